What follows belongs to an exercise in optimizing a design on an open flow for small area, a short achievable clock period and few clock cycles per item; a production flow would make more cautious choices. Where RTL was checked, it was by simulation tests only, not by an equivalence proof against the original. The runs stand in the order in which they began. Some may have run side by side, so a run need not build on the results above it, and the first need not be the original design. Some runs may be left out. An edit can pass the tests and still lose a function that they never use. The RTL of run 1 was laid out without a check of its function.

==> design.v <==
module modular_reduction_divider (
    input  wire         clk,
    input  wire         rst_n,       
    input  wire [383:0] x,
    input  wire         x_valid,
    output reg  [255:0] e,
    output reg          e_valid
);
    localparam [254:0] P = 255'h30644e72e131a029b85045b68181585d97816a916871ca8d3c208c16d87cfd47;
    reg         busy;
    reg [8:0]   bit_cnt;     
    reg [383:0] x_sh;        
    reg [253:0] rem;         
    wire [254:0] rem2 = {rem, x_sh[383]};
    wire [255:0] diff = {1'b0, rem2} - {1'b0, P};
    wire         ge   = ~diff[255];
    wire [253:0] rem_next = ge ? diff[253:0] : rem2[253:0];
    always @(posedge clk) begin
        if (!rst_n) begin
            busy    <= 1'b0;
            bit_cnt <= 9'd0;
            e_valid <= 1'b0;
        end else begin
            e_valid <= 1'b0;
            if (!busy) begin
                if (x_valid) begin
                    busy    <= 1'b1;
                    bit_cnt <= 9'd384;
                    x_sh    <= x;
                    rem     <= 254'd0;
                end
            end else begin
                rem     <= rem_next;
                x_sh    <= {x_sh[382:0], 1'b0};
                bit_cnt <= bit_cnt - 9'd1;
                if (bit_cnt == 9'd1) begin
                    busy    <= 1'b0;
                    e_valid <= 1'b1;
                    e       <= {2'b00, rem_next};
                end
            end
        end
    end
endmodule
==> run.sh <==
#!/bin/bash
# synth_recipe.tcl (not shown) runs the flow's synth.tcl, then flattens the netlist and writes it again
# the make line also repeats each setting of config.mk as NAME=value (left out here)
make -C /OpenROAD-flow-scripts/flow DESIGN_CONFIG=/design/flow/config.mk WORK_HOME=/design/flow/orfs CLKGATE_MAP_FILE= SYNTH_SCRIPT=/design/flow/synth_recipe.tcl finish
==> config.mk <==
export PLATFORM = sky130hd
export DESIGN_NAME = modular_reduction_divider
export DESIGN_NICKNAME = modular_reduction_divider
export VERILOG_FILES = /design/flow/design.v
export SDC_FILE = /design/flow/constraint.sdc
export NUM_CORES = 4
export LEC_CHECK = 0
export CAP_MARGIN = 20
export CORE_MARGIN = 2
export CORE_UTILIZATION = 40
export SLEW_MARGIN = 20
==> constraint.sdc <==
create_clock -name core_clock -period 6.5 [get_ports {clk}]
set_input_delay 1.3000 -clock core_clock [delete_from_list [all_inputs] [get_ports {clk}]]
set_output_delay 1.3000 -clock core_clock [all_outputs]
set_load 0.01 [all_outputs]
==> flow_summary.json, run 1 <==
{
  "postSynthCellCount": 4445,
  "cts.reportedPaths.clkPinSlew_ns": 0.06,
  "critPathKind": "reg -> reg",
  "fill_cells": 11400,
  "die_w_um": 358,
  "dp_hpwl_um": 153000,
  "antenna_left": 0,
  "wl_um": 198000,
  "crit_arrival_ns": 5.82,
  "r2r_cells": 11,
  "synth_edf_count": 892,
  "portBuffers": 641,
  "final_area_sq_um": 61600,
  "ys_warn_count": 1,
  "syn_avg_cell_area_sq_um": 11.3,
  "final_nets": 5364,
  "yosys-top-cells-area": "edfxtp_1 53%, mux2_2 8.6%, and2_1 3.2%",
  "grt_pass1_vias": 39100,
  "firstDrtPassIters": 6,
  "cts_tree": "done",
  "drc": 0,
  "coreArea_sq_um": 125000,
  "gr-usage-all-layers": 0.299,
  "clkLatencyLatePin_ns": 0.75,
  "htreeDepth": 3,
  "start_util": 0.402,
  "globalplace.congestion": 1.01,
  "period_minus_slack_ns": 5.38,
  "holdBufCountCts": 0,
  "dpl_cell_area_sq_um": 58400,
  "cts_resized": 0,
  "grt_pass1_wl_um": 280000,
  "min_period_over_period": 0.827,
  "clock_skew_ns": 0.0597,
  "synth_ff_type": "edfxtp_1",
  "synth_cell_types": 95,
  "postSynth.asyncResetShare": 0,
  "clock_path_buffers": 3,
  "fmax_mhz": 186,
  "synth_most_common_cell": "edfxtp_1",
  "core.rowCount": 130,
  "cp.required_ns": 6.95,
  "hold_viol": 0,
  "wl_per_cell_um": 29.5,
  "area_growth_pct": 22.6,
  "drv_slew": 0,
  "cts-buffers-inserted": 98,
  "yosys_register_bits": 903,
  "hold_depth": 2,
  "drt_iter0_markers": 4565,
  "avgViaCountPerCell": 6.02,
  "worstSetupStartpointType": "flop",
  "antenna_found_initial": 16,
  "synth_area_sq_um": 50200,
  "yosysSeqAreaShare": 0.538,
  "cp_max_fo": 51,
  "die_area_sq_um": 128000,
  "grt_max_degree": 194,
  "clockRootBuffer": "clkbuf_16",
  "setup_viol": 0,
  "num_io_pins": 644,
  "cts_setup_buffers": 0,
  "post-synth-top-area-cell": "edfxtp_1",
  "finalSetupTns_ns": 0,
  "slew_headroom": 0.215,
  "tightestPinTransition_ns": 1.17,
  "drive_above_1_share": 0.140,
  "drv_cap": 0,
  "run_status": "complete, no violations",
  "rsz0062_at_grt": "false",
  "num_vias": 40400,
  "worstSetupEndpointType": "flop",
  "die-height_um": 358,
  "synth_top_cell_area_share": 0.533,
  "synth_common_cells": "892 x edfxtp_1, 385 x mux2_2, 320 x nand2_1, 291 x nor2_1, 255 x clkbuf_1",
  "hp-class": "reg -> reg",
  "overflow": 0,
  "cts.sinks": 903
}
cells by family after synthesis:
kind of cell | after synthesis | share of synthesized area
AND/OR/NAND/NOR | 1700 | 0.187
flip-flops | 903 | 0.538
AO/OA/AOI/OAI | 847 | 0.113
multiplexers | 416 | 0.0925
buffers and inverters | 334 | 0.0265
XOR/XNOR | 241 | 0.0422
adder cells (fa/ha/maj) | 3 | 0.000747
other | 1 | 0.0000747
critical path, stage by stage (launching register included):
cell	delay, ns
edfxtp_1	0.60
nor4bb_1	0.96
nand2_1	0.18
a21oi_1	0.48
a211oi_1	0.14
o31a_1	0.36
o31a_1	0.40
nand2_4	0.54
buf_12	0.34
nand2_1	0.08
nor3_1	0.83
mux2i_1	0.17
cell type report:
type                       instances  area, sq um  share of cell area
multi-input combinational       3209        21900               0.356
clock inverter                    63          638              0.0104
timing repair buffer             722         7210               0.117
inverter                          40          150             0.00244
sequential                       903        27000               0.439
tap                             1650         2060              0.0335
clock buffer                     118         2550              0.0414
antenna                            3         7.51            0.000122
per-stage QoR:
stage               setup slack (ns)  hold slack [ns]  cells   util
detailed placement              1.29            0.470   6524  0.467
floorplan                      0.108            0.444   4446      -
finish                          1.12            0.470   6708  0.492
CTS                             1.28            0.478   6705  0.492
global route                   0.977            0.510   6706  0.492
global placement                1.28            0.457   6523  0.466
registers in the layout (all words and copies together), names as in the netlist:
name and count:
bit_cnt 9, busy 1, e 254, e_valid 1, rem 254, x_sh 384
path summary, 6_finish.rpt:
check	from	to	slack [ns]
max	rem[179]$_SDFFCE_PN0P_	rem[214]$_SDFFCE_PN0P_	1.12
min	bit_cnt[2]$_SDFFE_PN0N_	bit_cnt[2]$_SDFFE_PN0N_	0.47
max reg2reg	rem[179]$_SDFFCE_PN0P_	rem[214]$_SDFFCE_PN0P_	1.12
min reg2reg	bit_cnt[2]$_SDFFE_PN0N_	bit_cnt[2]$_SDFFE_PN0N_	0.47
placed cells by master, fill, tap and decap left out, types with 31 or more instances in the layout:
cell type,Yosys,routed
xor2_1,128,128
nand3_1,107,107
nand4_1,58,58
o211ai_1,46,46
o21a_1,32,31
a21o_1,44,44
edfxtp_1,892,892
nor2_1,291,291
or4_1,37,37
or2_2,43,43
inv_1,40,40
or3_1,52,52
nor4_1,69,68
and2_1,254,252
a21oi_1,189,189
and3_1,52,52
nand2b_1,53,53
nor3_1,138,138
mux2i_1,31,31
clkdlybuf4s50_1,0,641
a31oi_1,48,48
clkbuf_16,0,99
buf_4,2,66
xnor2_1,112,112
nand2_1,320,319
mux2_2,385,385
o21ai_0,184,182
a211oi_1,54,54
nor4bb_1,36,36
routing by layer:
metal	up-vias	GRT usage	share of wire
li1	17900	-	-
met1	20100	0.404	0.42
met2	1999	0.474	0.46
met3	354	0.0678	0.086
met4	18	0.100	0.037
met5	-	0	0.00063
Power of run 1 is not shown: the default activity estimate is doubtful for this run.
## Run 2: large edit since run 1, in outline
design.v: 44 -> 2144 lines; modules unchanged: 0
  modular_reduction_divider: edited, 44 -> 2144 lines, shown in part
==> module modular_reduction_divider, changes in run 2, first 33 of 2160 lines <==
@@ -3,40 +3,2140 @@
     input  wire         rst_n,       
     input  wire [383:0] x,
     input  wire         x_valid,
-    output reg  [255:0] e,
+    output wire [255:0] e,
     output reg          e_valid
 );
-    localparam [254:0] P = 255'h30644e72e131a029b85045b68181585d97816a916871ca8d3c208c16d87cfd47;
+    localparam [254:0] P1 = 255'h30644e72e131a029b85045b68181585d97816a916871ca8d3c208c16d87cfd47;
+    localparam [254:0] P2 = 255'h60c89ce5c263405370a08b6d0302b0bb2f02d522d0e3951a7841182db0f9fa8e;
     reg         busy;
-    reg [8:0]   bit_cnt;     
-    reg [383:0] x_sh;        
-    reg [253:0] rem;         
-    wire [254:0] rem2 = {rem, x_sh[383]};
-    wire [255:0] diff = {1'b0, rem2} - {1'b0, P};
-    wire         ge   = ~diff[255];
-    wire [253:0] rem_next = ge ? diff[253:0] : rem2[253:0];
+    reg [4:0]   cnt;         
+    reg [263:0] v;           
+    reg [129:0] xr;          
+    reg [1:0]   jr;          
+    reg         f0, f1;      
+    wire        fin = f0 | f1;
+    wire [5:0]  t   = fin ? (f1 ? {5'b11111, jr[1]} & {6{|jr}} : 6'd0) : v[254:249];
+    wire [253:0] k =
+        ({254{t == 6'd1}} & 254'hf9bb18d1ece5fd647afba497e7ea7a2687e956e978e3572c3df73e9278302b9) |
+        ({254{t == 6'd2}} & 254'h1f37631a3d9cbfac8f5f7492fcfd4f44d0fd2add2f1c6ae587bee7d24f060572) |
+        ({254{t == 6'd3}} & 254'h2ed314a75c6b1f82d70f2edc7b7bf6e7397bc04bc6aaa0584b9e5bbb7689082b) |
+        ({254{t == 6'd4}} & 254'he0a77c19a07df2f666ea36f7879462c0a78eb28f5c70b3dd35d438dc58f0d9d) |
+        ({254{t == 6'd5}} & 254'h1da6294eb8d63f05ae1e5db8f6f7edce72f780978d5540b0973cb776ed121056) |
+        ({254{t == 6'd6}} & 254'h2d41dadbd7a49edbf5ce180275769570db76160624e376235b1c2b601495130f) |
==> flow_summary.json, run 2 <==
{
  "dp_hpwl_um": 241000,
  "cts.sinks": 405,
  "grt_max_degree": 140,
  "yosys_register_bits": 405,
  "core.rowCount": 109,
  "htreeDepth": 2,
  "postSynth.asyncResetShare": 0,
  "synth_area_sq_um": 35900,
  "placedCellCount": 7883,
  "overflow": 12,
  "gr-usage-all-layers": 0.685,
  "synth_common_cells": "552 x nand2_1, 433 x nor2_1, 405 x dfxtp_1, 299 x mux2_2, 261 x ha_1",
  "run_status": "aborted with a tool error",
  "syn_avg_cell_area_sq_um": 7.72,
  "synth_top_cell_area_share": 0.226,
  "grt_pass1_vias": 58300,
  "synth_most_common_cell": "nand2_1",
  "clockRootBuffer": "clkbuf_16",
  "ys_warn_count": 1,
  "postSynthCellCount": 4654,
  "globalplace.congestion": 1.52,
  "grt_pass1_wl_um": 451000,
  "die_w_um": 304,
  "die-height_um": 304,
  "synth_ff_type": "dfxtp_1",
  "place_ws_ns": -1.01,
  "error": "[ERROR GRT-0116] Global routing finished with congestion. Check the congestion regions in the DRC Viewer.",
  "post-synth-top-area-cell": "dfxtp_1",
  "num_io_pins": 644,
  "failing_step": "5_1_grt",
  "synth_edf_count": 0,
  "start_util": 0.405,
  "synth_cell_types": 105,
  "portBuffers": 641,
  "yosysSeqAreaShare": 0.226,
  "holdBufCountCts": 0,
  "clock_path_buffers": 3,
  "cts-buffers-inserted": 46,
  "yosys-top-cells-area": "dfxtp_1 23%, mux2_2 9.4%, ha_1 9.1%"
}
## run 2: repair_timing
| action | CTS |
|---|---|
| gates resized for setup | 416 |
| cloned | 1 |
| endpoints found under the setup margin | 221 |
| pin swaps | 173 |
| setup buffers | 87 |
## run 2: logic make-up after synthesis
logic type / count (synthesis) / synth area share
and+or+nand+nor: 2231 / 0.313
AOI/OAI and AO/OA: 782 / 0.149
buffers and inverters: 468 / 0.0742
DFF: 405 / 0.226
muxes: 303 / 0.0949
adders and majority gates: 270 / 0.0960
xor gates and xnor gates: 194 / 0.0473
other: 1 / 0.000104
## run 2: through the flow
step / instance area (sq um) / hold WS [ns]
4_1_cts: 59800 / 0.457
3_5_place_dp: 55800 / 0.439
3_3_place_gp: 55800 / 0.436
2_1_floorplan: 36000 / 0.418
## run 2: worst min path at each step
stage,depth (start not counted),slack (ns),to
after CTS,1,0.46,xr[9]$_DFF_P_
after global placement,1,0.44,xr[96]$_DFF_P_
after detailed placement,1,0.44,xr[81]$_DFF_P_
after floorplan,1,0.42,f0$_SDFF_PN0_
## run 2: routing by layer
layer / global-route usage / GRT overflow
met1: 0.687 / 0
met3: 0.508 / 1
met5: 0.240 / 0
met2: 0.877 / 8
met4: 0.656 / 3
Testbench counts for the RTL of run 2, summed over its fixed seeds: cycles 22,280, items 768.
--- run 3: outline of the changes from run 2 ---
design.v: 2144 -> 1396 lines; modules unchanged: 0
  modular_reduction_divider: edited, 2144 -> 1396 lines, shown in part
==> module modular_reduction_divider, changes in run 3, first 32 of 3385 lines <==
@@ -6,16 +6,17 @@
     output wire [255:0] e,
     output reg          e_valid
 );
-    localparam [254:0] P1 = 255'h30644e72e131a029b85045b68181585d97816a916871ca8d3c208c16d87cfd47;
-    localparam [254:0] P2 = 255'h60c89ce5c263405370a08b6d0302b0bb2f02d522d0e3951a7841182db0f9fa8e;
     reg         busy;
     reg [4:0]   cnt;         
+    reg         f0, f1, f2;  
     reg [263:0] v;           
-    reg [129:0] xr;          
+    reg [49:1]  cr;          
+    reg [124:0] xr;          
     reg [1:0]   jr;          
-    reg         f0, f1;      
+    reg         c254;        
     wire        fin = f0 | f1;
-    wire [5:0]  t   = fin ? (f1 ? {5'b11111, jr[1]} & {6{|jr}} : 6'd0) : v[254:249];
+    wire [5:0]  t   = !busy ? {1'b0, x[383:379]} :
+                      fin   ? (f1 ? {5'b11111, jr[1]} & {6{|jr}} : 6'd0) : v[254:249];
     wire [253:0] k =
         ({254{t == 6'd1}} & 254'hf9bb18d1ece5fd647afba497e7ea7a2687e956e978e3572c3df73e9278302b9) |
         ({254{t == 6'd2}} & 254'h1f37631a3d9cbfac8f5f7492fcfd4f44d0fd2add2f1c6ae587bee7d24f060572) |
@@ -73,2068 +74,1319 @@
         ({254{t == 6'd54}} & 254'h142e3e238b3c946de1bcaa6215207e0afb1b71ac0870d2d452f925a9f555c14f) |
         ({254{t == 6'd55}} & 254'h23c9efb0aa0af444296c64ab939f25ad639a071a9fff084716d899931cd8c408) |
         ({254{t == 6'd56}} & 254'h30152cae7a7b3f0b8cbd93e909c74f2349731f7cf1b732c9e9781656bdec97a) |
+        ({254{t == 6'd57}} & 254'h129d0458067613c7007b93880f1b1c949d15c76666a9a89f6276f54e9361cc33) |
         ({254{t == 6'd62}} & 254'h2ec6347b397f591ebee925f9fa9e89a1fa55ba5e38d5cb0f7dcfa49e0c0ae400) |
         ({254{t == 6'd63}} & 254'h1d8c68f672feb23d7dd24bf3f53d1343f4ab74bc71ab961efb9f493c1815c800);
-    wire [253:0] a = {v[248:0], xr[129:125]};
-    wire [253:0] g0 = a & k;
--- a/config.mk
+++ b/config.mk
@@ -7,5 +7,5 @@
 export LEC_CHECK = 0
 export CAP_MARGIN = 20
 export CORE_MARGIN = 2
-export CORE_UTILIZATION = 40
+export CORE_UTILIZATION = 30
 export SLEW_MARGIN = 20
==> flow_summary.json, run 3 <==
{
  "grt_max_degree": 137,
  "clock_skew_ns": 0.0262,
  "yosysSeqAreaShare": 0.163,
  "synth_common_cells": "751 x nand2_1, 614 x nor2_1, 586 x a21oi_1, 456 x o21ai_0, 451 x dfxtp_1",
  "synth_area_sq_um": 55300,
  "cp-endpoint": "v[254]$_DFF_P_",
  "drv_slew": 0,
  "start_util": 0.302,
  "hold_viol": 0,
  "highest_layer": "met5",
  "portBuffers": 641,
  "yosys_register_bits": 451,
  "die-height_um": 433,
  "largest_reg_flops": 264,
  "num_vias": 72900,
  "die_area_sq_um": 188000,
  "overflow": 0,
  "clock_path_buffers": 3,
  "postSynthCellCount": 7448,
  "crit_path_start": "f1$_SDFF_PN0_",
  "drc": 0,
  "worstSetupEndpointType": "flop",
  "synth_top_cell_area_share": 0.163,
  "wl_met2_um": 196000,
  "run_status": "failed layout checks",
  "rsz0062_at_grt": "false",
  "globalplace.congestion": 1.19,
  "synth_ff_type": "dfxtp_1",
  "cts_setup_buffers": 0,
  "failed_checks": "negative setup slack",
  "regMostFlops": "v",
  "gr-usage-all-layers": 0.503,
  "coreArea_sq_um": 183000,
  "cts-buffers-inserted": 53,
  "clkLatencyLatePin_ns": 0.74,
  "wl_um": 490000,
  "core.rowCount": 157,
  "postSynth.asyncResetShare": 0,
  "syn_avg_cell_area_sq_um": 7.42,
  "synth_cell_types": 109,
  "wl_met3_um": 55500,
  "slew_headroom": 0.0709,
  "drive_above_1_share": 0.259,
  "synth_most_common_cell": "nand2_1",
  "cts.reportedPaths.clkPinSlew_ns": 0.06,
  "r2r-start": "f1$_SDFF_PN0_",
  "firstDrtPassIters": 10,
  "grt_pass1_wl_um": 634000,
  "clockRootBuffer": "clkbuf_16",
  "antenna_found_initial": 112,
  "tightestPinTransition_ns": 1.38,
  "avgViaCountPerCell": 6.21,
  "r2r_cells": 26,
  "grt_pass1_vias": 68600,
  "post-synth-top-area-cell": "dfxtp_1",
  "hp-class": "reg -> reg",
  "synth_edf_count": 0,
  "antenna_left": 0,
  "area_growth_pct": 42.0,
  "fmax_mhz": 154,
  "final_cell_mix": "1597 x buf_4, 751 x nand2_1, 641 x clkdlybuf4s50_1",
  "cts_tree": "done",
  "setup_viol": 1,
  "drt_iter0_markers": 10500,
  "dp_hpwl_um": 410000,
  "num_io_pins": 644,
  "reg.largest.list": "v: 264 flops, xr: 125 flops, cr: 49 flops",
  "cp.required_ns": 7.12,
  "yosys-top-cells-area": "dfxtp_1 16%, ha_1 8.1%, mux2_2 7.2%",
  "critPathKind": "reg -> reg",
  "cp_max_fo": 11,
  "final_nets": 9998,
  "period_minus_slack_ns": 6.51,
  "min_period_over_period": 1.00,
  "reg2reg_slack_ns": -0.01,
  "r2r_end": "v[254]$_DFF_P_",
  "fill_cells": 18600,
  "crit_arrival_ns": 7.13,
  "wl_met1_um": 191000,
  "cts.sinks": 451,
  "ys_warn_count": 1,
  "worstSetupStartpointType": "flop",
  "wl_per_cell_um": 41.7,
  "finish.utilization": 0.429,
  "drv_cap": 0,
  "die_w_um": 433,
  "htreeDepth": 2,
  "worst_slack_ns": -0.0120,
  "layout_commonest_cell": "buf_4"
}
-- run 3: cell type report --
type                       instances  area [sq um]  share of cell area
multi-input combinational       6027         42100               0.537
timing repair buffer            2392         21500               0.273
sequential                       451          9040               0.115
tap                             2464          3080              0.0393
clock buffer                      68          1440              0.0184
inverter                         226           848              0.0108
clock inverter                    24           338             0.00430
antenna                           77           193             0.00245
-- run 3: critical path, cell delays in order, from the launching register on --
cell	delay [ns]
dfxtp_1	0.33
buf_12	0.15
nor2_1	0.41
buf_4	0.27
a21oi_1	0.19
a21o_4	0.32
buf_4	0.21
nand2_1	0.10
buf_4	0.16
nor2_1	0.06
buf_4	0.16
nand2_1	0.14
buf_4	0.21
nand2_1	0.08
nor4_1	0.48
nand3_1	0.24
nor4_2	0.87
buf_4	0.29
fa_1	0.18
inv_1	0.07
fa_1	0.46
xor2_1	0.28
and4_1	0.30
nand3_1	0.11
xor2_1	0.17
nand2_1	0.07
o21ai_0	0.06
-- run 3: per-stage QoR --
stage               setup WS, ns  TNS, ns  area, sq um  instances  hold WS, ns
floorplan                   1.43        0        55300       7449        0.419
global placement           -1.06   -13.04        76500      11600        0.437
detailed placement        -0.480    -5.33        76500      11600        0.436
CTS                        0.188        0        78300      11700        0.455
global route              0.0225        0        78400      11700        0.462
finish                   -0.0120  -0.0120        78500      11700        0.453
-- run 3: kinds of logic (layout without fill, tap and decap cells) --
group | after synthesis | after routing | share of synthesized area
simple gates | 2707 | 2707 | 0.242
compound gates | 1780 | 1780 | 0.201
buf+inv | 971 | 2710 | 0.0843
xor+xnor | 535 | 535 | 0.0847
mux | 529 | 529 | 0.104
fa+ha+maj | 474 | 474 | 0.120
flops | 451 | 451 | 0.163
other cells | 1 | 79 | 0.0000678
-- run 3: timing repair --
item                       4_1_cts  5_1_grt
hold buffers                     0        0
resized for setup                0        3
setup endpoints to repair        0        6
-- run 3: worst min path at each step --
stage	startpoint	end	depth (start not counted)
CTS	xr[42]$_DFF_P_	xr[47]$_DFF_P_	1
finish	xr[51]$_DFF_P_	xr[56]$_DFF_P_	1
floorplan	cnt[4]$_SDFFE_PN0P_	f0$_SDFF_PN0_	1
global route	xr[57]$_DFF_P_	xr[62]$_DFF_P_	1
detailed placement	cnt[4]$_SDFFE_PN0P_	f0$_SDFF_PN0_	1
global placement	xr[90]$_DFF_P_	xr[95]$_DFF_P_	1
-- run 3: metal layers --
metal  global-route usage  vias to the layer above
li1                     -                    30100
met1                0.616                    35600
met2                0.712                     5536
met3                0.172                     1538
met4                0.398                       56
met5               0.0177                        -
Testbench counts for the RTL of run 3, summed over its fixed seeds: cycles 22,280, items 768.
Power of run 3 is not shown: the default activity estimate is doubtful for this run.
==> run 4, diff against run 3 <==
--- a/config.mk
+++ b/config.mk
@@ -8,4 +8,6 @@
 export CAP_MARGIN = 20
 export CORE_MARGIN = 2
 export CORE_UTILIZATION = 30
+export CTS_BUF_LIST = sky130_fd_sc_hd__clkbuf_4 sky130_fd_sc_hd__clkbuf_8
+export SETUP_SLACK_MARGIN = 1.0
 export SLEW_MARGIN = 20
==> flow_summary.json, run 4 <==
{
  "synth_top_cell_area_share": 0.163,
  "place_ws_ns": -0.480,
  "min_to": "xr[122]$_DFF_P_",
  "run_status": "complete, no violations",
  "antenna_found_initial": 90,
  "final_cell_mix": "1592 x buf_4, 740 x nand2_1, 641 x clkdlybuf4s50_1",
  "slew_headroom": 0.119,
  "post-synth-top-area-cell": "dfxtp_1",
  "cp_max_fo": 17,
  "hold_depth": 1,
  "postSynth.asyncResetShare": 0,
  "clkLatencyLatePin_ns": 0.92,
  "setup_viol": 0,
  "core.rowCount": 157,
  "fmax_mhz": 177,
  "synthAdderAreaFrac": 0.120,
  "worstSetupEndpointType": "flop",
  "die_area_sq_um": 188000,
  "yosys_register_bits": 451,
  "area_growth_pct": 43.6,
  "coreArea_sq_um": 183000,
  "firstDrtPassIters": 7,
  "yosys-top-cells-area": "dfxtp_1 16%, ha_1 8.1%, mux2_2 7.2%",
  "finalSetupTns_ns": 0,
  "min_from": "xr[117]$_DFF_P_",
  "cts_tree": "done",
  "num_io_pins": 644,
  "r2r_cells": 29,
  "syn_avg_cell_area_sq_um": 7.42,
  "drt_iter0_markers": 10200,
  "yosys.area_share.simple": 0.242,
  "gr-usage-all-layers": 0.506,
  "portBuffers": 641,
  "reg2reg_slack_ns": 0.88,
  "yosysSeqAreaShare": 0.163,
  "min_period_over_period": 0.871,
  "start_util": 0.302,
  "slowest_stage": "nor2_1",
  "final_nets": 10000,
  "rsz0062_at_grt": "true",
  "synth_common_cells": "751 x nand2_1, 614 x nor2_1, 586 x a21oi_1, 456 x o21ai_0, 451 x dfxtp_1",
  "worst_slack_ns": 0.838,
  "globalplace.congestion": 1.19,
  "grt_max_degree": 137,
  "die_w_um": 433,
  "hold_slack_ns": 0.438,
  "synth_comb_area_leader": "simple AND/OR/NAND/NOR gates",
  "reg.largest.list": "v: 264 flops, xr: 125 flops, cr: 49 flops",
  "htreeDepth": 3,
  "synth_most_common_cell": "nand2_1",
  "regMostFlops": "v",
  "num_vias": 73400,
  "cts.sinks": 451,
  "wl_per_cell_um": 41.6,
  "drc": 0,
  "synth_xor_area_frac": 0.0847,
  "drv_cap": 0,
  "ys_warn_count": 1,
  "clock_skew_ns": 0.106,
  "worstSetupStartpointType": "input port",
  "synth_cell_types": 109,
  "drv_slew": 0,
  "hp-class": "reg -> reg",
  "die-height_um": 433,
  "synth_mux_area_frac": 0.104,
  "hold_viol": 0,
  "synth_ff_type": "dfxtp_1",
  "overflow": 0,
  "synth_edf_count": 0,
  "cp.required_ns": 7.25,
  "cp_common_cell": "buf_4",
  "clock_path_buffers": 3,
  "wl_um": 491000,
  "r2r-start": "f1$_SDFF_PN0_",
  "grt_pass1_vias": 69000,
  "placedCellCount": 11600,
  "drive_above_1_share": 0.274,
  "max_stage_delay_ns": 0.53,
  "critPathKind": "in -> reg",
  "avgViaCountPerCell": 6.22,
  "postSynthCellCount": 7448,
  "r2r_end": "v[254]$_DFF_P_",
  "fin_cells": 11800,
  "layout_commonest_cell": "buf_4",
  "tightestPinTransition_ns": 1.32,
  "antenna_left": 0,
  "dp_hpwl_um": 410000,
  "cts-buffers-inserted": 86,
  "period_minus_slack_ns": 5.66,
  "cp_cell_sequence": "clkdlybuf4s50_1 -> nor2_1 -> a21o_2 -> buf_12 -> buf_4 -> nor2_1 -> nand3_1 -> buf_4 -> buf_4 -> nand2_1 -> nor2_1 -> buf_4 -> nand4_1 -> ha_1 -> o21ai_0 -> nand2b_1 -> a21o_1 -> a21o_1 -> and4_1 -> nand3_1 -> xor2_1 -> nand2_1 -> o21ai_0",
  "crit_arrival_ns": 6.41,
  "cts.reportedPaths.clkPinSlew_ns": 0.07,
  "largest_reg_flops": 264,
  "holdBufCountCts": 0,
  "synth_compound_area_frac": 0.201,
  "clockRootBuffer": "clkbuf_8",
  "synth_area_sq_um": 55300,
  "grt_pass1_wl_um": 636000
}
run 4: cell counts after synthesis:
No cell type changed its count.
run 4: per-layer routing:
layer / track usage / wire, um / share of wire / vias to the layer above
li1: - / - / - / 30200
met1: 0.620 / 191000 / 0.39 / 35800
met2: 0.711 / 196000 / 0.40 / 5750
met3: 0.173 / 55900 / 0.11 / 1581
met4: 0.411 / 48400 / 0.099 / 42
met5: 0.00885 / 352 / 0.00072 / -
run 4: cell type report:
class / instances / area, sq um
clock inverter: 36 / 494
fill: 18500 / 104000
clock buffer: 123 / 1560
tap: 2464 / 3080
inverter: 226 / 848
timing repair buffer: 2402 / 21600
antenna: 65 / 163
sequential: 451 / 9040
multi-input combinational: 6027 / 42600
run 4: stage by stage:
| stage | area, sq um | util |
|---|---|---|
| 2_1_floorplan | 55300 | - |
| 3_3_place_gp | 76500 | 0.418 |
| 3_5_place_dp | 76500 | 0.418 |
| 4_1_cts | 78900 | 0.431 |
| 5_1_grt | 79300 | 0.433 |
| 6_report | 79400 | 0.434 |
run 4: critical path: cells and delay by family:
family | cells | cell delay (ns)
buf+inv | 6 | 1.51
xor+xnor | 1 | 0.20
fa+ha+maj | 1 | 0.47
simple gates | 10 | 2.09
compound gates | 5 | 0.80
run 4: kinds of logic (layout without fill, tap and decap cells):
logic type,after synthesis,after routing
other,1,67
flip-flops,451,451
AND/OR/NAND/NOR,2707,2707
AO/OA/AOI/OAI,1780,1780
buffers and inverters,971,2787
XOR/XNOR,535,535
multiplexers,529,529
adder cells (fa/ha/maj),474,474
run 4: worst max-delay path by stage:
stage,from,end,cells after the start
after floorplan,x[379],v[252]$_DFF_P_,19
after global placement,x[382],v[213]$_DFF_P_,20
after detailed placement,x[382],v[254]$_DFF_P_,23
after CTS,f1$_SDFF_PN0_,v[158]$_DFF_P_,28
after global routing,x[381],v[254]$_DFF_P_,27
final,x[381],v[254]$_DFF_P_,23
run 4: what timing repair did:
item,CTS,global route
resized for setup,72,58
endpoints found under the setup margin,131,108
pin swaps,10,14
setup buffers,3,6
Power of run 4 is not shown: the default activity estimate is doubtful for this run.
==> run 5, diff against run 4 <==
--- a/design.v
+++ b/design.v
@@ -1208,153 +1208,55 @@
     wire cp6_49 = cp5_49 & cp5_31;
     wire [253:0] bsum;
     assign bsum[3:0] = dm[3:0];
-    wire [4:0] bs0_1 = dm[8:4] + {4'd0, cm[1]};
-    wire [4:0] bs1_1 = bs0_1 + 5'd1;
-    assign bsum[8:4] = bg[0] ? bs1_1 : bs0_1;
-    wire [4:0] bs0_2 = dm[13:9] + {4'd0, cm[2]};
-    wire [4:0] bs1_2 = bs0_2 + 5'd1;
-    assign bsum[13:9] = cg1_1 ? bs1_2 : bs0_2;
-    wire [4:0] bs0_3 = dm[18:14] + {4'd0, cm[3]};
-    wire [4:0] bs1_3 = bs0_3 + 5'd1;
-    assign bsum[18:14] = cg2_2 ? bs1_3 : bs0_3;
-    wire [4:0] bs0_4 = dm[23:19] + {4'd0, cm[4]};
-    wire [4:0] bs1_4 = bs0_4 + 5'd1;
-    assign bsum[23:19] = cg2_3 ? bs1_4 : bs0_4;
-    wire [4:0] bs0_5 = dm[28:24] + {4'd0, cm[5]};
-    wire [4:0] bs1_5 = bs0_5 + 5'd1;
-    assign bsum[28:24] = cg3_4 ? bs1_5 : bs0_5;
-    wire [4:0] bs0_6 = dm[33:29] + {4'd0, cm[6]};
-    wire [4:0] bs1_6 = bs0_6 + 5'd1;
-    assign bsum[33:29] = cg3_5 ? bs1_6 : bs0_6;
-    wire [4:0] bs0_7 = dm[38:34] + {4'd0, cm[7]};
-    wire [4:0] bs1_7 = bs0_7 + 5'd1;
-    assign bsum[38:34] = cg3_6 ? bs1_7 : bs0_7;
-    wire [4:0] bs0_8 = dm[43:39] + {4'd0, cm[8]};
-    wire [4:0] bs1_8 = bs0_8 + 5'd1;
-    assign bsum[43:39] = cg3_7 ? bs1_8 : bs0_8;
-    wire [4:0] bs0_9 = dm[48:44] + {4'd0, cm[9]};
-    wire [4:0] bs1_9 = bs0_9 + 5'd1;
-    assign bsum[48:44] = cg4_8 ? bs1_9 : bs0_9;
-    wire [4:0] bs0_10 = dm[53:49] + {4'd0, cm[10]};
-    wire [4:0] bs1_10 = bs0_10 + 5'd1;
-    assign bsum[53:49] = cg4_9 ? bs1_10 : bs0_10;
-    wire [4:0] bs0_11 = dm[58:54] + {4'd0, cm[11]};
-    wire [4:0] bs1_11 = bs0_11 + 5'd1;
-    assign bsum[58:54] = cg4_10 ? bs1_11 : bs0_11;
-    wire [4:0] bs0_12 = dm[63:59] + {4'd0, cm[12]};
-    wire [4:0] bs1_12 = bs0_12 + 5'd1;
-    assign bsum[63:59] = cg4_11 ? bs1_12 : bs0_12;
-    wire [4:0] bs0_13 = dm[68:64] + {4'd0, cm[13]};
-    wire [4:0] bs1_13 = bs0_13 + 5'd1;
-    assign bsum[68:64] = cg4_12 ? bs1_13 : bs0_13;
-    wire [4:0] bs0_14 = dm[73:69] + {4'd0, cm[14]};
-    wire [4:0] bs1_14 = bs0_14 + 5'd1;
-    assign bsum[73:69] = cg4_13 ? bs1_14 : bs0_14;
-    wire [4:0] bs0_15 = dm[78:74] + {4'd0, cm[15]};
-    wire [4:0] bs1_15 = bs0_15 + 5'd1;
-    assign bsum[78:74] = cg4_14 ? bs1_15 : bs0_15;
-    wire [4:0] bs0_16 = dm[83:79] + {4'd0, cm[16]};
-    wire [4:0] bs1_16 = bs0_16 + 5'd1;
-    assign bsum[83:79] = cg4_15 ? bs1_16 : bs0_16;
-    wire [4:0] bs0_17 = dm[88:84] + {4'd0, cm[17]};
-    wire [4:0] bs1_17 = bs0_17 + 5'd1;
-    assign bsum[88:84] = cg5_16 ? bs1_17 : bs0_17;
-    wire [4:0] bs0_18 = dm[93:89] + {4'd0, cm[18]};
-    wire [4:0] bs1_18 = bs0_18 + 5'd1;
-    assign bsum[93:89] = cg5_17 ? bs1_18 : bs0_18;
-    wire [4:0] bs0_19 = dm[98:94] + {4'd0, cm[19]};
-    wire [4:0] bs1_19 = bs0_19 + 5'd1;
-    assign bsum[98:94] = cg5_18 ? bs1_19 : bs0_19;
-    wire [4:0] bs0_20 = dm[103:99] + {4'd0, cm[20]};
-    wire [4:0] bs1_20 = bs0_20 + 5'd1;
-    assign bsum[103:99] = cg5_19 ? bs1_20 : bs0_20;
-    wire [4:0] bs0_21 = dm[108:104] + {4'd0, cm[21]};
-    wire [4:0] bs1_21 = bs0_21 + 5'd1;
-    assign bsum[108:104] = cg5_20 ? bs1_21 : bs0_21;
-    wire [4:0] bs0_22 = dm[113:109] + {4'd0, cm[22]};
-    wire [4:0] bs1_22 = bs0_22 + 5'd1;
-    assign bsum[113:109] = cg5_21 ? bs1_22 : bs0_22;
-    wire [4:0] bs0_23 = dm[118:114] + {4'd0, cm[23]};
-    wire [4:0] bs1_23 = bs0_23 + 5'd1;
-    assign bsum[118:114] = cg5_22 ? bs1_23 : bs0_23;
-    wire [4:0] bs0_24 = dm[123:119] + {4'd0, cm[24]};
-    wire [4:0] bs1_24 = bs0_24 + 5'd1;
-    assign bsum[123:119] = cg5_23 ? bs1_24 : bs0_24;
-    wire [4:0] bs0_25 = dm[128:124] + {4'd0, cm[25]};
-    wire [4:0] bs1_25 = bs0_25 + 5'd1;
-    assign bsum[128:124] = cg5_24 ? bs1_25 : bs0_25;
-    wire [4:0] bs0_26 = dm[133:129] + {4'd0, cm[26]};
-    wire [4:0] bs1_26 = bs0_26 + 5'd1;
-    assign bsum[133:129] = cg5_25 ? bs1_26 : bs0_26;
-    wire [4:0] bs0_27 = dm[138:134] + {4'd0, cm[27]};
-    wire [4:0] bs1_27 = bs0_27 + 5'd1;
-    assign bsum[138:134] = cg5_26 ? bs1_27 : bs0_27;
-    wire [4:0] bs0_28 = dm[143:139] + {4'd0, cm[28]};
-    wire [4:0] bs1_28 = bs0_28 + 5'd1;
-    assign bsum[143:139] = cg5_27 ? bs1_28 : bs0_28;
-    wire [4:0] bs0_29 = dm[148:144] + {4'd0, cm[29]};
-    wire [4:0] bs1_29 = bs0_29 + 5'd1;
-    assign bsum[148:144] = cg5_28 ? bs1_29 : bs0_29;
-    wire [4:0] bs0_30 = dm[153:149] + {4'd0, cm[30]};
-    wire [4:0] bs1_30 = bs0_30 + 5'd1;
-    assign bsum[153:149] = cg5_29 ? bs1_30 : bs0_30;
-    wire [4:0] bs0_31 = dm[158:154] + {4'd0, cm[31]};
-    wire [4:0] bs1_31 = bs0_31 + 5'd1;
-    assign bsum[158:154] = cg5_30 ? bs1_31 : bs0_31;
-    wire [4:0] bs0_32 = dm[163:159] + {4'd0, cm[32]};
-    wire [4:0] bs1_32 = bs0_32 + 5'd1;
-    assign bsum[163:159] = cg5_31 ? bs1_32 : bs0_32;
-    wire [4:0] bs0_33 = dm[168:164] + {4'd0, cm[33]};
-    wire [4:0] bs1_33 = bs0_33 + 5'd1;
-    assign bsum[168:164] = cg6_32 ? bs1_33 : bs0_33;
-    wire [4:0] bs0_34 = dm[173:169] + {4'd0, cm[34]};
-    wire [4:0] bs1_34 = bs0_34 + 5'd1;
-    assign bsum[173:169] = cg6_33 ? bs1_34 : bs0_34;
-    wire [4:0] bs0_35 = dm[178:174] + {4'd0, cm[35]};
-    wire [4:0] bs1_35 = bs0_35 + 5'd1;
-    assign bsum[178:174] = cg6_34 ? bs1_35 : bs0_35;
-    wire [4:0] bs0_36 = dm[183:179] + {4'd0, cm[36]};
-    wire [4:0] bs1_36 = bs0_36 + 5'd1;
-    assign bsum[183:179] = cg6_35 ? bs1_36 : bs0_36;
-    wire [4:0] bs0_37 = dm[188:184] + {4'd0, cm[37]};
-    wire [4:0] bs1_37 = bs0_37 + 5'd1;
-    assign bsum[188:184] = cg6_36 ? bs1_37 : bs0_37;
-    wire [4:0] bs0_38 = dm[193:189] + {4'd0, cm[38]};
-    wire [4:0] bs1_38 = bs0_38 + 5'd1;
-    assign bsum[193:189] = cg6_37 ? bs1_38 : bs0_38;
-    wire [4:0] bs0_39 = dm[198:194] + {4'd0, cm[39]};
-    wire [4:0] bs1_39 = bs0_39 + 5'd1;
-    assign bsum[198:194] = cg6_38 ? bs1_39 : bs0_39;
-    wire [4:0] bs0_40 = dm[203:199] + {4'd0, cm[40]};
-    wire [4:0] bs1_40 = bs0_40 + 5'd1;
-    assign bsum[203:199] = cg6_39 ? bs1_40 : bs0_40;
-    wire [4:0] bs0_41 = dm[208:204] + {4'd0, cm[41]};
-    wire [4:0] bs1_41 = bs0_41 + 5'd1;
-    assign bsum[208:204] = cg6_40 ? bs1_41 : bs0_41;
-    wire [4:0] bs0_42 = dm[213:209] + {4'd0, cm[42]};
-    wire [4:0] bs1_42 = bs0_42 + 5'd1;
-    assign bsum[213:209] = cg6_41 ? bs1_42 : bs0_42;
-    wire [4:0] bs0_43 = dm[218:214] + {4'd0, cm[43]};
-    wire [4:0] bs1_43 = bs0_43 + 5'd1;
-    assign bsum[218:214] = cg6_42 ? bs1_43 : bs0_43;
-    wire [4:0] bs0_44 = dm[223:219] + {4'd0, cm[44]};
-    wire [4:0] bs1_44 = bs0_44 + 5'd1;
-    assign bsum[223:219] = cg6_43 ? bs1_44 : bs0_44;
-    wire [4:0] bs0_45 = dm[228:224] + {4'd0, cm[45]};
-    wire [4:0] bs1_45 = bs0_45 + 5'd1;
-    assign bsum[228:224] = cg6_44 ? bs1_45 : bs0_45;
-    wire [4:0] bs0_46 = dm[233:229] + {4'd0, cm[46]};
-    wire [4:0] bs1_46 = bs0_46 + 5'd1;
-    assign bsum[233:229] = cg6_45 ? bs1_46 : bs0_46;
-    wire [4:0] bs0_47 = dm[238:234] + {4'd0, cm[47]};
-    wire [4:0] bs1_47 = bs0_47 + 5'd1;
-    assign bsum[238:234] = cg6_46 ? bs1_47 : bs0_47;
-    wire [4:0] bs0_48 = dm[243:239];
-    wire [4:0] bs1_48 = bs0_48 + 5'd1;
-    assign bsum[243:239] = cg6_47 ? bs1_48 : bs0_48;
-    wire [9:0] bs0_49 = dm[253:244] + {9'd0, c254};
-    wire [9:0] bs1_49 = bs0_49 + 10'd1;
-    assign bsum[253:244] = cg6_48 ? bs1_49 : bs0_49;
+    assign bsum[8:4] = dm[8:4] + {4'd0, cm[1]} + {4'd0, bg[0]};
+    assign bsum[13:9] = dm[13:9] + {4'd0, cm[2]} + {4'd0, cg1_1};
+    assign bsum[18:14] = dm[18:14] + {4'd0, cm[3]} + {4'd0, cg2_2};
+    assign bsum[23:19] = dm[23:19] + {4'd0, cm[4]} + {4'd0, cg2_3};
+    assign bsum[28:24] = dm[28:24] + {4'd0, cm[5]} + {4'd0, cg3_4};
+    assign bsum[33:29] = dm[33:29] + {4'd0, cm[6]} + {4'd0, cg3_5};
+    assign bsum[38:34] = dm[38:34] + {4'd0, cm[7]} + {4'd0, cg3_6};
+    assign bsum[43:39] = dm[43:39] + {4'd0, cm[8]} + {4'd0, cg3_7};
+    assign bsum[48:44] = dm[48:44] + {4'd0, cm[9]} + {4'd0, cg4_8};
+    assign bsum[53:49] = dm[53:49] + {4'd0, cm[10]} + {4'd0, cg4_9};
+    assign bsum[58:54] = dm[58:54] + {4'd0, cm[11]} + {4'd0, cg4_10};
+    assign bsum[63:59] = dm[63:59] + {4'd0, cm[12]} + {4'd0, cg4_11};
+    assign bsum[68:64] = dm[68:64] + {4'd0, cm[13]} + {4'd0, cg4_12};
+    assign bsum[73:69] = dm[73:69] + {4'd0, cm[14]} + {4'd0, cg4_13};
+    assign bsum[78:74] = dm[78:74] + {4'd0, cm[15]} + {4'd0, cg4_14};
+    assign bsum[83:79] = dm[83:79] + {4'd0, cm[16]} + {4'd0, cg4_15};
+    assign bsum[88:84] = dm[88:84] + {4'd0, cm[17]} + {4'd0, cg5_16};
+    assign bsum[93:89] = dm[93:89] + {4'd0, cm[18]} + {4'd0, cg5_17};
+    assign bsum[98:94] = dm[98:94] + {4'd0, cm[19]} + {4'd0, cg5_18};
+    assign bsum[103:99] = dm[103:99] + {4'd0, cm[20]} + {4'd0, cg5_19};
+    assign bsum[108:104] = dm[108:104] + {4'd0, cm[21]} + {4'd0, cg5_20};
+    assign bsum[113:109] = dm[113:109] + {4'd0, cm[22]} + {4'd0, cg5_21};
+    assign bsum[118:114] = dm[118:114] + {4'd0, cm[23]} + {4'd0, cg5_22};
+    assign bsum[123:119] = dm[123:119] + {4'd0, cm[24]} + {4'd0, cg5_23};
+    assign bsum[128:124] = dm[128:124] + {4'd0, cm[25]} + {4'd0, cg5_24};
+    assign bsum[133:129] = dm[133:129] + {4'd0, cm[26]} + {4'd0, cg5_25};
+    assign bsum[138:134] = dm[138:134] + {4'd0, cm[27]} + {4'd0, cg5_26};
+    assign bsum[143:139] = dm[143:139] + {4'd0, cm[28]} + {4'd0, cg5_27};
+    assign bsum[148:144] = dm[148:144] + {4'd0, cm[29]} + {4'd0, cg5_28};
+    assign bsum[153:149] = dm[153:149] + {4'd0, cm[30]} + {4'd0, cg5_29};
+    assign bsum[158:154] = dm[158:154] + {4'd0, cm[31]} + {4'd0, cg5_30};
+    assign bsum[163:159] = dm[163:159] + {4'd0, cm[32]} + {4'd0, cg5_31};
+    assign bsum[168:164] = dm[168:164] + {4'd0, cm[33]} + {4'd0, cg6_32};
+    assign bsum[173:169] = dm[173:169] + {4'd0, cm[34]} + {4'd0, cg6_33};
+    assign bsum[178:174] = dm[178:174] + {4'd0, cm[35]} + {4'd0, cg6_34};
+    assign bsum[183:179] = dm[183:179] + {4'd0, cm[36]} + {4'd0, cg6_35};
+    assign bsum[188:184] = dm[188:184] + {4'd0, cm[37]} + {4'd0, cg6_36};
+    assign bsum[193:189] = dm[193:189] + {4'd0, cm[38]} + {4'd0, cg6_37};
+    assign bsum[198:194] = dm[198:194] + {4'd0, cm[39]} + {4'd0, cg6_38};
+    assign bsum[203:199] = dm[203:199] + {4'd0, cm[40]} + {4'd0, cg6_39};
+    assign bsum[208:204] = dm[208:204] + {4'd0, cm[41]} + {4'd0, cg6_40};
+    assign bsum[213:209] = dm[213:209] + {4'd0, cm[42]} + {4'd0, cg6_41};
+    assign bsum[218:214] = dm[218:214] + {4'd0, cm[43]} + {4'd0, cg6_42};
+    assign bsum[223:219] = dm[223:219] + {4'd0, cm[44]} + {4'd0, cg6_43};
+    assign bsum[228:224] = dm[228:224] + {4'd0, cm[45]} + {4'd0, cg6_44};
+    assign bsum[233:229] = dm[233:229] + {4'd0, cm[46]} + {4'd0, cg6_45};
+    assign bsum[238:234] = dm[238:234] + {4'd0, cm[47]} + {4'd0, cg6_46};
+    assign bsum[243:239] = dm[243:239] + {4'd0, cg6_47};
+    assign bsum[253:244] = dm[253:244] + {9'd0, c254} + {9'd0, cg6_48};
     assign e = {2'b00, v[253:0]};
     always @(posedge clk) begin
         v[263:254] <= {top[9:1], fin ? top[0] : tn[5]};
==> flow_summary.json, run 5 <==
{
  "run_status": "complete, no violations",
  "cp_max_fo": 8,
  "overflow": 0,
  "portBuffers": 641,
  "postSynth.asyncResetShare": 0,
  "drc": 0,
  "globalplace.congestion": 1.25,
  "tightestPinTransition_ns": 1.15,
  "yosysSeqAreaShare": 0.187,
  "yosys-top-cells-area": "dfxtp_1 19%, mux2_2 8.8%, ha_1 6.9%",
  "clock_path_buffers": 3,
  "cts-buffers-inserted": 82,
  "avgViaCountPerCell": 6.17,
  "final_nets": 8957,
  "clockRootBuffer": "clkbuf_8",
  "reg2reg_slack_ns": 0.86,
  "hp-class": "reg -> reg",
  "critPathKind": "in -> reg",
  "die_area_sq_um": 164000,
  "fill_cells": 15700,
  "slowest_stage": "clkdlybuf4s50_1",
  "hold_viol": 0,
  "cts.reportedPaths.clkPinSlew_ns": 0.06,
  "synth_cell_types": 106,
  "die-height_um": 405,
  "drv_cap": 0,
  "seq_area_sq_um": 9040,
  "drv_slew": 0,
  "die_w_um": 405,
  "synth_top_cell_area_share": 0.187,
  "postSynthCellCount": 6348,
  "rsz0062_at_grt": "true",
  "coreArea_sq_um": 160000,
  "fmax_mhz": 173,
  "wl_per_cell_um": 41.6,
  "r2r_cells": 25,
  "htreeDepth": 3,
  "firstDrtPassIters": 7,
  "wl_um": 431000,
  "slew_headroom": 0.225,
  "r2r-start": "f1$_SDFF_PN0_",
  "cp.required_ns": 7.17,
  "clock_skew_ns": 0.0586,
  "start_util": 0.301,
  "num_io_pins": 644,
  "synth_ff_type": "dfxtp_1",
  "post-synth-top-area-cell": "dfxtp_1",
  "antenna_found_initial": 89,
  "synth_common_cells": "725 x nand2_1, 548 x nor2_1, 451 x dfxtp_1, 376 x mux2_2, 343 x nand3_1",
  "period_minus_slack_ns": 5.77,
  "synth_area_sq_um": 48200,
  "num_vias": 63900,
  "antenna_left": 0,
  "drt_iter0_markers": 10100,
  "area_growth_pct": 47.4,
  "grt_pass1_vias": 60100,
  "dp_hpwl_um": 362000,
  "setup_viol": 0,
  "gr-usage-all-layers": 0.508,
  "min_period_over_period": 0.887,
  "core.rowCount": 147,
  "ys_warn_count": 1,
  "drive_above_1_share": 0.299,
  "r2r_end": "v[28]$_DFF_P_",
  "cp_common_cell": "buf_4",
  "synth_most_common_cell": "nand2_1",
  "clkLatencyLatePin_ns": 0.86,
  "cts_tree": "done",
  "synth_edf_count": 0,
  "yosys_register_bits": 451,
  "worstSetupStartpointType": "input port",
  "largest_reg_flops": 264,
  "fin_cells": 10400,
  "placedCellCount": 10100,
  "crit_path_start": "x[379]",
  "multi_input_area_sq_um": 36000,
  "worstSetupEndpointType": "flop",
  "max_stage_delay_ns": 0.59,
  "syn_avg_cell_area_sq_um": 7.59,
  "layout_commonest_cell": "buf_4",
  "crit_arrival_ns": 6.43,
  "holdBufCountCts": 0,
  "final_cell_mix": "1566 x buf_4, 711 x nand2_1, 641 x clkdlybuf4s50_1",
  "grt_max_degree": 201,
  "cp-endpoint": "v[28]$_DFF_P_",
  "grt_pass1_wl_um": 553000,
  "cts.sinks": 451,
  "regMostFlops": "v",
  "reg.largest.list": "v: 264 flops, xr: 125 flops, cr: 49 flops",
  "finish.utilization": 0.444
}
## run 5: changes by cell type after synthesis, sizes merged, moves of 36 or more
cell and change:
nor4 +45, o22ai -63, o21ai -118, ha -93, a31oi -36, nand3 +52
xor2 -114, fa +47, clkbuf -102, buf -36, nand4 +37, mux2i -101
a21oi -289, nor2 -63
## run 5: critical path, delay by kind of cell
family | cells | cell delay [ns]
buffers and inverters | 10 | 2.10
AND/OR/NAND/NOR | 8 | 1.58
adder cells (fa/ha/maj) | 2 | 0.62
AO/OA/AOI/OAI | 4 | 0.57
XOR/XNOR | 1 | 0.20
## run 5: logic make-up (layout without fill, tap and decap cells)
kind of cell    after synthesis  after routing  synth area share
compound gates             1056           1056             0.134
xor+xnor                    404            404            0.0734
mux                         451            451             0.103
flops                       451            451             0.187
fa+ha+maj                   435            435             0.135
other cells                   1             60         0.0000778
buf+inv                     841           2706            0.0864
simple gates               2709           2709             0.280
## run 5: routing by layer
layer | part of all wire | track usage
met5 | 0.0015 | 0.00833
met3 | 0.13 | 0.205
met2 | 0.39 | 0.704
met1 | 0.39 | 0.622
met4 | 0.093 | 0.388
## run 5: layout make-up
cell class | count | area share
multi-input combinational | 5057 | 0.507
timing repair buffer | 2330 | 0.290
sequential | 451 | 0.127
tap | 2086 | 0.0367
clock buffer | 125 | 0.0224
inverter | 234 | 0.0124
clock inverter | 17 | 0.00220
antenna | 58 | 0.00204
## run 5: per-stage QoR
stage | setup WS [ns] | cell area, sq um | hold WS [ns] | TNS, ns
2_1_floorplan | 1.50 | 48200 | 0.419 | 0
3_3_place_gp | -1.05 | 68400 | 0.437 | -11.15
3_5_place_dp | -0.467 | 68400 | 0.440 | -5.80
4_1_cts | 1.00 | 70400 | 0.430 | 0
5_1_grt | 0.823 | 71000 | 0.449 | 0
6_report | 0.734 | 71000 | 0.442 | 0
## run 5: timing repair
action                                  4_1_cts  5_1_grt
endpoints found under the setup margin      128       92
gates cloned                                  0        0
resized for setup                            46       89
setup buffers                                 1       11
pin swaps                                     4       11
## run 5: how the worst min path moves through the flow
stage / from / endpoint / slack, ns / cells past startpoint
6_report: xr[40]$_DFF_P_ / xr[45]$_DFF_P_ / 0.44 / 1
4_1_cts: xr[40]$_DFF_P_ / xr[45]$_DFF_P_ / 0.43 / 1
3_5_place_dp: xr[65]$_DFF_P_ / xr[70]$_DFF_P_ / 0.44 / 1
5_1_grt: xr[17]$_DFF_P_ / xr[22]$_DFF_P_ / 0.45 / 1
3_3_place_gp: xr[15]$_DFF_P_ / xr[20]$_DFF_P_ / 0.44 / 1
2_1_floorplan: cnt[4]$_SDFFE_PN0P_ / f0$_SDFF_PN0_ / 0.42 / 1
Testbench counts for the RTL of run 5, summed over its fixed seeds: cycles 22,280, items 768.
Power of run 5 is not shown: the default activity estimate is doubtful for this run.
==> run 6, diff against run 5 <==
--- a/config.mk
+++ b/config.mk
@@ -5,9 +5,10 @@
 export SDC_FILE = /design/flow/constraint.sdc
 export NUM_CORES = 4
 export LEC_CHECK = 0
+export ABC_AREA = 1
 export CAP_MARGIN = 20
 export CORE_MARGIN = 2
 export CORE_UTILIZATION = 30
 export CTS_BUF_LIST = sky130_fd_sc_hd__clkbuf_4 sky130_fd_sc_hd__clkbuf_8
-export SETUP_SLACK_MARGIN = 1.0
+export SETUP_SLACK_MARGIN = 2.0
 export SLEW_MARGIN = 20
==> flow_summary.json, run 6 <==
{
  "ys_warn_count": 1,
  "holdBufCountCts": 0,
  "drive_above_1_share": 0.227,
  "tightestPinTransition_ns": 1.53,
  "min_from": "xr[67]$_DFF_P_",
  "reg.largest.list": "v: 264 flops, xr: 125 flops, cr: 49 flops",
  "postSynth.asyncResetShare": 0,
  "die_w_um": 419,
  "clockRootBuffer": "clkbuf_8",
  "synth_compound_area_frac": 0.110,
  "gr-usage-all-layers": 0.499,
  "slowest_stage": "nor2_1",
  "failed_checks": "max-capacitance violations, max-slew violations",
  "grt_pass1_wl_um": 591000,
  "synth_area_sq_um": 51700,
  "synth_xor_area_frac": 0.0135,
  "r2r_cells": 26,
  "synthAdderAreaFrac": 0.122,
  "cp-endpoint": "v[158]$_DFF_P_",
  "crit_arrival_ns": 5.84,
  "largest_reg_flops": 264,
  "critPathKind": "reg -> reg",
  "worstSetupEndpointType": "flop",
  "avgViaCountPerCell": 5.74,
  "clock_skew_ns": 0.0944,
  "crit_path_start": "f1$_SDFF_PN0_",
  "wl_um": 457000,
  "regMostFlops": "v",
  "antenna_found_initial": 85,
  "postSynthCellCount": 8901,
  "hold_depth": 2,
  "hp-class": "reg -> reg",
  "drc": 0,
  "setup_viol": 0,
  "grt_pass1_vias": 69200,
  "final_nets": 11500,
  "antenna_left": 0,
  "min_period_over_period": 0.772,
  "post-synth-top-area-cell": "nand2_1",
  "synth_top_cell_area_share": 0.204,
  "die_area_sq_um": 176000,
  "clock_path_buffers": 3,
  "synth_common_cells": "2811 x nand2_1, 1127 x inv_1, 1006 x nor2_1, 676 x nand3_1, 507 x o21ai_0",
  "firstDrtPassIters": 8,
  "r2r-start": "f1$_SDFF_PN0_",
  "drt_iter0_markers": 10700,
  "worstSetupStartpointType": "flop",
  "rsz0062_at_grt": "true",
  "r2r_end": "v[158]$_DFF_P_",
  "htreeDepth": 3,
  "fmax_mhz": 199,
  "run_status": "failed layout checks",
  "num_io_pins": 644,
  "cp_max_fo": 9,
  "final_cell_mix": "2676 x nand2_1, 1276 x buf_4, 1047 x inv_1",
  "syn_avg_cell_area_sq_um": 5.81,
  "start_util": 0.302,
  "hold_viol": 0,
  "period_minus_slack_ns": 5.02,
  "die-height_um": 419,
  "core.rowCount": 152,
  "area_growth_pct": 47.9,
  "synth_comb_area_leader": "simple AND/OR/NAND/NOR gates",
  "globalplace.congestion": 1.24,
  "synth_most_common_cell": "nand2_1",
  "cp_common_cell": "nand2_1",
  "yosysSeqAreaShare": 0.175,
  "fill_cells": 17400,
  "max_stage_delay_ns": 1.13,
  "cp.required_ns": 7.32,
  "synth_cell_types": 65,
  "grt_max_degree": 151,
  "dp_hpwl_um": 383000,
  "synth_ff_type": "dfxtp_1",
  "yosys.area_share.simple": 0.435,
  "wl_per_cell_um": 35.0,
  "cts-buffers-inserted": 86,
  "coreArea_sq_um": 172000,
  "num_vias": 75200,
  "drv_cap": 1,
  "clkLatencyLatePin_ns": 0.94,
  "cts.sinks": 451,
  "synth_edf_count": 0,
  "portBuffers": 641,
  "final_area_sq_um": 76500,
  "yosys-top-cells-area": "nand2_1 20%, dfxtp_1 17%, inv_1 8.2%",
  "synth_mux_area_frac": 0.00116,
  "overflow": 0,
  "cts.reportedPaths.clkPinSlew_ns": 0.07,
  "dpl_cell_area_sq_um": 68000,
  "yosys_register_bits": 451,
  "drv_slew": 4,
  "slew_headroom": -0.0250,
  "cts_tree": "done",
  "layout_commonest_cell": "nand2_1",
  "reg2reg_slack_ns": 1.48
}
[run 6: cell types whose count changed after synthesis, moves of 83 or more]
cell,delta
mux2_2,-376
clkbuf_1,-114
nor2_1,+458
a21o_1,-132
nand3_1,+333
nand2_1,+2086
xnor2_1,-239
o22ai_1,+83
xor2_1,-85
o21ai_0,+191
inv_1,+896
a21oi_1,-94
[run 6: how the worst min path moves through the flow]
stage / end / slack [ns]
global route: xr[53]$_DFF_P_ / 0.44
detailed placement: xr[99]$_DFF_P_ / 0.41
global placement: xr[60]$_DFF_P_ / 0.41
finish: xr[72]$_DFF_P_ / 0.42
floorplan: xr[87]$_DFF_P_ / 0.40
CTS: xr[101]$_DFF_P_ / 0.42
[run 6: logic make-up after synthesis]
| group | after synthesis |
|---|---|
| AO/OA/AOI/OAI | 1001 |
| XOR/XNOR | 80 |
| adder cells (fa/ha/maj) | 414 |
| buffers and inverters | 1683 |
| flip-flops | 451 |
| multiplexers | 6 |
| other | 1 |
| AND/OR/NAND/NOR | 5265 |
[run 6: stage by stage]
| stage | instances | setup TNS (ns) | util | setup WS [ns] | hold WS [ns] |
|---|---|---|---|---|---|
| after floorplan | 8902 | 0 | - | 2.06 | 0.399 |
| after detailed placement | 12600 | 0 | 0.397 | 0.00482 | 0.409 |
| after global routing | 13000 | 0 | 0.446 | 1.41 | 0.439 |
| after CTS | 12900 | 0 | 0.422 | 1.93 | 0.422 |
| after global placement | 12600 | -0.867 | 0.397 | -0.473 | 0.408 |
| final | 13100 | 0 | 0.446 | 1.48 | 0.422 |
[run 6: what timing repair did]
item,CTS,global route
endpoints found under the setup margin,278,198
gates cloned,3,2
setup buffers,113,163
hold endpoints to repair,0,0
resized for setup,365,632
pin swaps,73,168
[run 6: final cells by class]
type,instances,area (sq um),share of cell area
multi-input cells,6770,38200,0.499
repair buffers,2157,19700,0.257
flip-flops and latches,451,9070,0.118
inverters,1186,4680,0.0612
well taps,2310,2890,0.0378
clock buffers,127,1590,0.0208
clock inverters,23,294,0.00384
diodes,58,145,0.00190
[run 6: routing by layer]
metal	wire [um]	vias up	track usage	share of wire
li1	-	32100	-	-
met1	171000	35600	0.594	0.37
met2	181000	5820	0.711	0.40
met3	57800	1620	0.186	0.13
met4	47400	48	0.410	0.10
met5	315	-	0.00417	0.00069
[run 6: critical path: cells and delay by family (launching register included)]
| kind | cells | cell delay [ns] |
|---|---|---|
| buffers and inverters | 9 | 1.12 |
| adder cells (fa/ha/maj) | 2 | 0.64 |
| AO/OA/AOI/OAI | 4 | 0.65 |
| flip-flops | 1 | 0.39 |
| AND/OR/NAND/NOR | 11 | 2.14 |
Power of run 6 is not shown: the default activity estimate is doubtful for this run.
==> run 7, diff against run 6 <==
--- a/config.mk
+++ b/config.mk
@@ -5,10 +5,10 @@
 export SDC_FILE = /design/flow/constraint.sdc
 export NUM_CORES = 4
 export LEC_CHECK = 0
-export ABC_AREA = 1
 export CAP_MARGIN = 20
 export CORE_MARGIN = 2
 export CORE_UTILIZATION = 30
 export CTS_BUF_LIST = sky130_fd_sc_hd__clkbuf_4 sky130_fd_sc_hd__clkbuf_8
-export SETUP_SLACK_MARGIN = 2.0
+export GPL_TIMING_DRIVEN = 0
+export SETUP_SLACK_MARGIN = 1.0
 export SLEW_MARGIN = 20
==> flow_summary.json, run 7 <==
{
  "hold_viol": 0,
  "crit_arrival_ns": 6.63,
  "clock_skew_ns": 0.0369,
  "dpl_cell_area_sq_um": 59000,
  "die-height_um": 405,
  "slew_headroom": 0.112,
  "clkLatencyLatePin_ns": 0.89,
  "synth_ff_type": "dfxtp_1",
  "hold_slack_ns": 0.451,
  "synth_top_cell_area_share": 0.187,
  "min_period_over_period": 0.898,
  "syn_avg_cell_area_sq_um": 7.59,
  "final_cell_mix": "640 x clkdlybuf4s50_1, 590 x nand2_1, 449 x dfxtp_1",
  "ys_warn_count": 1,
  "avgViaCountPerCell": 6.28,
  "drive_above_1_share": 0.235,
  "core.rowCount": 147,
  "cts.sinks": 451,
  "num_vias": 59800,
  "fill_cells": 16400,
  "post-synth-top-area-cell": "dfxtp_1",
  "drv_slew": 0,
  "firstDrtPassIters": 7,
  "yosys.area_share.simple": 0.280,
  "grt_max_degree": 15,
  "worstSetupStartpointType": "input port",
  "synth_cell_types": 106,
  "wl_um": 409000,
  "overflow": 0,
  "run_status": "complete, no violations",
  "layout_commonest_cell": "clkdlybuf4s50_1",
  "antenna_found_initial": 81,
  "drt_iter0_markers": 7805,
  "synth_compound_area_frac": 0.134,
  "holdBufCountCts": 0,
  "globalplace.congestion": 1.28,
  "cts.reportedPaths.clkPinSlew_ns": 0.06,
  "final_area_sq_um": 65500,
  "seq_area_sq_um": 9030,
  "clockRootBuffer": "clkbuf_8",
  "largest_reg_flops": 264,
  "synth_mux_area_frac": 0.103,
  "cp.required_ns": 7.30,
  "drv_cap": 0,
  "gr-usage-all-layers": 0.485,
  "portBuffers": 641,
  "multi_input_area_sq_um": 38200,
  "synth_xor_area_frac": 0.0734,
  "regMostFlops": "v",
  "synth_most_common_cell": "nand2_1",
  "hp-class": "reg -> reg",
  "dp_hpwl_um": 333000,
  "rsz0062_at_grt": "true",
  "cts-buffers-inserted": 90,
  "cp_max_fo": 9,
  "drc": 0,
  "postSynthCellCount": 6348,
  "yosys_register_bits": 451,
  "coreArea_sq_um": 160000,
  "cts_tree": "done",
  "worstSetupEndpointType": "flop",
  "period_minus_slack_ns": 5.84,
  "num_io_pins": 644,
  "grt_pass1_vias": 56300,
  "start_util": 0.301,
  "clock_path_buffers": 3,
  "final_nets": 8117,
  "synth_comb_area_leader": "simple AND/OR/NAND/NOR gates",
  "die_area_sq_um": 164000,
  "yosys-top-cells-area": "dfxtp_1 19%, mux2_2 8.8%, ha_1 6.9%",
  "fmax_mhz": 171,
  "area_growth_pct": 35.9,
  "tightestPinTransition_ns": 1.32,
  "die_w_um": 405,
  "synth_edf_count": 0,
  "reg.largest.list": "v: 264 flops, xr: 125 flops, cr: 49 flops",
  "synth_area_sq_um": 48200,
  "postSynth.asyncResetShare": 0,
  "htreeDepth": 3,
  "setup_viol": 0,
  "synthAdderAreaFrac": 0.135,
  "grt_pass1_wl_um": 527000,
  "yosysSeqAreaShare": 0.187,
  "critPathKind": "in -> reg",
  "synth_common_cells": "725 x nand2_1, 548 x nor2_1, 451 x dfxtp_1, 376 x mux2_2, 343 x nand3_1",
  "antenna_left": 0,
  "wl_per_cell_um": 43.0
}
[run 7: cell count changes after synthesis, sizes merged, moves of 85 or more]
cell    previous run  this run
a21oi            209       301
o21ai            518       348
xnor2             11       250
mux2               0       376
nand2           2871       728
clkbuf           181       296
nand3            679       343
xor2              69       154
a21o               4       136
inv             1181       233
nor2            1040       551
[run 7: kinds of logic (layout without fill, tap and decap cells)]
| logic type | after synthesis | in the layout |
|---|---|---|
| XOR/XNOR | 404 | 404 |
| flip-flops | 451 | 451 |
| buffers and inverters | 841 | 1880 |
| multiplexers | 451 | 451 |
| other | 1 | 54 |
| AND/OR/NAND/NOR | 2709 | 2709 |
| AO/OA/AOI/OAI | 1056 | 1056 |
| adder cells (fa/ha/maj) | 435 | 435 |
[run 7: per-layer routing]
metal	up-vias	GRT usage	part of all wire
met2	4575	0.669	0.39
li1	24400	-	-
met3	1295	0.222	0.13
met1	29500	0.583	0.39
met5	-	0	0.00078
met4	36	0.363	0.093
[run 7: through the flow]
step                setup WS, ns  instances  utilization  setup TNS [ns]
floorplan                   1.50       6349            -               0
global placement           -4.02       9076        0.358         -831.14
detailed placement         -2.21       9166        0.369         -319.68
CTS                        0.793       9420        0.400               0
global route               0.724       9489        0.409               0
finish                     0.663       9526        0.409               0
[run 7: final cells by class]
type                            count  share of cell area
Sequential cell                   451               0.138
Clock inverter                     26             0.00588
Clock buffer                      138              0.0270
Tap cell                         2086              0.0398
Inverter                          234              0.0134
Antenna cell                       52             0.00199
Timing Repair Buffer              875               0.135
Multi-Input combinational cell   5057               0.583
Buffer                            607              0.0564
[run 7: worst paths after layout]
| kind | start | to | slack [ns] | depth (start not counted) |
|---|---|---|---|---|
| worst max-delay path | x[383] | v[93]$_DFF_P_ | 0.66 | 13 |
| worst min-delay path | xr[55]$_DFF_P_ | xr[60]$_DFF_P_ | 0.45 | 1 |
| worst max register to register | busy$_SDFF_PN0_ | v[238]$_DFF_P_ | 0.68 | 15 |
| worst min register to register | xr[55]$_DFF_P_ | xr[60]$_DFF_P_ | 0.45 | 1 |
[run 7: critical path, cell delays in order]
cell and delay (ns):
clkdlybuf4s50_1 0.49, nor2b_4 0.19, a31oi_4 0.29, nor2_1 0.17
nand2_2 0.42, nand2_1 0.51, nor2_1 0.52, nand3_1 0.33
nor4_1 1.07, nand4_1 0.48, ha_1 0.45, xor2_1 0.17
o21ai_0 0.20
[run 7: what timing repair did]
action / 4_1_cts / 5_1_grt
setup buffers: 90 / 54
endpoints found under the setup margin: 306 / 147
pin swaps: 70 / 54
resized for setup: 531 / 217
Power of run 7 is not shown: the default activity estimate is doubtful for this run.
==> run 8, diff against run 7 <==
--- a/config.mk
+++ b/config.mk
@@ -5,10 +5,11 @@
 export SDC_FILE = /design/flow/constraint.sdc
 export NUM_CORES = 4
 export LEC_CHECK = 0
+export ABC_AREA = 1
 export CAP_MARGIN = 20
 export CORE_MARGIN = 2
 export CORE_UTILIZATION = 30
 export CTS_BUF_LIST = sky130_fd_sc_hd__clkbuf_4 sky130_fd_sc_hd__clkbuf_8
 export GPL_TIMING_DRIVEN = 0
-export SETUP_SLACK_MARGIN = 1.0
+export SETUP_SLACK_MARGIN = 2.0
 export SLEW_MARGIN = 20
==> flow_summary.json, run 8 <==
{
  "min_period_over_period": 0.758,
  "postSynthCellCount": 8901,
  "coreArea_sq_um": 172000,
  "antenna_found_initial": 86,
  "worstSetupEndpointType": "flop",
  "portBuffers": 641,
  "area_growth_pct": 41.2,
  "dp_hpwl_um": 398000,
  "synth_top_cell_area_share": 0.204,
  "synth_common_cells": "2811 x nand2_1, 1127 x inv_1, 1006 x nor2_1, 676 x nand3_1, 507 x o21ai_0",
  "cts-buffers-inserted": 83,
  "overflow": 0,
  "die_w_um": 419,
  "hold_slack_ns": 0.421,
  "cts_tree": "done",
  "drv_cap": 0,
  "worst_slack_ns": 1.58,
  "num_io_pins": 644,
  "syn_avg_cell_area_sq_um": 5.81,
  "drt_iter0_markers": 11000,
  "firstDrtPassIters": 8,
  "synth_edf_count": 0,
  "tightestPinTransition_ns": 1.33,
  "crit_arrival_ns": 5.75,
  "num_vias": 75100,
  "drc": 0,
  "setup_viol": 0,
  "grt_pass1_vias": 68700,
  "clkLatencyLatePin_ns": 0.96,
  "globalplace.congestion": 1.28,
  "final_nets": 10800,
  "final_cell_mix": "2593 x nand2_1, 1041 x inv_1, 881 x nor2_1",
  "place_ws_ns": -1.50,
  "grt_max_degree": 16,
  "yosysSeqAreaShare": 0.175,
  "gr-usage-all-layers": 0.540,
  "critPathKind": "in -> reg",
  "largest_reg_flops": 264,
  "dpl_cell_area_sq_um": 62100,
  "worstSetupStartpointType": "input port",
  "hold_viol": 0,
  "yosys_register_bits": 451,
  "placedCellCount": 11900,
  "rsz0062_at_grt": "true",
  "cp_max_fo": 10,
  "wl_per_cell_um": 39.4,
  "avgViaCountPerCell": 6.02,
  "run_status": "complete, no violations",
  "die-height_um": 419,
  "layout_commonest_cell": "nand2_1",
  "postSynth.asyncResetShare": 0,
  "ys_warn_count": 1,
  "grt_pass1_wl_um": 625000,
  "fill_cells": 17700,
  "slew_headroom": 0.113,
  "reg.largest.list": "v: 264 flops, xr: 125 flops, cr: 49 flops",
  "start_util": 0.302,
  "clock_skew_ns": 0.0896,
  "synth_cell_types": 65,
  "synth_area_sq_um": 51700,
  "cts.sinks": 451,
  "regMostFlops": "v",
  "period_minus_slack_ns": 4.92,
  "synth_most_common_cell": "nand2_1",
  "clock_path_buffers": 3,
  "fin_cells": 12500,
  "die_area_sq_um": 176000,
  "antenna_left": 0,
  "cts.reportedPaths.clkPinSlew_ns": 0.07,
  "hp-class": "reg -> reg",
  "fmax_mhz": 203,
  "core.rowCount": 152,
  "wl_um": 492000,
  "drv_slew": 0,
  "clockRootBuffer": "clkbuf_8",
  "htreeDepth": 3,
  "post-synth-top-area-cell": "nand2_1",
  "yosys-top-cells-area": "nand2_1 20%, dfxtp_1 17%, inv_1 8.2%",
  "synth_ff_type": "dfxtp_1",
  "cp.required_ns": 7.32,
  "drive_above_1_share": 0.181,
  "final_area_sq_um": 73100
}
## run 8: repair_timing
| action | 4_1_cts | 5_1_grt |
|---|---|---|
| resized for setup | 826 | 453 |
| pin swaps | 124 | 130 |
| setup endpoints to repair | 305 | 210 |
| gates cloned | 0 | 3 |
| setup buffers | 230 | 139 |
| hold buffers | 0 | 0 |
## run 8: cell families after synthesis
family | after synthesis | synth area share
adders and majority gates | 414 | 0.122
AOI/OAI and AO/OA | 1001 | 0.110
xor gates and xnor gates | 80 | 0.0135
muxes | 6 | 0.00116
DFF | 451 | 0.175
buffers and inverters | 1683 | 0.144
and+or+nand+nor | 5265 | 0.435
other | 1 | 0.0000725
## run 8: final cells by class
class,instances,area [sq um],share of cell area
Buffer,497,3680,0.0504
Tap cell,2310,2890,0.0396
Timing Repair Buffer,1059,10900,0.149
Clock inverter,23,303,0.00414
Sequential cell,451,9050,0.124
Antenna cell,69,173,0.00236
Multi-Input combinational cell,6770,39700,0.544
Inverter,1186,4800,0.0657
Clock buffer,123,1570,0.0215
## run 8: path summary, 6_finish.rpt
kind	from	to	slack (ns)	cells after the start
setup reg to reg	v[251]$_DFF_P_	v[28]$_DFF_P_	1.59	14
hold / removal	xr[45]$_DFF_P_	xr[50]$_DFF_P_	0.42	2
setup / recovery	x[383]	v[28]$_DFF_P_	1.58	15
hold reg to reg	xr[45]$_DFF_P_	xr[50]$_DFF_P_	0.42	2
## run 8: critical path: stages
cell,delay (ns)
dlygate4sd2_1,0.35
nand2_1,0.14
o21ai_4,0.10
buf_4,0.17
nor2_8,0.05
buf_6,0.19
nand3_4,0.25
buf_8,0.26
nand2_2,0.35
nor4_1,0.98
nand3_1,0.74
ha_1,0.60
nand2_1,0.06
nand2_1,0.06
o21ai_0,0.09
## run 8: through the flow
stage	utilization	TNS [ns]
finish	0.426	0
global route	0.425	0
CTS	0.406	0
detailed placement	0.362	-106.53
global placement	0.356	-213.47
floorplan	-	0
## run 8: routing by layer
metal / vias to the layer above / share of wire / GRT usage
li1: 30900 / - / -
met1: 35600 / 0.36 / 0.621
met2: 6609 / 0.38 / 0.743
met3: 1946 / 0.14 / 0.249
met4: 36 / 0.11 / 0.476
met5: - / 0.0012 / 0.0122
Power of run 8 is not shown: the default activity estimate is doubtful for this run.
==> run 9, diff against run 8 <==
--- a/config.mk
+++ b/config.mk
@@ -11,5 +11,5 @@
 export CORE_UTILIZATION = 30
 export CTS_BUF_LIST = sky130_fd_sc_hd__clkbuf_4 sky130_fd_sc_hd__clkbuf_8
 export GPL_TIMING_DRIVEN = 0
-export SETUP_SLACK_MARGIN = 2.0
+export SETUP_SLACK_MARGIN = 1.5
 export SLEW_MARGIN = 20
==> flow_summary.json, run 9 <==
{
  "max_stage_delay_ns": 0.85,
  "clockRootBuffer": "clkbuf_8",
  "antenna_left": 0,
  "slew_headroom": 0.0540,
  "cp_max_fo": 10,
  "core.rowCount": 152,
  "grt_pass1_vias": 67700,
  "drive_above_1_share": 0.133,
  "tightestPinTransition_ns": 1.42,
  "run_status": "complete, no violations",
  "die_w_um": 419,
  "regMostFlops": "v",
  "layout_commonest_cell": "nand2_1",
  "antenna_found_initial": 74,
  "hold_slack_ns": 0.421,
  "coreArea_sq_um": 172000,
  "synth_ff_type": "dfxtp_1",
  "ys_warn_count": 1,
  "clock_skew_ns": 0.0868,
  "place_ws_ns": -1.50,
  "cp_cell_sequence": "clkdlybuf4s50_1 -> inv_2 -> nor2_1 -> inv_1 -> nand2_4 -> nand2_8 -> buf_12 -> nor2_4 -> buf_12 -> nand2_8 -> clkbuf_2 -> nand2_1 -> inv_1 -> nand4_1 -> nor3_1 -> nand2_1 -> ha_1 -> a21oi_1 -> nand2_1 -> nand2_1 -> o22ai_1",
  "portBuffers": 641,
  "worstSetupStartpointType": "input port",
  "wl_um": 486000,
  "gr-usage-all-layers": 0.534,
  "yosys-top-cells-area": "nand2_1 20%, dfxtp_1 17%, inv_1 8.2%",
  "synth_area_sq_um": 51700,
  "dp_hpwl_um": 398000,
  "cts.sinks": 451,
  "start_util": 0.302,
  "synth_top_cell_area_share": 0.204,
  "synth_most_common_cell": "nand2_1",
  "fin_cells": 12300,
  "critPathKind": "in -> reg",
  "hold_viol": 0,
  "clock_path_buffers": 3,
  "post-synth-top-area-cell": "nand2_1",
  "yosys_register_bits": 451,
  "fmax_mhz": 187,
  "drv_cap": 0,
  "syn_avg_cell_area_sq_um": 5.81,
  "avgViaCountPerCell": 6.02,
  "worst_slack_ns": 1.15,
  "crit_arrival_ns": 6.10,
  "cts-buffers-inserted": 83,
  "htreeDepth": 3,
  "final_cell_mix": "2689 x nand2_1, 1079 x inv_1, 923 x nor2_1",
  "cts_tree": "done",
  "clkLatencyLatePin_ns": 0.93,
  "cp_common_cell": "nand2_1",
  "cp.required_ns": 7.25,
  "die-height_um": 419,
  "yosysSeqAreaShare": 0.175,
  "die_area_sq_um": 176000,
  "hp-class": "reg -> reg",
  "drv_slew": 0,
  "postSynthCellCount": 8901,
  "fill_cells": 18100,
  "largest_reg_flops": 264,
  "globalplace.congestion": 1.28,
  "synth_cell_types": 65,
  "drt_iter0_markers": 10900,
  "num_io_pins": 644,
  "placedCellCount": 11900,
  "wl_per_cell_um": 39.5,
  "final_nets": 10600,
  "firstDrtPassIters": 10,
  "grt_pass1_wl_um": 619000,
  "period_minus_slack_ns": 5.35,
  "area_growth_pct": 32.1,
  "overflow": 0,
  "drc": 0,
  "postSynth.asyncResetShare": 0,
  "num_vias": 73900,
  "synth_common_cells": "2811 x nand2_1, 1127 x inv_1, 1006 x nor2_1, 676 x nand3_1, 507 x o21ai_0",
  "synth_edf_count": 0,
  "min_period_over_period": 0.823,
  "finish.utilization": 0.398,
  "cts.reportedPaths.clkPinSlew_ns": 0.07,
  "setup_viol": 0,
  "grt_max_degree": 16,
  "slowest_stage": "nor3_1",
  "worstSetupEndpointType": "flop",
  "reg.largest.list": "v: 264 flops, xr: 125 flops, cr: 49 flops",
  "rsz0062_at_grt": "true"
}
==> run 9: cell counts after synthesis <==
Identical to the previous run, type by type.
==> run 9: path summary, 6_finish.rpt <==
| kind | startpoint | to | slack [ns] | cells after the start |
|---|---|---|---|---|
| worst max register to register | v[252]$_DFF_P_ | v[8]$_DFF_P_ | 1.23 | 19 |
| worst min register to register | xr[45]$_DFF_P_ | xr[50]$_DFF_P_ | 0.42 | 2 |
| worst max-delay path | x[380] | v[8]$_DFF_P_ | 1.15 | 21 |
| worst min-delay path | xr[45]$_DFF_P_ | xr[50]$_DFF_P_ | 0.42 | 2 |
==> run 9: logic make-up (layout without fill, tap and decap cells) <==
logic type / after synthesis / count (layout) / synth area share
and+or+nand+nor: 5265 / 5265 / 0.435
buffers and inverters: 1683 / 2682 / 0.144
AOI/OAI and AO/OA: 1001 / 1001 / 0.110
DFF: 451 / 451 / 0.175
adders and majority gates: 414 / 414 / 0.122
xor gates and xnor gates: 80 / 80 / 0.0135
muxes: 6 / 6 / 0.00116
other: 1 / 75 / 0.0000725
==> run 9: worst max-delay path, delay by kind of cell <==
family / cells / cell delay (ns)
AO/OA/AOI/OAI: 2 / 0.29
adder cells (fa/ha/maj): 1 / 0.46
buffers and inverters: 7 / 1.61
AND/OR/NAND/NOR: 11 / 2.35
==> run 9: area by class of cell <==
| type | instances | area, sq um | area share |
|---|---|---|---|
| Sequential cell | 451 | 9030 | 0.132 |
| Antenna cell | 73 | 183 | 0.00267 |
| Buffer | 497 | 3420 | 0.0500 |
| Inverter | 1186 | 4670 | 0.0684 |
| Tap cell | 2310 | 2890 | 0.0423 |
| Clock buffer | 123 | 1570 | 0.0230 |
| Clock inverter | 23 | 303 | 0.00443 |
| Multi-Input combinational cell | 6768 | 37600 | 0.550 |
| Timing Repair Buffer | 853 | 8700 | 0.127 |
==> run 9: layer usage <==
| metal | up-vias | global-route usage | wire length, um |
|---|---|---|---|
| li1 | 30500 | - | - |
| met1 | 35200 | 0.617 | 177000 |
| met2 | 6436 | 0.735 | 188000 |
| met3 | 1793 | 0.249 | 68100 |
| met4 | 54 | 0.463 | 52800 |
| met5 | - | 0.00806 | 738 |
==> run 9: repair_timing <==
item                       4_1_cts  5_1_grt
pin swaps                       42       52
setup buffers                   83       81
setup endpoints to repair      290      152
cloned                           0        0
resized for setup              474      197
hold buffers                     0        0
==> run 9: stage by stage <==
| step | TNS [ns] | instance area [sq um] |
|---|---|---|
| 4_1_cts | 0 | 66600 |
| 3_5_place_dp | -106.53 | 62100 |
| 2_1_floorplan | 0 | 51700 |
| 6_report | 0 | 68300 |
| 5_1_grt | 0 | 68200 |
| 3_3_place_gp | -213.47 | 61000 |
Power of run 9 is not shown: the default activity estimate is doubtful for this run.
==> run 10, diff against run 9 <==
--- a/config.mk
+++ b/config.mk
@@ -11,5 +11,5 @@
 export CORE_UTILIZATION = 30
 export CTS_BUF_LIST = sky130_fd_sc_hd__clkbuf_4 sky130_fd_sc_hd__clkbuf_8
 export GPL_TIMING_DRIVEN = 0
-export SETUP_SLACK_MARGIN = 1.5
+export SETUP_SLACK_MARGIN = 2.5
 export SLEW_MARGIN = 20
==> flow_summary.json, run 10 <==
{
  "start_util": 0.302,
  "yosysSeqAreaShare": 0.175,
  "met3_usage": 0.257,
  "r2r_cells": 27,
  "synth_ff_type": "dfxtp_1",
  "hold_depth": 2,
  "synth_most_common_cell": "nand2_1",
  "reg2reg_slack_ns": 1.42,
  "num_vias": 78900,
  "critPathKind": "reg -> reg",
  "fmax_mhz": 197,
  "largest_reg_flops": 264,
  "htreeDepth": 3,
  "drt_iter0_markers": 11900,
  "die_w_um": 419,
  "antenna_left": 0,
  "min_period_over_period": 0.781,
  "final_area_sq_um": 84500,
  "place_ws_ns": -1.32,
  "dp_hpwl_um": 402000,
  "finalSetupTns_ns": 0,
  "drv_slew": 0,
  "layout_commonest_cell": "nand2_1",
  "synth_common_cells": "2811 x nand2_1, 1127 x inv_1, 1006 x nor2_1, 676 x nand3_1, 507 x o21ai_0",
  "cp_max_fo": 7,
  "clock_path_buffers": 3,
  "drc": 0,
  "worstSetupStartpointType": "flop",
  "postSynthCellCount": 8901,
  "clock_skew_ns": 0.0779,
  "drv_cap": 0,
  "die_area_sq_um": 176000,
  "cts.reportedPaths.clkPinSlew_ns": 0.06,
  "clockRootBuffer": "clkbuf_8",
  "syn_avg_cell_area_sq_um": 5.81,
  "worst_slack_ns": 1.42,
  "wl_um": 511000,
  "finish.utilization": 0.493,
  "postSynth.asyncResetShare": 0,
  "clkLatencyLatePin_ns": 0.90,
  "wl_per_cell_um": 39.1,
  "final_nets": 11500,
  "antenna_found_initial": 74,
  "ys_warn_count": 1,
  "slew_headroom": 0.0158,
  "yosys-top-cells-area": "nand2_1 20%, dfxtp_1 17%, inv_1 8.2%",
  "drive_above_1_share": 0.287,
  "firstDrtPassIters": 10,
  "num_io_pins": 644,
  "rsz0062_at_grt": "true",
  "coreArea_sq_um": 172000,
  "min_to": "xr[74]$_DFF_P_",
  "avgViaCountPerCell": 6.03,
  "grt_max_degree": 16,
  "grt_util_met1": 0.624,
  "reg.largest.list": "v: 264 flops, xr: 125 flops, cr: 49 flops",
  "portBuffers": 641,
  "core.rowCount": 152,
  "synth_edf_count": 0,
  "run_status": "complete, no violations",
  "area_growth_pct": 63.3,
  "setup_viol": 0,
  "die-height_um": 419,
  "yosys_register_bits": 451,
  "r2r_end": "v[252]$_DFF_P_",
  "synth_area_sq_um": 51700,
  "cts.sinks": 451,
  "grtUsageMet2": 0.750,
  "tightestPinTransition_ns": 1.48,
  "regMostFlops": "v",
  "min_from": "xr[69]$_DFF_P_",
  "hp-class": "reg -> reg",
  "cts-buffers-inserted": 86,
  "post-synth-top-area-cell": "nand2_1",
  "r2r-start": "f1$_SDFF_PN0_",
  "grt_pass1_vias": 68800,
  "period_minus_slack_ns": 5.08,
  "hold_viol": 0,
  "final_cell_mix": "2466 x nand2_1, 942 x inv_1, 917 x buf_4",
  "gr-usage-all-layers": 0.544,
  "synth_top_cell_area_share": 0.204,
  "worstSetupEndpointType": "flop",
  "cts_tree": "done",
  "grt_pass1_wl_um": 630000,
  "fill_cells": 16700,
  "overflow": 0,
  "globalplace.congestion": 1.25,
  "busiest_layer": "met2",
  "crit_arrival_ns": 5.81,
  "dpl_cell_area_sq_um": 62500,
  "synth_cell_types": 65,
  "cp.required_ns": 7.23
}
-- run 10: changes by cell type in the layout (fill, tap and decap cells not counted), sizes merged, moves of 2 or more --
cell	previous run	this run
clkinvlp	47	75
dlygate4sd2	2	4
buf	524	1335
inv	1144	1096
diode	73	58
clkbuf	308	314
clkinv	14	35
dlymetal6s2s	2	0
-- run 10: layout make-up --
type / instances / area [sq um] / share of cell area
clock buffer: 127 / 1600 / 0.0190
clock inverter: 23 / 268 / 0.00317
buffer: 497 / 3910 / 0.0462
timing repair buffer: 1667 / 17400 / 0.206
antenna: 58 / 145 / 0.00172
multi-input combinational: 6769 / 44100 / 0.522
inverter: 1186 / 5160 / 0.0611
sequential: 451 / 9050 / 0.107
tap: 2310 / 2890 / 0.0342
-- run 10: per-stage QoR --
stage	hold WS, ns	instances
2_1_floorplan	0.399	8902
3_3_place_gp	0.408	11900
3_5_place_dp	0.410	11900
4_1_cts	0.424	12300
5_1_grt	0.427	13100
6_report	0.422	13100
-- run 10: worst max-delay path by stage --
stage                   from        endpoint  slack (ns)  cells after the start
2_1_floorplan         x[382]  v[254]$_DFF_P_        2.32                     20
3_3_place_gp          x[379]  cr[30]$_DFF_P_       -1.57                     18
3_5_place_dp          x[380]  v[218]$_DFF_P_       -1.32                     21
4_1_cts        jr[0]$_DFF_P_  v[218]$_DFF_P_        1.79                     24
5_1_grt        f1$_SDFF_PN0_  v[254]$_DFF_P_        1.50                     26
6_report       f1$_SDFF_PN0_  v[252]$_DFF_P_        1.42                     27
-- run 10: cell families (layout without fill, tap and decap cells) --
logic type | after synthesis | count (layout) | share of synthesized area
AO/OA/AOI/OAI | 1001 | 1001 | 0.110
buffers and inverters | 1683 | 3500 | 0.144
multiplexers | 6 | 6 | 0.00116
flip-flops | 451 | 451 | 0.175
other | 1 | 60 | 0.0000725
XOR/XNOR | 80 | 80 | 0.0135
adder cells (fa/ha/maj) | 414 | 414 | 0.122
AND/OR/NAND/NOR | 5265 | 5266 | 0.435
-- run 10: per-layer routing --
layer	share of wire	wire length (um)	up-vias
li1	-	-	32200
met1	0.35	180000	37200
met2	0.38	196000	7216
met3	0.15	76100	2242
met4	0.11	58300	50
met5	0.0016	828	-
-- run 10: timing repair --
action | CTS | global route
resized for setup | 725 | 1912
gates cloned | 2 | 5
setup buffers | 256 | 712
pin swaps | 139 | 420
hold buffers | 0 | 0
endpoints found under the setup margin | 331 | 302
-- run 10: critical path: stages, from the launching register on --
cell and delay [ns]:
dfxtp_4 0.36, buf_6 0.13, nand2_4 0.06, nand2_4 0.06
o21ai_4 0.24, a21oi_4 0.09, clkinv_4 0.10, buf_12 0.12
nor2_8 0.06, buf_12 0.16, nand2_8 0.11, buf_12 0.12
buf_16 0.15, nand2_4 0.07, inv_4 0.10, nand4_1 0.49
nor3_4 0.76, nand3_4 0.21, ha_4 0.34, inv_4 0.04
nor2_4 0.11, nor2_2 0.06, o21bai_2 0.22, nand4_1 0.17
buf_4 0.17, buf_4 0.12, xnor2_1 0.15, o22ai_1 0.09
Power of run 10 is not shown: the default activity estimate is doubtful for this run.

[afterwards: timing with drivers on the ports]
In the flow no input, the clock included, has a driving cell. The finished layouts below were timed again as built, in two steps. Step 1 assumes that a clkbuf_16 drives the clock port and a buf_2 every other input. Step 2 adds t to the input delays and takes it off the output delays; t is the mean of the earliest and latest rising clock arrival at the registers after step 1. Input paths then give back, and output paths get back, about the clock's delay inside the block. Slacks: no drivers / after step 1 / after step 2; pairs: no drivers / after step 1.
run	t, ns	slack for setup (ns)	latest minus earliest clock arrival (ns)	slew at the worst register clock pin (ns)	worst slew at a driven data input, ns
run 1	0.791	1.124 / 1.124 / 1.124	0.062 / 0.063	0.07 / 0.07	0.13
run 3	0.827	-0.012 / -0.012 / -0.585	0.026 / 0.026	0.07 / 0.07	0.20
run 4	0.961	0.838 / 0.880 / -0.055	0.106 / 0.106	0.07 / 0.07	0.19
run 5	0.922	0.734 / 0.785 / -0.138	0.059 / 0.059	0.08 / 0.08	0.19
run 6	0.986	1.482 / 1.482 / 0.694	0.095 / 0.094	0.07 / 0.07	0.20
run 7	0.964	0.663 / 0.678 / -0.268	0.037 / 0.037	0.07 / 0.07	0.12
run 8	1.006	1.575 / 1.588 / 0.583	0.089 / 0.090	0.08 / 0.08	0.16
run 9	0.987	1.150 / 1.178 / 0.191	0.087 / 0.087	0.07 / 0.07	0.16
run 10	0.954	1.424 / 1.424 / 0.521	0.078 / 0.078	0.07 / 0.07	0.16
Met with ideal ports but missed after step 2: setup timing in run 4, run 5 and run 7. For run 8, which loses most, drivers alone change the setup slack by +0.013 ns; drivers and shift together by -0.992 ns.
